Context: an optimization exercise on an open-source flow, tuned for small area. The choices shown serve that exercise and are no tape-out recipe. RTL that was checked went through simulation tests only; none was proved equivalent to the original. Runs are listed by start time; runs that overlapped did not see each other's results, and the first one shown may already differ from the original design. Not every run is shown, and edits may drop behaviour that the tests do not exercise. Function not checked in run 3: the RTL went through the layout flow alone. Power is estimated from default activity; no workload was simulated.

==> flow/design.v <==
module irps_decoder #(
    parameter [31:0] LEADER_LO = 32'd4200,
    parameter [31:0] LEADER_HI = 32'd4700,
    parameter [31:0] REPEAT_LO = 32'd2000,
    parameter [31:0] REPEAT_HI = 32'd3000,
    parameter [31:0] ONE_LO    = 32'd1400,
    parameter [31:0] ONE_HI    = 32'd1800,
    parameter [31:0] ZERO_LO   = 32'd300,
    parameter [31:0] ZERO_HI   = 32'd800
) (
    input  wire        clk,
    input  wire        rst,         
    input  wire        us_tick,     
    input  wire        edge_ev,     
    input  wire        edge_fall,   
    input  wire        ms_tick,     
    input  wire        key_rd,      
    output reg  [1:0]  key_kind,
    output reg  [7:0]  key_raw,
    output reg         key_aok,
    output reg         key_cok,
    output reg  [31:0] snap_press,
    output reg  [31:0] snap_seq,
    output reg  [31:0] snap_age
);
    localparam [1:0] IDLE    = 2'd0;
    localparam [1:0] LEADER  = 2'd1;
    localparam [1:0] COLLECT = 2'd2;
    localparam [1:0] KIND_NONE    = 2'd0;
    localparam [1:0] KIND_VALID   = 2'd1;
    localparam [1:0] KIND_INVALID = 2'd2;
    reg [31:0] cap_cnt;
    reg [1:0]  phase;
    reg [7:0]  bit_count;
    reg [31:0] shift_reg;
    reg        repeat_armed;
    reg [31:0] since_last_ms;
    reg [31:0] key_press;
    reg [31:0] pub_seq;
    wire [31:0] d = cap_cnt;
    wire is_leader = (d >= LEADER_LO) && (d <= LEADER_HI);
    wire is_repeat = (d >= REPEAT_LO) && (d <= REPEAT_HI);
    wire is_one    = (d >= ONE_LO)    && (d <= ONE_HI);
    wire is_zero   = (d >= ZERO_LO)   && (d <= ZERO_HI);
    wire [31:0] word = {is_one, shift_reg[30:0]};
    wire addr_ok = (word[7:0]   == ~word[15:8]);
    wire cmd_ok  = (word[23:16] == ~word[31:24]);
    always @(posedge clk) begin
        if (rst) begin
            cap_cnt       <= 32'hFFFFFFFF;
            phase         <= IDLE;
            bit_count     <= 8'd0;
            shift_reg     <= 32'd0;
            repeat_armed  <= 1'b0;
            since_last_ms <= 32'hFFFFFFFF;
            key_kind      <= KIND_NONE;
            key_raw       <= 8'd0;
            key_aok       <= 1'b0;
            key_cok       <= 1'b0;
            key_press     <= 32'd0;
            pub_seq       <= 32'd0;
            snap_press    <= 32'd0;
            snap_seq      <= 32'd0;
            snap_age      <= 32'hFFFFFFFF;
        end else if (us_tick) begin
            if (cap_cnt != 32'hFFFFFFFF)
                cap_cnt <= cap_cnt + 32'd1;
        end else if (ms_tick) begin
            if (since_last_ms != 32'hFFFFFFFF)
                since_last_ms <= since_last_ms + 32'd1;
        end else if (key_rd) begin
            snap_press <= key_press;
            snap_seq   <= pub_seq;
            snap_age   <= since_last_ms;
        end else if (edge_ev) begin
            cap_cnt <= 32'd0;
            if (edge_fall) begin
                if (phase == IDLE) begin
                    if (is_leader) begin
                        phase        <= LEADER;
                        bit_count    <= 8'd0;
                        shift_reg    <= 32'd0;
                        repeat_armed <= 1'b0;
                    end else if (is_repeat && repeat_armed) begin
                        if (key_press != 32'hFFFFFFFF)
                            key_press <= key_press + 32'd1;
                        pub_seq       <= pub_seq + 32'd1;
                        since_last_ms <= 32'd0;
                    end
                end else if (is_zero || is_one) begin
                    if (bit_count == 8'd31) begin
                        if (addr_ok && cmd_ok) begin
                            key_kind     <= KIND_VALID;
                            key_raw      <= word[23:16];
                            key_press    <= 32'd1;
                            repeat_armed <= 1'b1;
                        end else begin
                            key_kind     <= KIND_INVALID;
                            key_raw      <= 8'd0;
                            key_press    <= 32'd0;
                            repeat_armed <= 1'b0;
                        end
                        key_aok       <= addr_ok;
                        key_cok       <= cmd_ok;
                        pub_seq       <= pub_seq + 32'd1;
                        since_last_ms <= 32'd0;
                        phase         <= IDLE;
                        bit_count     <= 8'd0;
                        shift_reg     <= 32'd0;
                    end else begin
                        shift_reg[bit_count[4:0]] <= is_one;
                        bit_count <= bit_count + 8'd1;
                        phase     <= COLLECT;
                    end
                end else begin
                    phase     <= IDLE;
                    bit_count <= 8'd0;
                    shift_reg <= 32'd0;
                end
            end
        end
    end
endmodule
module irps_sequencer #(
    parameter N_CH = 3            
) (
    input  wire            clk,
    input  wire            rst,          
    input  wire            arg_we,       
    input  wire            cmd_we,       
    input  wire            status_we,    
    input  wire [31:0]     wdata,
    input  wire            pulse_done,   
    input  wire [3:0]      pd_src,
    output reg  [31:0]     arg,
    output wire [32*N_CH-1:0] pend_flat,
    output reg  [N_CH-1:0] dir,
    output reg  [N_CH-1:0] dir_out,
    output reg  [N_CH-1:0] done,
    output reg             active_v,
    output reg  [2:0]      active_idx,
    output reg             mode,
    output reg             err,
    output reg             err_ovf,
    output reg  [3:0]      err_code,
    output reg  [3:0]      err_ch,
    output reg  [3:0]      err_op
);
    localparam [3:0] OP_NOP     = 4'h0;
    localparam [3:0] OP_PROGRAM = 4'h1;
    localparam [3:0] OP_START   = 4'h2;
    localparam [3:0] OP_ABORT   = 4'h3;
    localparam [3:0] E_PROG_BUSY   = 4'd1;
    localparam [3:0] E_START_BUSY  = 4'd2;
    localparam [3:0] E_START_OTHER = 4'd3;
    localparam [3:0] E_BAD_CH      = 4'd4;
    localparam [3:0] E_BAD_OP      = 4'd5;
    reg [31:0] pend [0:N_CH-1];
    genvar g;
    generate
        for (g = 0; g < N_CH; g = g + 1) begin : g_pend
            assign pend_flat[32*g +: 32] = pend[g];
        end
    endgenerate
    wire [3:0] op    = wdata[3:0];
    wire [3:0] ch    = wdata[7:4];
    wire       w_dir = wdata[8];
    wire       w_mode = wdata[9];
    wire       ch_ok = (ch < N_CH);
    wire [2:0] chi   = ch[2:0];
    wire       ch_busy = active_v && (active_idx == chi);
    wire        pd_hit  = active_v && ({1'b0, active_idx} == pd_src) && (pd_src < N_CH);
    wire [31:0] pd_next = pend[active_idx] - 32'd1;
    reg        succ_v;
    reg [2:0]  succ_idx;
    integer i;
    always @(*) begin
        succ_v   = 1'b0;
        succ_idx = 3'd0;
        for (i = N_CH - 1; i >= 0; i = i - 1) begin
            if (i > active_idx && pend[i] != 32'd0) begin
                succ_v   = 1'b1;
                succ_idx = i[2:0];
            end
        end
    end
    reg       cmd_err;
    reg [3:0] cmd_err_code;
    always @(*) begin
        cmd_err      = 1'b0;
        cmd_err_code = 4'd0;
        if (op > OP_ABORT) begin
            cmd_err = 1'b1; cmd_err_code = E_BAD_OP;
        end else if (op != OP_NOP) begin
            if (!ch_ok) begin
                cmd_err = 1'b1; cmd_err_code = E_BAD_CH;
            end else if (op == OP_PROGRAM && ch_busy) begin
                cmd_err = 1'b1; cmd_err_code = E_PROG_BUSY;
            end else if (op == OP_START && ch_busy) begin
                cmd_err = 1'b1; cmd_err_code = E_START_BUSY;
            end else if (op == OP_START && pend[chi] != 32'd0 && active_v) begin
                cmd_err = 1'b1; cmd_err_code = E_START_OTHER;
            end
        end
    end
    integer c;
    always @(posedge clk) begin
        if (rst) begin
            for (c = 0; c < N_CH; c = c + 1)
                pend[c] <= 32'd0;
            arg        <= 32'd0;
            dir        <= {N_CH{1'b0}};
            dir_out    <= {N_CH{1'b0}};
            done       <= {N_CH{1'b0}};
            active_v   <= 1'b0;
            active_idx <= 3'd0;
            mode       <= 1'b0;
            err        <= 1'b0;
            err_ovf    <= 1'b0;
            err_code   <= 4'd0;
            err_ch     <= 4'd0;
            err_op     <= 4'd0;
        end else if (arg_we) begin
            arg <= wdata;
        end else if (status_we) begin
            done <= done & ~wdata[8 +: N_CH];
            if (wdata[24]) begin
                err      <= 1'b0;
                err_ovf  <= 1'b0;
                err_code <= 4'd0;
                err_ch   <= 4'd0;
                err_op   <= 4'd0;
            end
        end else if (cmd_we) begin
            if (cmd_err) begin
                if (!err) begin
                    err      <= 1'b1;
                    err_code <= cmd_err_code;
                    err_ch   <= ch;
                    err_op   <= op;
                end else begin
                    err_ovf  <= 1'b1;
                end
            end else if (ch_ok) begin
                case (op)
                    OP_PROGRAM: begin
                        pend[chi] <= arg;
                        dir[chi]  <= w_dir;
                    end
                    OP_START: begin
                        if (pend[chi] == 32'd0) begin
                            done[chi] <= 1'b1;
                        end else begin
                            active_v     <= 1'b1;
                            active_idx   <= chi;
                            mode         <= w_mode;
                            dir_out[chi] <= dir[chi];
                            done[chi]    <= 1'b0;
                        end
                    end
                    OP_ABORT: begin
                        if (ch_busy) begin
                            active_v   <= 1'b0;
                            active_idx <= 3'd0;
                        end
                        pend[chi] <= 32'd0;
                    end
                    default: ;  
                endcase
            end
        end else if (pulse_done) begin
            if (pd_hit) begin
                pend[active_idx] <= pd_next;
                if (pd_next == 32'd0) begin
                    done[active_idx] <= 1'b1;
                    if (mode && succ_v) begin
                        active_idx        <= succ_idx;
                        dir_out[succ_idx] <= dir[succ_idx];
                        done[succ_idx]    <= 1'b0;
                    end else begin
                        active_v   <= 1'b0;
                        active_idx <= 3'd0;
                    end
                end
            end
        end
    end
endmodule
module irps (
    input  wire        clk,
    input  wire        rst,         
    input  wire        ev_valid,
    input  wire [3:0]  ev_kind,     
    input  wire [9:0]  ev_arg,
    input  wire [31:0] ev_wdata,
    output reg         rsp_valid,
    output reg         rsp_err,
    output reg  [31:0] rsp_rdata,
    output wire [2:0]  ch_en,
    output wire [2:0]  dir_out,
    output wire        err_out
);
    localparam N_CH = 3;
    localparam [3:0] K_RESET  = 4'd0;
    localparam [3:0] K_US     = 4'd1;
    localparam [3:0] K_EDGE   = 4'd2;
    localparam [3:0] K_MS     = 4'd3;
    localparam [3:0] K_PDONE  = 4'd4;
    localparam [3:0] K_BUS_RD = 4'd5;
    localparam [3:0] K_BUS_WR = 4'd6;
    wire ev_reset = ev_valid && (ev_kind == K_RESET);
    wire ev_us    = ev_valid && (ev_kind == K_US);
    wire ev_edge  = ev_valid && (ev_kind == K_EDGE);
    wire ev_ms    = ev_valid && (ev_kind == K_MS);
    wire ev_pdone = ev_valid && (ev_kind == K_PDONE);
    wire ev_rd    = ev_valid && (ev_kind == K_BUS_RD);
    wire ev_wr    = ev_valid && (ev_kind == K_BUS_WR);
    wire ev_bus   = ev_rd || ev_wr;
    wire srst = rst || ev_reset;
    wire [7:0] off    = {1'b0, ev_arg[6:0]};
    wire       bad    = (ev_arg[9:8] != 2'd2) || (ev_arg[1:0] != 2'b00) || ev_arg[7];
    wire       acc_rd = ev_rd && !bad;
    wire       acc_wr = ev_wr && !bad;
    wire [1:0]  key_kind;
    wire [7:0]  key_raw;
    wire        key_aok, key_cok;
    wire [31:0] snap_press, snap_seq, snap_age;
    irps_decoder u_dec (
        .clk        (clk),
        .rst        (srst),
        .us_tick    (ev_us),
        .edge_ev    (ev_edge),
        .edge_fall  (ev_arg[0]),
        .ms_tick    (ev_ms),
        .key_rd     (acc_rd && off == 8'h00),
        .key_kind   (key_kind),
        .key_raw    (key_raw),
        .key_aok    (key_aok),
        .key_cok    (key_cok),
        .snap_press (snap_press),
        .snap_seq   (snap_seq),
        .snap_age   (snap_age)
    );
    wire [31:0]        arg;
    wire [32*N_CH-1:0] pend_flat;
    wire [N_CH-1:0]    dir, dir_o, done;
    wire               active_v, mode, err, err_ovf;
    wire [2:0]         active_idx;
    wire [3:0]         err_code, err_ch, err_op;
    irps_sequencer #(.N_CH(N_CH)) u_seq (
        .clk        (clk),
        .rst        (srst),
        .arg_we     (acc_wr && off == 8'h20),
        .cmd_we     (acc_wr && off == 8'h24),
        .status_we  (acc_wr && off == 8'h28),
        .wdata      (ev_wdata),
        .pulse_done (ev_pdone),
        .pd_src     (ev_arg[3:0]),
        .arg        (arg),
        .pend_flat  (pend_flat),
        .dir        (dir),
        .dir_out    (dir_o),
        .done       (done),
        .active_v   (active_v),
        .active_idx (active_idx),
        .mode       (mode),
        .err        (err),
        .err_ovf    (err_ovf),
        .err_code   (err_code),
        .err_ch     (err_ch),
        .err_op     (err_op)
    );
    reg [N_CH-1:0] busy;
    integer b;
    always @(*) begin
        for (b = 0; b < N_CH; b = b + 1)
            busy[b] = active_v && (active_idx == b);
    end
    assign ch_en   = busy;
    assign dir_out = dir_o;
    assign err_out = err;
    reg [31:0] rdata;
    always @(*) begin
        rdata = 32'd0;
        case (off)
            8'h00: rdata = {20'd0, key_kind, key_cok, key_aok, key_raw};
            8'h04: rdata = snap_press;
            8'h08: rdata = snap_seq;
            8'h0C: rdata = snap_age;
            8'h20: rdata = arg;
            8'h28: rdata = {6'd0, err_ovf, err, 3'd0, active_idx, active_v, mode,
                            {(8-N_CH){1'b0}}, done, {(8-N_CH){1'b0}}, busy};
            8'h2C: rdata = {20'd0, err_op, err_ch, err_code};
            8'h30: rdata = {16'd0, {(8-N_CH){1'b0}}, dir_o, {(8-N_CH){1'b0}}, dir};
            8'h40: rdata = pend_flat[31:0];
            8'h44: rdata = pend_flat[63:32];
            8'h48: rdata = pend_flat[95:64];
            default: rdata = 32'd0;
        endcase
    end
    always @(posedge clk) begin
        if (rst) begin
            rsp_valid <= 1'b0;
            rsp_err   <= 1'b0;
            rsp_rdata <= 32'd0;
        end else begin
            rsp_valid <= ev_bus;
            rsp_err   <= ev_bus && bad;
            rsp_rdata <= (acc_rd) ? rdata : 32'd0;
        end
    end
endmodule
==> flow/run.sh <==
#!/bin/bash
# synth_recipe.tcl (not shown) runs the flow's synth.tcl, then flattens the netlist and writes it again
# the make line also repeats each setting of config.mk as NAME=value (left out here)
make -C /OpenROAD-flow-scripts/flow DESIGN_CONFIG=/design/flow/config.mk WORK_HOME=/design/flow/orfs CLKGATE_MAP_FILE= SYNTH_SCRIPT=/design/flow/synth_recipe.tcl finish
==> flow/config.mk <==
export PLATFORM = sky130hd
export DESIGN_NAME = irps
export DESIGN_NICKNAME = irps
export VERILOG_FILES = /design/flow/design.v
export SDC_FILE = /design/flow/constraint.sdc
export NUM_CORES = 4
export LEC_CHECK = 0
export CAP_MARGIN = 20
export CORE_MARGIN = 2
export CORE_UTILIZATION = 40
export SLEW_MARGIN = 20
==> flow/constraint.sdc <==
create_clock -name core_clock -period 8.0 [get_ports {clk}]
set_input_delay 1.6000 -clock core_clock [delete_from_list [all_inputs] [get_ports {clk}]]
set_output_delay 1.6000 -clock core_clock [all_outputs]
set_load 0.01 [all_outputs]
==> results.toml, run 1 <==
[setup_path]
start_kind = "input pin"
critPathCaptureType = "flop"
critPathKind = "input pin to flop"
cp_max_fo = 63
worstPathRequired_ns = 8.35
crit_arrival_ns = 6.09
worstRegToRegCells = 11

[die]
die_w_um = 251
fp-row-count = 90
dieArea_mm2 = 0.0629
start_util_pct = 40.4
io_pins = 90
core_mm2 = 0.0602
die_h_um = 251

[grt]
grt_use_total_pct = 26.5
grt_pass1_vias = 20300
grt_overflow = 0
antenna_found_initial = 1
grt_max_degree = 100
grt_pass1_wl_mm = 128

[finish]
top_register = "u_seq.pend"
n_fill_cell = 5738
drive_gt1_share_pct = 7.69
largest_register_ffs = 128
diodes = 0
area_growth_pct = 14.7
ff_latch_area_mm2 = 0.0113
fin_nets = 2847
multi_input_area_mm2 = 0.0121

[clock_tree]
clock-sinks = 501
cts-root-buf = "clkbuf_16"
cts_tree = "built"
cts_buffers = 56
cts-hold-fix-buffers = 0
cts_setup_buffers = 0
cts_resized = 0
cts_max_level = 2
cts_buffer_depth = 3
clock_latency_ns = 0.63
clk_pin_slew_ns = 0.06

[placement]
routabilityCongestion = 0.976
port_buffers = 89
dp_hpwl_mm = 61.9
dp_slack_ns = 1.70

[min_path]
min_path_cells = 2
hp-class = "flop to flop"

[drt]
dr_total_vias = 21800
post-route-drc-count = 0
firstDrtPassIters = 7
viasPerCell = 6.04
wire_per_inst_um = 23.6
ant_nets = 0
routed_wl_mm = 85.0
initialDrtViolationCount = 2495

[timing]
finalHoldViolations = 0
slew_violations = 0
layout_min_cycle_time_ns = 5.74
setup_viol = 0
skew_ns = 0.0275
layout_setup_ws_ns = 2.26
finalCritPeriodShare_pct = 71.7
worstMarginPinSlew_ns = 1.11
rsz0062_at_grt = "no"
maxSlewHeadroom_pct = 25.6
final.setup.tns_ns = 0
max_freq_ghz = 0.174

[power_and_ir_drop]
vdd_ir_drop_max_mv = 0.171
p_per_area_mw_per_mm2 = 206
leakage_nw = 9.59

[synth]
synth_top_flop_cell = "dfxtp_1"
synth_warnings = 3
syn_inst = 2769
yosys.area.top_type = "dfxtp_1"
synth_nets = 2841
yosysTopAreaCellShare_pct = 30.7
syn_area_mm2 = 0.0244
synth-seq-area-share_pct = 46.4
synth_cell_types = 87
ys_ff_latch = 501
netlist_top_cells_area = "dfxtp_1 31%, edfxtp_1 16%, nand2_1 6.1%"
synth-edff-count = 128
syn-mean-instance-area_um2 = 8.80
synthArstFlopShare_pct = 0

[run_status]
status = "no timing/DRC/antenna violations"

[run]
max_cap_viol_count = 0
layer usage:
layer | vias up | part of all wire (%) | track usage (%)
li1 | 9927 | - | -
met1 | 10700 | 44 | 38.3
met2 | 1027 | 43 | 39.3
met3 | 158 | 9.6 | 5.79
met4 | 0 | 3.4 | 8.74
met5 | - | 0 | 0
cell usage after synthesis (37+ instances only):
| cell type | instances |
|---|---|
| a21oi_1 | 231 |
| a221oi_1 | 40 |
| a22oi_1 | 50 |
| a31oi_1 | 37 |
| clkbuf_1 | 163 |
| dfxtp_1 | 373 |
| edfxtp_1 | 128 |
| inv_1 | 79 |
| mux2i_1 | 43 |
| nand2_1 | 395 |
| nand3_1 | 117 |
| nor2_1 | 306 |
| nor3_1 | 55 |
| nor4_1 | 67 |
| o21ai_0 | 127 |
| xnor2_1 | 80 |
| xor2_1 | 84 |
power by group:
part           switching (mW)  internal, mW
logic                   0.159        0.0944
clock network            1.11          1.71
registers              0.0532          2.62
cell type report:
| cell class | count | share of cell area (%) |
|---|---|---|
| Multi-Input combinational cell | 2008 | 43.4 |
| Sequential cell | 501 | 40.5 |
| Clock buffer | 80 | 5.94 |
| Timing Repair Buffer | 129 | 4.31 |
| Tap cell | 782 | 3.50 |
| Clock inverter | 26 | 1.31 |
| Inverter | 79 | 1.06 |
worst paths after layout:
kind	startpoint	endpoint	slack, ns
setup / recovery	ev_valid	u_seq.pend[1][27]	2.26
hold reg to reg	u_dec.snap_seq[6]	u_dec.snap_seq[6]	0.45
setup reg to reg	flop	flop	2.67
hold / removal	u_dec.snap_seq[6]	u_dec.snap_seq[6]	0.45
critical path, stage by stage:
cell,delay (ns)
clkdlybuf4s50_1,0.48
nor3b_1,0.88
a21o_4,0.66
nor3_2,0.09
buf_4,0.26
a21oi_2,0.14
buf_4,0.38
o21ai_1,0.25
o21ai_2,0.12
buf_4,0.34
nand2_1,0.44
buf_4,0.38
cells in the final DEF (no fill, tap or decap), types with 80 or more instances in the layout:
master,instances
xor2_1,84
o21ai_0,127
nand3_1,116
edfxtp_1,128
nor2_1,305
a21oi_1,229
clkdlybuf4s50_1,88
dfxtp_1,372
nand2_1,393
xnor2_1,80
logic make-up (layout without fill, tap and decap cells):
group                      Yosys count  count (layout)  share of synthesized area [%]
muxes                               82              82                           5.14
DFF                                501             501                           46.4
buffers and inverters              260             314                           4.16
adders and majority gates           23              23                           1.18
AOI/OAI and AO/OA                  599             599                           15.2
and+or+nand+nor                   1140            1140                           21.9
xor gates and xnor gates           164             164                           5.90
per-stage QoR:
stage               util, %  area [um^2]  hold slack, ns  cells  power, mW
floorplan                 -        24400           0.431   2769       2.87
global placement       43.0        25900           0.442   3497       2.97
detailed placement     43.0        25900           0.448   3497       2.98
CTS                    46.3        27900           0.456   3603       5.77
global route           46.4        27900           0.467   3605       5.90
finish                 46.4        27900           0.455   3605       5.74
==> run 2, diff against run 1 <==
==> flow/design.v (replaced) <==
module irps_decoder (
    input  wire        clk,
    input  wire        rst,         
    input  wire        us_tick,     
    input  wire        edge_ev,     
    input  wire        edge_fall,   
    input  wire        ms_tick,     
    input  wire        key_rd,      
    output wire [11:0] key_word,    
    output reg         snap_v,      
    output reg  [31:0] snap_press,  
    output reg  [31:0] snap_seq,    
    output reg  [31:0] snap_age     
);
    reg [12:0] cap_cnt;
    reg        active;           
    reg [31:0] shift_reg;        
    reg        repeat_armed;
    reg [31:0] since_last_ms;
    reg        key_pub;          
    reg        key_aok, key_cok;
    reg [7:0]  key_raw;          
    reg [31:0] key_press;
    reg [31:0] pub_seq;
    wire [12:0] d = cap_cnt;
    wire is_leader = (d >= 13'd4200) && (d <= 13'd4700);
    wire is_repeat = (d >= 13'd2000) && (d <= 13'd3000);
    wire is_one    = (d >= 13'd1400) && (d <= 13'd1800);
    wire is_zero   = (d >= 13'd300)  && (d <= 13'd800);
    wire is_bit    = is_one || is_zero;
    wire fall = edge_ev && edge_fall;
    wire        last = shift_reg[0];
    wire [31:0] word = {is_one, shift_reg[31:1]};
    wire addr_ok = (word[7:0]   == ~word[15:8]);
    wire cmd_ok  = (word[23:16] == ~word[31:24]);
    wire frame_ok = addr_ok && cmd_ok;
    wire complete = fall && active && is_bit && last;
    wire rep      = fall && !active && is_repeat && repeat_armed;
    wire publish  = complete || rep;
    wire key_valid = key_aok && key_cok;
    assign key_word = {key_pub && !key_valid, key_valid, key_cok, key_aok,
                       key_raw & {8{key_valid}}};
    reg [13:0] cap_c;
    reg [32:0] since_c, press_c, seq_c;
    integer i;
    always @(*) begin
        cap_c[0]   = us_tick && !(&cap_cnt);
        since_c[0] = ms_tick && !(&since_last_ms);
        press_c[0] = rep && !(&key_press);
        seq_c[0]   = publish;
        for (i = 0; i < 13; i = i + 1)
            cap_c[i+1] = cap_c[i] & cap_cnt[i];
        for (i = 0; i < 32; i = i + 1) begin
            since_c[i+1] = since_c[i] & since_last_ms[i];
            press_c[i+1] = press_c[i] & key_press[i];
            seq_c[i+1]   = seq_c[i] & pub_seq[i];
        end
    end
    always @(posedge clk) begin
        if (rst)
            cap_cnt <= 13'h1FFF;
        else if (edge_ev)
            cap_cnt <= 13'd0;
        else
            cap_cnt <= cap_cnt ^ cap_c[12:0];
    end
    always @(posedge clk) begin
        if (rst)
            active <= 1'b0;
        else if (fall) begin
            if (!active)
                active <= is_leader;
            else if (!is_bit || last)
                active <= 1'b0;
        end
    end
    always @(posedge clk) begin
        if (!active)
            shift_reg <= 32'h80000000;
        else if (fall && is_bit)
            shift_reg <= {is_one, shift_reg[31:1]};
    end
    always @(posedge clk) begin
        if (rst)
            repeat_armed <= 1'b0;
        else if (fall && !active && is_leader)
            repeat_armed <= 1'b0;
        else if (complete)
            repeat_armed <= frame_ok;
    end
    always @(posedge clk) begin
        if (rst) begin
            key_pub <= 1'b0;
            key_aok <= 1'b0;
            key_cok <= 1'b0;
        end else if (complete) begin
            key_pub <= 1'b1;
            key_aok <= addr_ok;
            key_cok <= cmd_ok;
        end
    end
    always @(posedge clk) begin
        if (complete)
            key_raw <= word[23:16];
    end
    always @(posedge clk) begin
        if (rst)
            key_press <= 32'd0;
        else if (complete)
            key_press <= {31'd0, frame_ok};
        else
            key_press <= key_press ^ press_c[31:0];
    end
    always @(posedge clk) begin
        if (rst)
            pub_seq <= 32'd0;
        else
            pub_seq <= pub_seq ^ seq_c[31:0];
    end
    always @(posedge clk) begin
        if (rst)
            since_last_ms <= 32'hFFFFFFFF;
        else if (publish)
            since_last_ms <= 32'd0;
        else
            since_last_ms <= since_last_ms ^ since_c[31:0];
    end
    always @(posedge clk) begin
        if (rst)
            snap_v <= 1'b0;
        else if (key_rd)
            snap_v <= 1'b1;
    end
    always @(posedge clk) begin
        if (key_rd) begin
            snap_press <= key_press;
            snap_seq   <= pub_seq;
            snap_age   <= since_last_ms;
        end
    end
endmodule
module irps_sequencer (
    input  wire        clk,
    input  wire        rst,          
    input  wire        arg_we,       
    input  wire        cmd_we,       
    input  wire        status_we,    
    input  wire [31:0] wdata,
    input  wire        pulse_done,   
    input  wire [3:0]  pd_src,
    output reg         arg_v,        
    output reg  [31:0] arg,          
    output reg  [31:0] pend0,
    output reg  [31:0] pend1,
    output reg  [31:0] pend2,
    output reg  [2:0]  dir,
    output reg  [2:0]  dir_out,
    output reg  [2:0]  done,
    output reg  [2:0]  busy,         
    output reg         mode,
    output wire        err,
    output reg         err_ovf,
    output wire [3:0]  err_code,
    output reg  [3:0]  err_ch,
    output reg  [3:0]  err_op
);
    reg err_start_other;
    assign err = |err_op;
    wire err_bad_op = err_op[3] | err_op[2];
    wire err_bad_ch = err_ch[3] | err_ch[2] | (err_ch[1] & err_ch[0]);
    assign err_code[3] = 1'b0;
    assign err_code[2] = err_bad_op | err_bad_ch;
    assign err_code[1] = !err_bad_op && !err_bad_ch && err_op[1];
    assign err_code[0] = err_bad_op |
                         (!err_bad_ch && (err_op[1] ? err_start_other : err_op[0]));
    wire [3:0] op     = wdata[3:0];
    wire [3:0] ch     = wdata[7:4];
    wire       w_dir  = wdata[8];
    wire       w_mode = wdata[9];
    wire       ch_ok  = !ch[3] && !ch[2] && !(ch[1] && ch[0]);
    wire [2:0] chsel  = {ch[1], !ch[1] && ch[0], !ch[1] && !ch[0]};
    wire nz0 = |pend0;
    wire nz1 = |pend1;
    wire nz2 = |pend2;
    wire [2:0] nz = {nz2, nz1, nz0};
    wire any_busy = |busy;
    wire ch_busy  = |(busy & chsel);
    wire ch_nz    = |(nz & chsel);
    wire is_prog  = (op == 4'd1);
    wire is_start = (op == 4'd2);
    wire is_abort = (op == 4'd3);
    wire bad_op  = op[3] | op[2];
    wire cmd_err = bad_op ||
                   ((op != 4'd0) && !ch_ok) ||
                   ((is_prog || is_start) && ch_busy) ||
                   (is_start && ch_nz && any_busy);
    wire do_prog  = cmd_we && !cmd_err && is_prog && ch_ok;
    wire do_start = cmd_we && !cmd_err && is_start && ch_ok;
    wire do_abort = cmd_we && is_abort && ch_ok;
    wire pd_hit = pulse_done && !rst &&
                  ((busy[0] && pd_src == 4'd0) ||
                   (busy[1] && pd_src == 4'd1) ||
                   (busy[2] && pd_src == 4'd2));
    wire        ld_arg = do_prog && arg_v && !rst;
    wire [31:0] pd_src_val = ({32{busy[0]}} & pend0) | ({32{busy[1]}} & pend1) |
                             ({32{busy[2]}} & pend2);
    wire [31:0] pm = ({32{ld_arg}} & arg) | ({32{pd_hit}} & pd_src_val);
    reg  [32:0] bw;
    integer i;
    always @(*) begin
        bw[0] = pd_hit;
        for (i = 0; i < 32; i = i + 1)
            bw[i+1] = bw[i] & !pm[i];
    end
    wire [31:0] pnew = pm ^ bw[31:0];
    wire last_pulse = pd_hit && pm[0] && !(|pm[31:1]);
    wire [2:0] pwe = {3{rst}} | ({3{do_prog || do_abort}} & chsel) |
                     ({3{pd_hit}} & busy);
    always @(posedge clk) begin
        if (pwe[0]) pend0 <= pnew;
        if (pwe[1]) pend1 <= pnew;
        if (pwe[2]) pend2 <= pnew;
    end
    wire [2:0] finish = {3{last_pulse}} & busy;
    wire [2:0] succ = !mode ? 3'b000 :
                      finish[0] ? (nz1 ? 3'b010 : nz2 ? 3'b100 : 3'b000) :
                      finish[1] ? (nz2 ? 3'b100 : 3'b000) : 3'b000;
    always @(posedge clk) begin
        if (rst)
            arg_v <= 1'b0;
        else if (arg_we)
            arg_v <= 1'b1;
    end
    always @(posedge clk) begin
        if (arg_we)
            arg <= wdata;
    end
    always @(posedge clk) begin
        if (rst)
            dir <= 3'd0;
        else if (do_prog)
            dir <= (dir & ~chsel) | ({3{w_dir}} & chsel);
    end
    wire [2:0] start_sel = (do_start && ch_nz) ? chsel : 3'b000;
    always @(posedge clk) begin
        if (rst) begin
            busy    <= 3'd0;
            mode    <= 1'b0;
            dir_out <= 3'd0;
        end else begin
            if (start_sel != 3'b000) begin
                busy <= start_sel;
                mode <= w_mode;
            end else if (do_abort && ch_busy)
                busy <= 3'd0;
            else if (last_pulse)
                busy <= succ;
            dir_out <= (dir_out & ~(start_sel | succ)) | (dir & (start_sel | succ));
        end
    end
    always @(posedge clk) begin
        if (rst)
            done <= 3'd0;
        else if (status_we)
            done <= done & ~wdata[10:8];
        else if (do_start)
            done <= ch_nz ? (done & ~chsel) : (done | chsel);
        else
            done <= (done | finish) & ~succ;
    end
    always @(posedge clk) begin
        if (rst) begin
            err_ovf         <= 1'b0;
            err_op          <= 4'd0;
            err_ch          <= 4'd0;
            err_start_other <= 1'b0;
        end else if (status_we) begin
            if (wdata[24]) begin
                err_ovf         <= 1'b0;
                err_op          <= 4'd0;
                err_ch          <= 4'd0;
                err_start_other <= 1'b0;
            end
        end else if (cmd_we && cmd_err) begin
            if (!err) begin
                err_op          <= op;
                err_ch          <= ch;
                err_start_other <= !ch_busy;
            end else
                err_ovf <= 1'b1;
        end
    end
endmodule
module irps (
    input  wire        clk,
    input  wire        rst,         
    input  wire        ev_valid,
    input  wire [3:0]  ev_kind,     
    input  wire [9:0]  ev_arg,
    input  wire [31:0] ev_wdata,
    output reg         rsp_valid,
    output reg         rsp_err,
    output reg  [31:0] rsp_rdata,
    output wire [2:0]  ch_en,
    output wire [2:0]  dir_out,
    output wire        err_out
);
    wire ev_reset = ev_valid && (ev_kind == 4'd0);
    wire ev_us    = ev_valid && (ev_kind == 4'd1);
    wire ev_edge  = ev_valid && (ev_kind == 4'd2);
    wire ev_ms    = ev_valid && (ev_kind == 4'd3);
    wire ev_pdone = ev_valid && (ev_kind == 4'd4);
    wire ev_rd    = ev_valid && (ev_kind == 4'd5);
    wire ev_wr    = ev_valid && (ev_kind == 4'd6);
    wire ev_bus   = ev_rd || ev_wr;
    wire srst = rst || ev_reset;
    wire [4:0] word_off = ev_arg[6:2];
    wire       bad      = (ev_arg[9:8] != 2'd2) || (ev_arg[1:0] != 2'b00) || ev_arg[7];
    wire       acc_rd   = ev_rd && !bad;
    wire       acc_wr   = ev_wr && !bad;
    wire [11:0] key_word;
    wire [31:0] snap_press, snap_seq, snap_age;
    wire        snap_v;
    irps_decoder u_dec (
        .clk        (clk),
        .rst        (srst),
        .us_tick    (ev_us),
        .edge_ev    (ev_edge),
        .edge_fall  (ev_arg[0]),
        .ms_tick    (ev_ms),
        .key_rd     (acc_rd && word_off == 5'h00),
        .key_word   (key_word),
        .snap_v     (snap_v),
        .snap_press (snap_press),
        .snap_seq   (snap_seq),
        .snap_age   (snap_age)
    );
    wire [31:0] arg, pend0, pend1, pend2;
    wire [2:0]  dir, dir_o, done, busy;
    wire        mode, err, err_ovf, arg_v;
    wire [3:0]  err_code, err_ch, err_op;
    irps_sequencer u_seq (
        .clk        (clk),
        .rst        (srst),
        .arg_we     (acc_wr && word_off == 5'h08),
        .cmd_we     (acc_wr && word_off == 5'h09),
        .status_we  (acc_wr && word_off == 5'h0A),
        .wdata      (ev_wdata),
        .pulse_done (ev_pdone),
        .pd_src     (ev_arg[3:0]),
        .arg_v      (arg_v),
        .arg        (arg),
        .pend0      (pend0),
        .pend1      (pend1),
        .pend2      (pend2),
        .dir        (dir),
        .dir_out    (dir_o),
        .done       (done),
        .busy       (busy),
        .mode       (mode),
        .err        (err),
        .err_ovf    (err_ovf),
        .err_code   (err_code),
        .err_ch     (err_ch),
        .err_op     (err_op)
    );
    assign ch_en   = busy;
    assign dir_out = dir_o;
    assign err_out = err;
    reg [4:0] rd_off;
    always @(posedge clk) begin
        if (rst) begin
            rsp_valid <= 1'b0;
            rsp_err   <= 1'b0;
        end else begin
            rsp_valid <= ev_bus;
            rsp_err   <= ev_bus && bad;
        end
        rd_off <= word_off;
    end
    wire s_key   = rd_off == 5'h00;
    wire s_press = rd_off == 5'h01 && snap_v;
    wire s_seq   = rd_off == 5'h02 && snap_v;
    wire s_age   = rd_off == 5'h03 && snap_v;
    wire s_ones  = rd_off == 5'h03 && !snap_v;
    wire s_arg   = rd_off == 5'h08 && arg_v;
    wire s_stat  = rd_off == 5'h0A;
    wire s_err   = rd_off == 5'h0B;
    wire s_dir   = rd_off == 5'h0C;
    wire s_p0    = rd_off == 5'h10;
    wire s_p1    = rd_off == 5'h11;
    wire s_p2    = rd_off == 5'h12;
    wire [31:0] status = {6'd0, err_ovf, err, 3'd0, 1'b0, busy[2], busy[1],
                          |busy, mode, 5'd0, done, 5'd0, busy};
    always @(*) begin
        rsp_rdata = ({32{s_key}}   & {20'd0, key_word}) |
                    ({32{s_press}} & snap_press) |
                    ({32{s_seq}}   & snap_seq) |
                    ({32{s_age}}   & snap_age) |
                    {32{s_ones}} |
                    ({32{s_arg}}   & arg) |
                    ({32{s_stat}}  & status) |
                    ({32{s_err}}   & {20'd0, err_op, err_ch, err_code}) |
                    ({32{s_dir}}   & {21'd0, dir_o, 5'd0, dir}) |
                    ({32{s_p0}}    & pend0) |
                    ({32{s_p1}}    & pend1) |
                    ({32{s_p2}}    & pend2);
    end
endmodule
==> run 2 against run 1 <==
Effect of this change:
- first-iteration DRC count down 26%
- sequential power down 15%
- cell count down 37%
- sequential share of layout area up 6.6 points
- utilization up 3.0 points
- critical path depth up 27
- synthesized area down 25%
- flip-flop and latch count down 91
- wire length down 35%
- non-clock buffer count up 43
- largest cell class is now flip-flops and latches
- largest power group is now sequential cells
==> results.toml, run 2 <==
[clock_tree]
cts_tree = "built"
cts_max_level = 2
cts-hold-fix-buffers = 0
clk_pin_slew_ns = 0.06
cts_buffers = 45
clock-sinks = 410
cts-root-buf = "clkbuf_16"
cts_buffer_depth = 3
clock_latency_ns = 0.58

[drt]
post-route-drc-count = 0
viasPerCell = 5.92
routed_wl_mm = 55.1
initialDrtViolationCount = 1857
ant_nets = 0
dr_total_vias = 13600
wire_per_inst_um = 24.1
firstDrtPassIters = 10

[synth]
synth_warnings = 3
yosys.area.top_type = "edfxtp_1"
synth_cell_types = 74
syn_inst = 1511
netlist_top_cells_area = "edfxtp_1 38%, dfxtp_1 19%, ha_1 9.3%"
synth_common_cells = "232 x edfxtp_1, 178 x dfxtp_1, 137 x ha_1"
yosysTopAreaCellShare_pct = 37.9
synth_top_flop_cell = "edfxtp_1"
syn-mean-instance-area_um2 = 12.2
synthArstFlopShare_pct = 0
synth_nets = 1697
synth-edff-count = 232
synth.most_common_cell = "edfxtp_1"
synth-seq-area-share_pct = 57.4
syn_area_mm2 = 0.0184
ys_ff_latch = 410

[power_and_ir_drop]
p_per_area_mw_per_mm2 = 200
leakage_nw = 8.78
power.total_mw = 4.47
vdd_ir_drop_max_mv = 0.148

[min_path]
hp-class = "flop to flop"

[setup_path]
critPathMaxStageDelay_ns = 0.45
cp_common_cell = "ha_4"
critPathKind = "input pin to flop"
worstPathRequired_ns = 8.31
start_kind = "input pin"
critPathCaptureType = "flop"
crit_arrival_ns = 8.17
cp_max_fo = 3
slowest_stage = "clkdlybuf4s50_1"

[timing]
finalHoldViolations = 0
max_freq_ghz = 0.127
skew_ns = 0.0210
worstMarginPinSlew_ns = 1.12
maxSlewHeadroom_pct = 25.6
slew_violations = 0
rsz0062_at_grt = "no"
setup_viol = 0
finalCritPeriodShare_pct = 98.3
layout_min_cycle_time_ns = 7.86

[placement]
routabilityCongestion = 0.965
post-place-cells = 2196
port_buffers = 89
dp_hpwl_mm = 40.2

[die]
fp-row-count = 78
io_pins = 90
start_util_pct = 40.5
core_mm2 = 0.0454
die_w_um = 218
dieArea_mm2 = 0.0476
die_h_um = 218

[finish]
fin_util_pct = 49.3
n_fill_cell = 4025
multi_input_area_mm2 = 0.00797
layout_common_cells = "232 x edfxtp_1, 178 x dfxtp_1, 99 x nand2_1"
ff_latch_area_mm2 = 0.0105
diodes = 0
fin_nets = 1838
final_cells = 2288
area_growth_pct = 22.0
final_common_cell = "edfxtp_1"
drive_gt1_share_pct = 15.8

[grt]
met2_usage_pct = 36.9
grt_use_met3_pct = 5.29
grt_pass1_wl_mm = 82.4
grt_overflow = 0
antenna_found_initial = 0
grt_pass1_vias = 13200
grt_max_degree = 77
use_met1_pct = 30.9
grt_use_total_pct = 23.2
busiest_layer = "met2"

[run_status]
status = "no timing/DRC/antenna violations"

[run]
max_cap_viol_count = 0
## run 2: cell count changes in the layout (fill, tap and decap cells not counted), sizes merged, moves of 80 or more
cell / delta
ha: +114
nand2: -295
nor2: -238
a21oi: -174
dfxtp: -195
edfxtp: +104
xor2: -83
o21ai: -114
nand3: -80
## run 2: metal layers
metal,up-vias,wire [um]
li1,6137,-
met1,6593,22700
met2,703,25200
met3,120,5070
met4,0,2080
met5,-,0
## run 2: critical path, delay by kind of cell
| kind | cells | cell delay, ns |
|---|---|---|
| simple gates | 4 | 0.90 |
| buf+inv | 2 | 0.50 |
| compound gates | 1 | 0.16 |
| xor+xnor | 1 | 0.13 |
| fa+ha+maj | 31 | 4.82 |
## run 2: report_power, final
| group | switching, mW | internal [mW] | total (mW) |
|---|---|---|---|
| registers | 0.0362 | 2.24 | 2.28 |
| logic | 0.0997 | 0.0735 | 0.173 |
| clock network | 0.837 | 1.19 | 2.02 |
| total | 0.973 | 3.50 | 4.47 |
## run 2: cell families (layout without fill, tap and decap cells)
logic type,Yosys count,in the layout,synth area share [%]
compound gates,316,316,13.3
xor+xnor,22,22,1.05
fa+ha+maj,137,137,9.34
buf+inv,119,296,2.69
flops,410,410,57.4
mux,47,47,2.58
simple gates,460,460,13.7
## run 2: area by class of cell
type	instances	share of cell area, %
Sequential cell	410	47.0
Multi-Input combinational cell	982	35.6
Timing Repair Buffer	172	6.90
Clock buffer	62	5.73
Tap cell	600	3.35
Clock inverter	21	0.715
Inverter	41	0.687
## run 2: repair_timing
action / CTS / global route
setup endpoints to repair: 13 / 16
setup buffers: 5 / 3
resized for setup: 14 / 34
pin swaps: 5 / 9
## run 2: worst paths after layout
kind	endpoint	start	cells after the start	slack [ns]
max	u_seq.pend2[31]	ev_arg[6]	39	0.14
min	u_dec.snap_seq[13]	u_dec.pub_seq[13]	0	0.43
max reg2reg	u_dec.pub_seq[30]	u_dec.cap_cnt[3]	39	0.82
min reg2reg	u_dec.snap_seq[13]	u_dec.pub_seq[13]	0	0.43
## run 2: through the flow
stage	hold slack (ns)	worst slack (ns)	TNS (ns)	instance area [um^2]
finish	0.431	0.136	0	22400
global route	0.448	0.00163	0	22400
CTS	0.439	-0.000211	-0.000211	22300
detailed placement	0.429	-0.761	-14.59	20800
global placement	0.419	-0.635	-11.17	20800
floorplan	0.415	-0.0125	-0.0375	18800
==> run 3, diff against run 2 <==
--- a/flow/design.v
+++ b/flow/design.v
@@ -15,5 +15,7 @@
     reg [12:0] cap_cnt;
     reg        active;           
-    reg [31:0] shift_reg;        
+    reg [4:0]  bit_count;
+    reg [7:0]  byte_reg;
+    reg        run_aok, run_cok;
     reg        repeat_armed;
     reg [31:0] since_last_ms;
@@ -30,8 +32,9 @@
     wire is_bit    = is_one || is_zero;
     wire fall = edge_ev && edge_fall;
-    wire        last = shift_reg[0];
-    wire [31:0] word = {is_one, shift_reg[31:1]};
-    wire addr_ok = (word[7:0]   == ~word[15:8]);
-    wire cmd_ok  = (word[23:16] == ~word[31:24]);
+    wire        last    = &bit_count;
+    wire        differs = is_one ^ byte_reg[0];
+    wire [7:0]  byte_nx = {bit_count[3] ? byte_reg[0] : is_one, byte_reg[7:1]};
+    wire addr_ok  = run_aok;
+    wire cmd_ok   = run_cok && differs;
     wire frame_ok = addr_ok && cmd_ok;
     wire complete = fall && active && is_bit && last;
@@ -76,8 +79,19 @@
     end
     always @(posedge clk) begin
-        if (!active)
-            shift_reg <= 32'h80000000;
-        else if (fall && is_bit)
-            shift_reg <= {is_one, shift_reg[31:1]};
+        if (!active) begin
+            bit_count <= 5'd0;
+            run_aok   <= 1'b1;
+            run_cok   <= 1'b1;
+        end else if (fall && is_bit) begin
+            bit_count <= bit_count + 5'd1;
+            if (bit_count[4:3] == 2'd1 && !differs)
+                run_aok <= 1'b0;
+            if (bit_count[4:3] == 2'd3 && !differs)
+                run_cok <= 1'b0;
+        end
+    end
+    always @(posedge clk) begin
+        if (fall && is_bit)
+            byte_reg <= byte_nx;
     end
     always @(posedge clk) begin
@@ -102,5 +116,5 @@
     always @(posedge clk) begin
         if (complete)
-            key_raw <= word[23:16];
+            key_raw <= byte_nx;
     end
     always @(posedge clk) begin
--- a/flow/config.mk
+++ b/flow/config.mk
@@ -9,3 +9,4 @@
 export CORE_MARGIN = 2
 export CORE_UTILIZATION = 40
+export CTS_BUF_LIST = sky130_fd_sc_hd__clkbuf_4 sky130_fd_sc_hd__clkbuf_2
 export SLEW_MARGIN = 20
==> run 3 against run 2 <==
Effect of this change:
- combinational power shrank 9%
- clock power decreased by 15%
- maximum frequency fell by 0.25%
==> results.toml, run 3 <==
[setup_path]
cp_num_buf_inv = 3
start_kind = "input pin"
cp_max_fo = 3
crit_arrival_ns = 8.45
cp_top_family = "adder cells"
cp_common_cell = "ha_4"
critPathKind = "input pin to flop"
critPathMaxStageDelay_ns = 0.54
worstPathRequired_ns = 8.57
slowest_stage = "or4b_4"
critPathCaptureType = "flop"
regToRegSetupSlack_ns = 0.50

[synth]
netlist_top_cells_area = "edfxtp_1 41%, dfxtp_1 18%, ha_1 10%"
ys_ff_latch = 393
synth-seq-area-share_pct = 58.9
syn_inst = 1437
syn-mean-instance-area_um2 = 12.1
yosysTopAreaCellShare_pct = 41.3
synth.most_common_cell = "edfxtp_1"
synth_nets = 1625
synth_top_flop_cell = "edfxtp_1"
yosys.area.top_type = "edfxtp_1"
synth_common_cells = "240 x edfxtp_1, 153 x dfxtp_1, 139 x ha_1"
synth_warnings = 3
syn_area_mm2 = 0.0174
synth-edff-count = 240
synthArstFlopShare_pct = 0
synth_cell_types = 72

[grt]
grt_pass1_vias = 12700
grt_pass1_wl_mm = 77.9
grt_max_degree = 91
antenna_found_initial = 1
grt_use_total_pct = 23.3
grt_overflow = 0

[die]
start_util_pct = 40.5
die_w_um = 213
io_pins = 90
fp-row-count = 76
core_mm2 = 0.0431
die_h_um = 213
dieArea_mm2 = 0.0453

[finish]
final_common_cell = "edfxtp_1"
n_fill_cell = 3887
fin_nets = 1801
fin_util_pct = 49.0
area_growth_pct = 21.0
layout_common_cells = "240 x edfxtp_1, 153 x dfxtp_1, 142 x clkbuf_4"
final_cells = 2284
drive_gt1_share_pct = 18.2
ff_latch_area_mm2 = 0.0103
multi_input_area_mm2 = 0.00721

[run_status]
status = "no timing/DRC/antenna violations"

[power_and_ir_drop]
leakage_nw = 8.42
p_per_area_mw_per_mm2 = 193
vdd_ir_drop_max_mv = 0.0997

[drt]
dr_total_vias = 13200
post-route-drc-count = 0
routed_wl_mm = 52.5
ant_nets = 0
firstDrtPassIters = 9
viasPerCell = 5.77
initialDrtViolationCount = 1823
wire_per_inst_um = 23.0

[min_path]
hp-class = "flop to flop"

[timing]
final.setup.tns_ns = 0
max_freq_ghz = 0.127
maxSlewHeadroom_pct = 43.1
setup_viol = 0
layout_setup_ws_ns = 0.116
worstMarginPinSlew_ns = 0.854
layout_min_cycle_time_ns = 7.88
rsz0062_at_grt = "no"
slew_violations = 0
fin_hold_ws_ns = 0.390
finalCritPeriodShare_pct = 98.5
finalHoldViolations = 0
skew_ns = 0.0719

[placement]
post-place-cells = 2093
routabilityCongestion = 0.925
dp_slack_ns = -0.791
dp_hpwl_mm = 37.3
port_buffers = 89

[clock_tree]
cts-root-buf = "clkbuf_4"
cts_tree = "built"
clock-sinks = 393
clock_latency_ns = 0.85
cts-hold-fix-buffers = 0
clk_pin_slew_ns = 0.06
cts_buffers = 102
cts_buffer_depth = 3
cts_max_level = 3

[run]
max_cap_viol_count = 0
-- run 3: changes by cell type after synthesis, sizes merged, moves of 23 or more --
cell    change
a221oi     -24
o21ai      +23
mux2i      -24
and2       -28
and3       +34
nor2b      -34
dfxtp      -25
-- run 3: worst register-to-register path, delay by kind of cell, from the launching register on --
kind,cells,cell delay [ns]
compound gates,4,1.02
xor+xnor,1,0.13
fa+ha+maj,31,5.54
flops,1,0.39
simple gates,4,0.30
-- run 3: logic make-up (layout without fill, tap and decap cells) --
group / after synthesis / count (layout) / synth area share [%]
AOI/OAI and AO/OA: 314 / 314 / 13.4
DFF: 393 / 393 / 58.9
adders and majority gates: 139 / 139 / 9.98
other: 0 / 2 / 0
xor gates and xnor gates: 9 / 9 / 0.452
and+or+nand+nor: 430 / 430 / 13.1
muxes: 21 / 21 / 1.21
buffers and inverters: 131 / 391 / 2.94
-- run 3: report_power, final --
part | leakage (nW) | switching (mW) | total, mW | internal (mW)
logic | 3.93 | 0.0891 | 0.158 | 0.0688
clock network | 0.771 | 0.858 | 1.72 | 0.862
registers | 3.72 | 0.0268 | 2.18 | 2.16
-- run 3: per-stage QoR --
| stage | instance area (um^2) | total power [mW] |
|---|---|---|
| after global routing | 21100 | 4.24 |
| final | 21100 | 4.06 |
| after floorplan | 17900 | 2.29 |
| after detailed placement | 19700 | 2.38 |
| after global placement | 19700 | 2.38 |
| after CTS | 21000 | 4.12 |
-- run 3: worst paths after layout --
path	start	end	cells after the start
min	u_dec.pub_seq[26]	u_dec.snap_seq[26]	0
min reg2reg	u_dec.pub_seq[26]	u_dec.snap_seq[26]	0
max reg2reg	u_dec.cap_cnt[4]	u_dec.pub_seq[31]	40
max	ev_arg[8]	u_seq.pend0[31]	40
-- run 3: timing repair --
item,4_1_cts,5_1_grt
resized for setup,0,16
setup buffers,0,1
setup endpoints to repair,0,13
-- run 3: layout make-up --
type	instances	area share [%]
flip-flops and latches	393	48.7
multi-input cells	913	34.2
repair buffers	156	6.65
clock buffers	142	5.06
well taps	585	3.47
clock inverters	46	1.09
inverters	47	0.837
diodes	2	0.0237
-- run 3: layer usage --
metal  GRT usage, %  share of wire [%]  up-vias
met5              0                  0        -
met4           9.12                3.5        0
met3           6.21                 10      119
met2           34.6                 43      715
met1           32.6                 43     6323
li1               -                  -     6030
==> run 4, diff against run 3 <==
--- a/flow/design.v
+++ b/flow/design.v
@@ -46,16 +46,34 @@
     reg [13:0] cap_c;
     reg [32:0] since_c, press_c, seq_c;
+    reg [3:0]  since_g, press_g, seq_g;   
+    reg [3:0]  since_p, press_p, seq_p;   
+    reg        cap_g;
     integer i;
     always @(*) begin
-        cap_c[0]   = us_tick && !(&cap_cnt);
-        since_c[0] = ms_tick && !(&since_last_ms);
-        press_c[0] = rep && !(&key_press);
+        cap_g = &cap_cnt[7:0];
+        for (i = 0; i < 4; i = i + 1) begin
+            since_g[i] = &since_last_ms[8*i +: 8];
+            press_g[i] = &key_press[8*i +: 8];
+            seq_g[i]   = &pub_seq[8*i +: 8];
+            since_p[i] = (i == 0) ? since_g[0] : (since_p[i-1] & since_g[i]);
+            press_p[i] = (i == 0) ? press_g[0] : (press_p[i-1] & press_g[i]);
+            seq_p[i]   = (i == 0) ? seq_g[0]   : (seq_p[i-1] & seq_g[i]);
+        end
+        cap_c[0]   = us_tick && !(cap_g && (&cap_cnt[12:8]));
+        since_c[0] = ms_tick && !since_p[3];
+        press_c[0] = rep && !press_p[3];
         seq_c[0]   = publish;
         for (i = 0; i < 13; i = i + 1)
-            cap_c[i+1] = cap_c[i] & cap_cnt[i];
+            cap_c[i+1] = (i == 7) ? (cap_c[0] & cap_g) : (cap_c[i] & cap_cnt[i]);
         for (i = 0; i < 32; i = i + 1) begin
-            since_c[i+1] = since_c[i] & since_last_ms[i];
-            press_c[i+1] = press_c[i] & key_press[i];
-            seq_c[i+1]   = seq_c[i] & pub_seq[i];
+            if (i % 8 == 7) begin
+                since_c[i+1] = since_c[0] & since_p[i/8];
+                press_c[i+1] = press_c[0] & press_p[i/8];
+                seq_c[i+1]   = seq_c[0] & seq_p[i/8];
+            end else begin
+                since_c[i+1] = since_c[i] & since_last_ms[i];
+                press_c[i+1] = press_c[i] & key_press[i];
+                seq_c[i+1]   = seq_c[i] & pub_seq[i];
+            end
         end
     end
@@ -219,14 +237,25 @@
     wire [31:0] pd_src_val = ({32{busy[0]}} & pend0) | ({32{busy[1]}} & pend1) |
                              ({32{busy[2]}} & pend2);
-    wire [31:0] pm = ({32{ld_arg}} & arg) | ({32{pd_hit}} & pd_src_val);
-    reg  [32:0] bw;
+    reg  [32:0] pz;
+    reg  [3:0]  pzg;
     integer i;
     always @(*) begin
-        bw[0] = pd_hit;
-        for (i = 0; i < 32; i = i + 1)
-            bw[i+1] = bw[i] & !pm[i];
+        for (i = 0; i < 4; i = i + 1)
+            pzg[i] = ~|pd_src_val[8*i +: 8];
+        pz[0] = 1'b1;
+        for (i = 0; i < 32; i = i + 1) begin
+            if (i == 7)
+                pz[i+1] = pzg[0];
+            else if (i == 15)
+                pz[i+1] = pzg[0] & pzg[1];
+            else if (i == 23)
+                pz[i+1] = pzg[0] & pzg[1] & pzg[2];
+            else
+                pz[i+1] = pz[i] & !pd_src_val[i];
+        end
     end
-    wire [31:0] pnew = pm ^ bw[31:0];
-    wire last_pulse = pd_hit && pm[0] && !(|pm[31:1]);
+    wire [31:0] pnew = ({32{ld_arg}} & arg) |
+                       ({32{pd_hit}} & (pd_src_val ^ pz[31:0]));
+    wire last_pulse = pd_hit && pd_src_val[0] && !(|pd_src_val[31:1]);
     wire [2:0] pwe = {3{rst}} | ({3{do_prog || do_abort}} & chsel) |
                      ({3{pd_hit}} & busy);
==> flow/flow/run.sh (new file) <==
#!/bin/bash
# Own layout flow: the standard synthesis; its combinational logic
# re-mapped by ABC with an area-oriented script (every flip-flop keeps its
# cell and name); then the standard layout steps, with the port buffers
# made of sky130_fd_sc_hd__buf_1. Each tool's output goes to a log here.
set -euo pipefail
W=$(pwd)
R=$W/orfs/results/$FLOW_PLATFORM/irps/base
bash standard.sh synth > $W/synth.log 2>&1
cp $R/1_2_yosys.v $W/standard_synth.v
REMAP_LIB=$FLOW_HOME/platforms/sky130hd/lib/sky130_fd_sc_hd__tt_025C_1v80.lib \
REMAP_IN=$W/standard_synth.v REMAP_OUT=$W/remapped.v REMAP_TOP=$FLOW_TOP \
REMAP_SCRIPT=$W/flow/abc_area.script \
  yosys -c $W/flow/remap.tcl > $W/remap.log 2>&1
cp $W/remapped.v $R/1_2_yosys.v
rm -f $R/1_synth.odb
bash standard.sh "BUFFER_PORTS_ARGS=-buffer_cell sky130_fd_sc_hd__buf_1" finish > $W/layout.log 2>&1
==> flow/flow/abc_area.script (new file) <==
strash
&get -n
&st
&syn2
&dch -f
&nf -R 1000 -p -F 8 -A 4
&put
==> flow/flow/remap.tcl (new file) <==
# Re-map the combinational logic of the standard synthesis for area.
# The flip-flops (their cells and instance names) are kept as they are.
yosys -import
set lib $::env(REMAP_LIB)
read_liberty -ignore_miss_func $lib
read_verilog -defer $::env(REMAP_IN)
hierarchy -top $::env(REMAP_TOP)
foreach c {sky130_fd_sc_hd__dfxtp_1 sky130_fd_sc_hd__edfxtp_1} {
  setattr -mod -set keep_hierarchy 1 =$c
}
flatten
opt_clean
select -module $::env(REMAP_TOP)
abc -script $::env(REMAP_SCRIPT) -liberty $lib \
  -dont_use *probe* -dont_use *lpflow*
select -clear
opt_clean -purge
hilomap -singleton -hicell sky130_fd_sc_hd__conb_1 HI \
  -locell sky130_fd_sc_hd__conb_1 LO
splitnets
opt_clean -purge
stat -liberty $lib
read_liberty -lib -overwrite $lib
check -assert -mapped
write_verilog -noattr -nohex -nodec $::env(REMAP_OUT)
==> flow/standard.sh (new file) <==
#!/bin/bash
# synth_recipe.tcl (not shown) runs the flow's synth.tcl, then flattens the netlist and writes it again
# the make line also repeats each setting of config.mk as NAME=value (left out here)
make -C /OpenROAD-flow-scripts/flow DESIGN_CONFIG=/design/flow/config.mk WORK_HOME=/design/flow/orfs CLKGATE_MAP_FILE= SYNTH_SCRIPT=/design/flow/synth_recipe.tcl "${@:-finish}"
--- a/flow/config.mk
+++ b/flow/config.mk
@@ -9,4 +9,6 @@
 export CORE_MARGIN = 2
 export CORE_UTILIZATION = 40
-export CTS_BUF_LIST = sky130_fd_sc_hd__clkbuf_4 sky130_fd_sc_hd__clkbuf_2
+export CTS_BUF_LIST = sky130_fd_sc_hd__clkbuf_8 sky130_fd_sc_hd__clkbuf_4
+export CTS_CLUSTER_DIAMETER = 50
+export CTS_CLUSTER_SIZE = 16
 export SLEW_MARGIN = 20
removed: flow/run.sh
==> run 4 against run 3 <==
Effect of this change:
- clock power down 5%
- via count down 0.72%
- flip-flop and latch count unchanged
- clock skew down 0.020 ns
- largest power group unchanged
==> results.toml, run 4 <==
[finish]
layout_common_cells = "240 x edfxtp_1, 151 x dfxtp_1, 110 x nor2_1"
diodes = 0
drive_gt1_share_pct = 7.30
stdcell_area_mm2 = 0.0190
area_growth_pct = 14.1
final_common_cell = "edfxtp_1"
fin_nets = 1632
n_fill_cell = 3825
multi_input_area_mm2 = 0.00639
ff_latch_area_mm2 = 0.0103

[synth]
syn_area_mm2 = 0.0166
syn-mean-instance-area_um2 = 11.7
synth_nets = 1472
syn_inst = 1423
synth_warnings = 3

[clock_tree]
cts_buffer_depth = 3
cts-hold-fix-buffers = 0
cts_buffers = 42
clk_pin_slew_ns = 0.09
cts_max_level = 2
cts_resized = 0
cts_tree = "built"
cts_setup_buffers = 0
cts-root-buf = "clkbuf_8"
clock_latency_ns = 0.67
clock-sinks = 393

[placement]
routabilityCongestion = 0.917
port_buffers = 89
dp_hpwl_mm = 34.1
placed_cell_area_mm2 = 0.0179

[power_and_ir_drop]
leakage_nw = 6.63
vdd_ir_drop_max_mv = 0.108
p_per_area_mw_per_mm2 = 209

[drt]
viasPerCell = 6.09
wire_per_inst_um = 23.3
ant_nets = 0
post-route-drc-count = 0
dr_total_vias = 13100
routed_wl_mm = 50.0
initialDrtViolationCount = 1571
firstDrtPassIters = 6

[setup_path]
slowest_stage = "nor4bb_1"
cp_max_fo = 15
crit_arrival_ns = 7.25
cp_common_cell = "and3_1"
critPathMaxStageDelay_ns = 0.65
critPathKind = "input pin to flop"
cp_num_buf_inv = 4
start_kind = "input pin"
critPathCaptureType = "flop"
worstPathRequired_ns = 8.55
cp_top_family = "simple AND/OR/NAND/NOR gates"

[timing]
finalCritPeriodShare_pct = 83.8
skew_ns = 0.0520
rsz0062_at_grt = "no"
layout_min_cycle_time_ns = 6.71
maxSlewHeadroom_pct = 28.2
worstMarginPinSlew_ns = 1.08
slew_violations = 0
finalHoldViolations = 0
final.setup.tns_ns = 0
setup_viol = 0
max_freq_ghz = 0.149

[die]
dieArea_mm2 = 0.0432
core_mm2 = 0.0409
die_h_um = 208
io_pins = 90
start_util_pct = 40.6
die_w_um = 208
fp-row-count = 74

[grt]
grt_pass1_vias = 12400
grt_pass1_wl_mm = 75.6
grt_overflow = 0
grt_use_total_pct = 22.7
grt_max_degree = 57
antenna_found_initial = 0

[run_status]
status = "no timing/DRC/antenna violations"

[min_path]
hp-class = "flop to flop"

[run]
max_cap_viol_count = 0
-- run 4: power by group --
part           total [mW]  internal (mW)  switching (mW)
clock network        1.63          0.799           0.826
registers            2.18           2.16          0.0271
logic               0.151         0.0449           0.106
-- run 4: cell type report --
type,count,share of cell area [%]
clock inverter,28,2.08
multi-input combinational,1020,33.7
clock buffer,50,3.53
tap,532,3.51
timing repair buffer,116,2.83
inverter,10,0.198
sequential,393,54.2
-- run 4: metrics by stage --
stage               utilization (%)  setup slack (ns)  total power [mW]  cells  hold slack [ns]
finish                         46.3              1.29              3.96   2149            0.454
global route                   46.3             0.574              4.08   2149            0.475
CTS                            46.3              1.33              3.99   2149            0.455
detailed placement             43.7             0.612              2.38   2071            0.433
global placement               43.7             0.982              2.38   2071            0.429
floorplan                         -             0.442              2.30   1423            0.418
-- run 4: final timing paths --
check             slack (ns)              start           endpoint  cells after the start
setup / recovery        1.29         ev_kind[1]  u_dec.pub_seq[31]                     25
hold reg to reg         0.45  u_dec.byte_reg[5]   u_dec.key_raw[4]                      0
setup reg to reg        2.07   u_dec.cap_cnt[0]  u_dec.pub_seq[31]                     22
hold / removal          0.45  u_dec.byte_reg[5]   u_dec.key_raw[4]                      0
-- run 4: worst reg2reg max path, stage by stage, from the launching register on --
cell and delay [ns]:
dfxtp_1 0.35, or3_1 0.42, a41o_1 0.26, nand4_1 0.10, a31oi_1 0.10, nor4b_1 0.67
or2_0 0.21, and2_0 0.26, nand4_1 0.13, clkinv_1 0.10, and3_1 0.19, and2_0 0.23
nand2_1 0.11, nor2_1 0.24, and3_1 0.28, nor2b_1 0.18, and2_0 0.24, and3_1 0.31
nand4_1 0.24, nor4bb_1 0.65, and3_1 0.32, and3_1 0.18, nor3_1 0.04
-- run 4: routing by layer --
layer | share of wire (%) | GRT usage, % | wire length (um)
met1 | 42 | 31.3 | 21200
met2 | 45 | 35.3 | 22500
met3 | 8.9 | 4.75 | 4480
met4 | 3.7 | 8.51 | 1870
met5 | 0 | 0 | 0
==> run 5, diff against run 4 <==
--- a/flow/flow/run.sh
+++ b/flow/flow/run.sh
@@ -3,5 +3,6 @@
 # re-mapped by ABC with an area-oriented script (every flip-flop keeps its
 # cell and name); then the standard layout steps, with the port buffers
-# made of sky130_fd_sc_hd__buf_1. Each tool's output goes to a log here.
+# made of sky130_fd_sc_hd__buf_1 and a clock tree of small buffers without
+# dummy loads. Each tool's output goes to a log here.
 set -euo pipefail
 W=$(pwd)
@@ -15,3 +16,7 @@
 cp $W/remapped.v $R/1_2_yosys.v
 rm -f $R/1_synth.odb
-bash standard.sh "BUFFER_PORTS_ARGS=-buffer_cell sky130_fd_sc_hd__buf_1" finish > $W/layout.log 2>&1
+CTS_ARGS="-sink_clustering_enable -repair_clock_nets -dont_use_dummy_load"
+CTS_ARGS="$CTS_ARGS -buf_list sky130_fd_sc_hd__clkbuf_4"
+CTS_ARGS="$CTS_ARGS -sink_clustering_size 10 -sink_clustering_max_diameter 40"
+bash standard.sh "BUFFER_PORTS_ARGS=-buffer_cell sky130_fd_sc_hd__buf_1" \
+  "CTS_ARGS=$CTS_ARGS" finish > $W/layout.log 2>&1
==> flow/flow/abc_area.script (replaced) <==
strash
&get -n
&st
&deepsyn -T 30
&st
&deepsyn -T 30
&dch -f
&nf -R 1000 -p
&put
==> flow/config.mk (replaced) <==
export PLATFORM = sky130hd
export DESIGN_NAME = irps
export DESIGN_NICKNAME = irps
export VERILOG_FILES = /design/flow/design.v
export SDC_FILE = /design/flow/constraint.sdc
export NUM_CORES = 4
export LEC_CHECK = 0
export CAP_MARGIN = 20
export CORE_MARGIN = 2
export CORE_UTILIZATION = 55
export SLEW_MARGIN = 20
==> run 5 against run 4 <==
Effect of this change:
- critical path type unchanged
- wire length rose by 4.5%
- clock-buffer cell count up 1
- clock power down 43%
- clock skew rose by 0.023 ns
- first-iteration DRC count up 55%
- total power is 19% lower
- combinational power is 26% lower
- register-to-register slack worse by 0.94 ns
- worst setup slack lost 0.74 ns
- largest cell class unchanged
- die area is 29% lower
- critical endpoint unchanged
- global-route usage rose by 11 points
- still clean on timing, DRC and antenna
==> results.toml, run 5 <==
[setup_path]
critPathKind = "input pin to flop"
regToRegSetupSlack_ns = 1.13
worstPathRequired_ns = 8.59
crit_end = "u_dec.pub_seq[31]"
critPathLaunch = "ev_kind[2]"
cp_common_cell = "and3_1"
start_kind = "input pin"
worstRegToRegCells = 32
cp_max_fo = 5
critPathMaxStageDelay_ns = 0.44
slowest_stage = "or3b_1"
r2r_end = "u_dec.pub_seq[31]"
reg2reg_from = "u_dec.cap_cnt[9]"
critPathCaptureType = "flop"
crit_arrival_ns = 8.04

[drt]
viasPerCell = 6.76
post-route-drc-count = 0
dr_total_vias = 13300
wire_per_inst_um = 26.6
routed_wl_mm = 52.3
initialDrtViolationCount = 2428
firstDrtPassIters = 10
ant_nets = 0

[clock_tree]
cts-hold-fix-buffers = 0
cts_max_level = 2
cts-root-buf = "clkbuf_4"
cts_buffer_depth = 3
clk_pin_slew_ns = 0.11
clock_latency_ns = 0.73
cts_setup_buffers = 0
cts_buffers = 51
cts_resized = 0
clock-sinks = 393
cts_tree = "built"

[placement]
port_buffers = 89
dp_slack_ns = -0.114
routabilityCongestion = 1.04
placed_cell_area_mm2 = 0.0173
dp_hpwl_mm = 36.9

[synth]
syn-mean-instance-area_um2 = 11.5
syn_inst = 1404
synth_warnings = 3
syn_area_mm2 = 0.0162
synth_nets = 1453

[timing]
setup_viol = 0
skew_ns = 0.0747
worstMarginPinSlew_ns = 1.06
max_freq_ghz = 0.134
finalCritPeriodShare_pct = 93.1
layout_setup_ws_ns = 0.549
rsz0062_at_grt = "no"
slew_violations = 0
layout_min_cycle_time_ns = 7.45
maxSlewHeadroom_pct = 29.1
finalHoldViolations = 0

[power_and_ir_drop]
vdd_ir_drop_max_mv = 0.0935
p_per_area_mw_per_mm2 = 182
leakage_nw = 6.40
power.total_mw = 3.22

[finish]
fin_util_pct = 61.5
area_growth_pct = 9.61
stdcell_area_mm2 = 0.0177
n_fill_cell = 2501
fin_nets = 1631
drive_gt1_share_pct = 6.46
layout_common_cells = "240 x edfxtp_1, 153 x dfxtp_1, 139 x nand2_1"
final_common_cell = "edfxtp_1"

[grt]
grt_max_degree = 62
grt_pass1_wl_mm = 77.7
grt_use_total_pct = 33.8
antenna_found_initial = 1
grt_pass1_vias = 12500
grt_overflow = 0

[die]
fp-row-count = 62
io_pins = 90
start_util_pct = 56.1
dieArea_mm2 = 0.0308
die_h_um = 176
core_mm2 = 0.0289
die_w_um = 176

[run_status]
status = "no timing/DRC/antenna violations"

[run]
max_cap_viol_count = 0

[min_path]
hp-class = "flop to flop"
## run 5: power by group
group	switching [mW]	total (mW)	internal (mW)
registers	0.0306	2.19	2.16
clock network	0.631	0.923	0.292
logic	0.0791	0.111	0.0314
total	0.741	3.22	2.48
## run 5: worst min path at each step
stage | from | to | slack, ns | cells after the start
global route | u_dec.byte_reg[4] | u_dec.key_raw[3] | 0.45 | 0
global placement | u_dec.byte_reg[4] | u_dec.key_raw[3] | 0.43 | 0
detailed placement | u_dec.pub_seq[22] | u_dec.snap_seq[22] | 0.43 | 0
floorplan | u_seq.err_start_other | u_seq.err_start_other | 0.42 | 2
CTS | u_dec.pub_seq[16] | u_dec.snap_seq[16] | 0.46 | 0
finish | u_dec.pub_seq[16] | u_dec.snap_seq[16] | 0.46 | 0
## run 5: stage by stage
step	setup TNS (ns)	instances	hold WS, ns
floorplan	0	1404	0.416
global placement	0	1912	0.430
detailed placement	-0.133	1912	0.432
CTS	0	1963	0.455
global route	0	1966	0.452
finish	0	1966	0.456
## run 5: worst max-delay path, delay by kind of cell
family / cells / cell delay [ns]
buffers and inverters: 1 / 0.08
XOR/XNOR: 1 / 0.17
AND/OR/NAND/NOR: 31 / 6.17
## run 5: layout make-up
class,instances,area (um^2),share of cell area (%)
antenna,2,5.00,0.0282
clock buffer,51,383,2.16
inverter,11,41.3,0.233
multi-input combinational,1000,5960,33.6
sequential,393,10300,57.9
tap,384,480,2.71
timing repair buffer,125,604,3.41
## run 5: per-layer routing
layer	share of wire, %	up-vias	global-route usage, %
met5	0	-	0
met4	4.3	0	13.4
met3	12	131	6.73
met2	45	886	51.7
met1	39	6303	47.6
li1	-	5977	-
==> run 6, diff against run 5 <==
--- a/flow/config.mk
+++ b/flow/config.mk
@@ -6,6 +6,6 @@
 export NUM_CORES = 4
 export LEC_CHECK = 0
-export CAP_MARGIN = 20
+export CAP_MARGIN = 0
 export CORE_MARGIN = 2
-export CORE_UTILIZATION = 55
-export SLEW_MARGIN = 20
+export CORE_UTILIZATION = 65
+export SLEW_MARGIN = 0
==> run 6 against run 5 <==
Effect of this change:
- critical path depth shrank 1
- highest routed layer is now met5
- combinational power increased by 4%
- flip-flop and latch count did not move
- register-to-register slack got worse by 0.21 ns
- still clean on timing, DRC and antenna
- maximum frequency is 0.61% lower
- worst hold slack got worse by 0.012 ns
- final area down 0.75%
- critical path type unchanged
- wire length decreased by 6.3%
==> results.toml, run 6 <==
[run_status]
status = "no timing/DRC/antenna violations"

[setup_path]
cp_common_cell = "and3_1"
critPathCaptureType = "flop"
start_kind = "input pin"
cp_max_fo = 5
slowest_stage = "or3b_1"
cp_top_family = "simple AND/OR/NAND/NOR gates"
crit_arrival_ns = 8.09
critPathKind = "input pin to flop"
cp_num_buf_inv = 1
critPathMaxStageDelay_ns = 0.46
worstPathRequired_ns = 8.59

[finish]
stdcell_area_mm2 = 0.0176
ff_latch_area_mm2 = 0.0103
multi_input_area_mm2 = 0.00595
n_fill_cell = 1818
final_common_cell = "edfxtp_1"
fin_nets = 1620
layout_common_cells = "240 x edfxtp_1, 153 x dfxtp_1, 147 x nand2_1"
drive_gt1_share_pct = 6.31
area_growth_pct = 9.27

[synth]
synth_warnings = 3
syn_area_mm2 = 0.0161
syn_inst = 1400
syn-mean-instance-area_um2 = 11.5
synth_nets = 1449

[placement]
placed_cell_area_mm2 = 0.0172
routabilityCongestion = 1.00
dp_hpwl_mm = 34.0
port_buffers = 89

[grt]
grt_max_degree = 52
grt_pass1_wl_mm = 73.9
grt_pass1_vias = 12300
antenna_found_initial = 3
grt_overflow = 0
grt_use_total_pct = 37.4

[clock_tree]
cts_tree = "built"
cts_buffer_depth = 3
cts-hold-fix-buffers = 0
cts_max_level = 2
clock_latency_ns = 0.71
clock-sinks = 393
cts_buffers = 50
cts-root-buf = "clkbuf_4"
clk_pin_slew_ns = 0.10

[timing]
finalCritPeriodShare_pct = 93.7
worstMarginPinSlew_ns = 1.03
skew_ns = 0.0723
finalHoldViolations = 0
setup_viol = 0
max_freq_ghz = 0.133
maxSlewHeadroom_pct = 31.4
final.setup.tns_ns = 0
slew_violations = 0
rsz0062_at_grt = "no"
layout_min_cycle_time_ns = 7.50

[drt]
dr_total_vias = 13400
firstDrtPassIters = 10
routed_wl_mm = 49.0
initialDrtViolationCount = 2589
post-route-drc-count = 0
ant_nets = 0
wire_per_inst_um = 25.9
viasPerCell = 7.09

[die]
io_pins = 90
die_h_um = 161
die_w_um = 161
dieArea_mm2 = 0.0261
start_util_pct = 66.3
fp-row-count = 57
core_mm2 = 0.0243

[min_path]
hp-class = "flop to flop"

[power_and_ir_drop]
leakage_nw = 6.37
vdd_ir_drop_max_mv = 0.142
p_seq_share_pct = 68.3
p_clk_share_pct = 28.1
power.internal_mw = 2.48
p_per_area_mw_per_mm2 = 182
netSwitchingPower_mw = 0.727
swShare_pct = 22.7
pwr-share-comb_pct = 3.6

[run]
max_cap_viol_count = 0
## run 6: cell count changes in the layout (fill, tap and decap cells not counted), sizes merged, moves of 6 or more
cell   before  now
buf       125  119
nand2     139  148
xnor2      15   23
nor2      110  104
## run 6: per-stage QoR
step | power [mW] | util, % | hold WS (ns) | worst slack, ns | cells
6_report | 3.20 | 72.4 | 0.444 | 0.504 | 1894
3_3_place_gp | 2.34 | 70.8 | 0.426 | 0.146 | 1843
3_5_place_dp | 2.34 | 70.8 | 0.436 | -0.188 | 1843
4_1_cts | 3.20 | 72.4 | 0.437 | 0.536 | 1893
5_1_grt | 3.29 | 72.4 | 0.445 | 0.0243 | 1894
2_1_floorplan | 2.28 | - | 0.417 | 0.0159 | 1400
## run 6: area by class of cell
cell class                      count  share of cell area (%)
Timing Repair Buffer              119                    3.18
Sequential cell                   393                    58.3
Inverter                           13                   0.277
Antenna cell                        1                  0.0142
Multi-Input combinational cell    994                    33.8
Clock buffer                       50                    2.13
Tap cell                          324                    2.30
## run 6: path summary, 6_finish.rpt
check	cells past startpoint	from	slack, ns	endpoint
setup / recovery	32	ev_kind[2]	0.50	u_dec.pub_seq[31]
hold / removal	0	u_dec.pub_seq[10]	0.44	u_dec.snap_seq[10]
setup reg to reg	33	u_dec.cap_cnt[5]	0.92	u_dec.pub_seq[31]
hold reg to reg	0	u_dec.pub_seq[10]	0.44	u_dec.snap_seq[10]
## run 6: timing repair
action / in CTS / in global routing
setup endpoints to repair: 0 / 2
gates resized for setup: 0 / 3
setup buffers: 0 / 0
hold endpoints to repair: 0 / 0
## run 6: worst register-to-register path: cells and delay by family (launching register included)
kind	cells	cell delay, ns
AO/OA/AOI/OAI	2	0.90
XOR/XNOR	1	0.17
AND/OR/NAND/NOR	30	5.57
flip-flops	1	0.39
## run 6: power groups by stage
stage / clock, mW / combinational (mW) / sequential [mW]
floorplan: 0 / 0.0583 / 2.22
global placement: 0 / 0.110 / 2.23
detailed placement: 0 / 0.111 / 2.23
CTS: 0.902 / 0.111 / 2.19
global route: 0.977 / 0.122 / 2.19
finish: 0.900 / 0.115 / 2.19
## run 6: layer usage
layer | part of all wire, % | vias up | global-route usage [%] | wire [um]
met5 | 0.051 | - | 0 | 25
met4 | 4.8 | 4 | 14.1 | 2370
li1 | - | 5916 | - | -
met1 | 38 | 6251 | 52.9 | 18400
met2 | 43 | 1069 | 54.8 | 20900
met3 | 15 | 192 | 11.8 | 7230
==> run 7, diff against run 6 <==
--- a/flow/design.v
+++ b/flow/design.v
@@ -26,5 +26,6 @@
     reg [31:0] pub_seq;
     wire [12:0] d = cap_cnt;
-    wire is_leader = (d >= 13'd4200) && (d <= 13'd4700);
+    wire le_4700   = (d <= 13'd4700);
+    wire is_leader = (d >= 13'd4200) && le_4700;
     wire is_repeat = (d >= 13'd2000) && (d <= 13'd3000);
     wire is_one    = (d >= 13'd1400) && (d <= 13'd1800);
@@ -60,5 +61,5 @@
             seq_p[i]   = (i == 0) ? seq_g[0]   : (seq_p[i-1] & seq_g[i]);
         end
-        cap_c[0]   = us_tick && !(cap_g && (&cap_cnt[12:8]));
+        cap_c[0]   = us_tick && le_4700;
         since_c[0] = ms_tick && !since_p[3];
         press_c[0] = rep && !press_p[3];
--- a/flow/config.mk
+++ b/flow/config.mk
@@ -6,6 +6,6 @@
 export NUM_CORES = 4
 export LEC_CHECK = 0
-export CAP_MARGIN = 0
+export CAP_MARGIN = 20
 export CORE_MARGIN = 2
-export CORE_UTILIZATION = 65
-export SLEW_MARGIN = 0
+export CORE_UTILIZATION = 55
+export SLEW_MARGIN = 20
==> run 7 against run 6 <==
Effect of this change:
- combinational power fell by 7%
- clock skew fell by 0.0058 ns
- first-iteration DRC count fell by 20%
- worst setup slack improved by 0.77 ns
- critical path type is now flop to flop
- critical endpoint is now u_seq.pend2[31]
- largest cell class unchanged
==> results.toml, run 7 <==
[run_status]
status = "no timing/DRC/antenna violations"

[timing]
maxSlewHeadroom_pct = 26.4
finalCritPeriodShare_pct = 84.0
slew_violations = 0
setup_viol = 0
rsz0062_at_grt = "no"
worstMarginPinSlew_ns = 1.10
max_freq_ghz = 0.149
skew_ns = 0.0664
finalHoldViolations = 0
final.setup.tns_ns = 0
layout_min_cycle_time_ns = 6.72

[die]
io_pins = 90
die_h_um = 176
fp-row-count = 62
core_mm2 = 0.0289
dieArea_mm2 = 0.0310
die_w_um = 176
start_util_pct = 56.2

[finish]
area_growth_pct = 8.96
final_common_cell = "edfxtp_1"
drive_gt1_share_pct = 5.76
ff_latch_area_mm2 = 0.0103
layout_common_cells = "240 x edfxtp_1, 153 x dfxtp_1, 101 x nor2_1"
n_fill_cell = 2410
multi_input_area_mm2 = 0.00604
fin_util_pct = 61.3
final_cells = 1914
fin_nets = 1580

[drt]
initialDrtViolationCount = 2061
dr_total_vias = 13400
routed_wl_mm = 51.2
wire_per_inst_um = 26.8
viasPerCell = 7.00
firstDrtPassIters = 10
ant_nets = 0
post-route-drc-count = 0

[grt]
antenna_found_initial = 1
grt_overflow = 0
grt_pass1_wl_mm = 75.9
grt_max_degree = 58
grt_use_total_pct = 32.7
grt_pass1_vias = 12200

[power_and_ir_drop]
netSwitchingPower_mw = 0.726
leakage_nw = 6.23
pwr-share-comb_pct = 3.3
power.total_mw = 3.20
p_per_area_mw_per_mm2 = 181
p_seq_share_pct = 67.9
power.internal_mw = 2.48
p_clk_share_pct = 28.8
swShare_pct = 22.7
vdd_ir_drop_max_mv = 0.136

[setup_path]
regToRegSetupSlack_ns = 1.28
worstPathRequired_ns = 8.51
worstRegToRegCells = 22
crit_arrival_ns = 7.23
start_kind = "flop"
critPathCaptureType = "flop"
cp_max_fo = 21
critPathKind = "flop to flop"
r2r_end = "u_seq.pend2[31]"
critPathMaxStageDelay_ns = 1.09
crit_end = "u_seq.pend2[31]"
critPathLaunch = "u_seq.busy[1]"
timing.critical_path.cells = "a222oi_1 -> nand4_1 -> nor2b_1 -> nand3_1 -> nand3b_1 -> nor2b_1 -> and2_0 -> and3_1 -> and2_0 -> nand3_1 -> nor2_1 -> and2_0 -> nand4_1 -> nor2b_1 -> nand4_1 -> nand2b_1 -> nor2b_1 -> and2_0 -> nand3_1 -> nand2_1 -> nand2_1 -> o21ai_0"
slowest_stage = "a222oi_1"
cp_num_buf_inv = 0
cp_top_family = "simple AND/OR/NAND/NOR gates"
reg2reg_from = "u_seq.busy[1]"
cp.depth = 22

[clock_tree]
cts_setup_buffers = 0
clk_pin_slew_ns = 0.10
cts-root-buf = "clkbuf_4"
cts_buffer_depth = 3
clock-sinks = 393
clock_latency_ns = 0.71
cts_tree = "built"
cts_buffers = 52
cts-hold-fix-buffers = 0
cts_max_level = 2
cts_resized = 0

[synth]
syn-mean-instance-area_um2 = 11.9
synth_warnings = 3
syn_inst = 1366
syn_area_mm2 = 0.0163
synth_nets = 1415

[run]
max_cap_viol_count = 0

[placement]
dp_hpwl_mm = 36.0
routabilityCongestion = 0.963
post-place-cells = 1861
port_buffers = 89

[min_path]
hp-class = "flop to flop"
## run 7: cell type report
class	instances	share of cell area, %
clock buffers	52	2.20
diodes	1	0.0141
multi-input cells	961	34.1
repair buffers	111	2.82
flip-flops and latches	393	57.9
well taps	384	2.71
inverters	12	0.254
## run 7: metrics by stage
stage	cell area [um^2]	worst slack, ns	hold WS (ns)
floorplan	16300	0.390	0.417
global placement	17300	1.04	0.443
detailed placement	17300	0.826	0.445
CTS	17700	1.55	0.468
global route	17700	0.722	0.485
finish	17700	1.28	0.465
## run 7: metal layers
layer | global-route usage (%) | routed length, um | share of wire [%]
met5 | 0 | 0 | 0
met4 | 13.1 | 2270 | 4.4
met1 | 47.8 | 21000 | 41
met2 | 47.3 | 21600 | 42
met3 | 7.67 | 6370 | 12
## run 7: worst min path at each step
stage / startpoint / to / slack [ns] / cells past startpoint
floorplan: u_seq.err_ovf / u_seq.err_ovf / 0.42 / 2
global placement: u_dec.since_last_ms[0] / u_dec.snap_age[0] / 0.44 / 0
detailed placement: u_dec.byte_reg[3] / u_dec.key_raw[2] / 0.44 / 0
CTS: u_dec.byte_reg[6] / u_dec.byte_reg[5] / 0.47 / 0
global route: u_dec.byte_reg[4] / u_dec.byte_reg[3] / 0.48 / 0
finish: u_dec.byte_reg[4] / u_dec.byte_reg[3] / 0.46 / 0
## run 7: power by group through the flow
stage               logic (mW)  registers [mW]  clock network [mW]
floorplan               0.0501            2.21                   0
global placement         0.102            2.22                   0
detailed placement       0.103            2.22                   0
CTS                      0.103            2.17               0.936
global route             0.112            2.18                1.01
finish                   0.107            2.17               0.922
==> run 8, diff against run 7 <==
==> flow/flow/run.sh (replaced) <==
#!/bin/bash
# Own layout flow: the standard synthesis; its combinational logic
# re-mapped by ABC with an area-oriented script, from four random seeds,
# keeping the smallest result (every flip-flop keeps its cell and name);
# then the standard layout steps, with the port buffers made of
# sky130_fd_sc_hd__buf_1 and a clock tree of small buffers without dummy
# loads. Each tool's output goes to a log here.
set -euo pipefail
W=$(pwd)
R=$W/orfs/results/$FLOW_PLATFORM/irps/base
bash standard.sh synth > $W/synth.log 2>&1
cp $R/1_2_yosys.v $W/standard_synth.v
for S in 1 2 3 4; do
  sed "s/@SEED@/$S/g" $W/flow/abc_area.script > $W/abc_area_$S.script
  REMAP_LIB=$FLOW_HOME/platforms/sky130hd/lib/sky130_fd_sc_hd__tt_025C_1v80.lib \
  REMAP_IN=$W/standard_synth.v REMAP_OUT=$W/remapped_$S.v REMAP_TOP=$FLOW_TOP \
  REMAP_SCRIPT=$W/abc_area_$S.script \
    yosys -c $W/flow/remap.tcl > $W/remap_$S.log 2>&1 &
done
wait
best=""; best_area=""
for S in 1 2 3 4; do
  a=$(grep "Chip area for module" $W/remap_$S.log | tail -1 | awk '{print $NF}')
  echo "seed $S area $a" >> $W/remap_choice.log
  if [[ -n "$a" && -f $W/remapped_$S.v ]]; then
    if [[ -z "$best" ]] || awk "BEGIN{exit !($a < $best_area)}"; then
      best=$S; best_area=$a
    fi
  fi
done
echo "chosen seed $best area $best_area" >> $W/remap_choice.log
cp $W/remapped_$best.v $R/1_2_yosys.v
rm -f $R/1_synth.odb
CTS_ARGS="-sink_clustering_enable -repair_clock_nets -dont_use_dummy_load"
CTS_ARGS="$CTS_ARGS -buf_list sky130_fd_sc_hd__clkbuf_4"
CTS_ARGS="$CTS_ARGS -sink_clustering_size 10 -sink_clustering_max_diameter 40"
bash standard.sh "BUFFER_PORTS_ARGS=-buffer_cell sky130_fd_sc_hd__buf_1" \
  "CTS_ARGS=$CTS_ARGS" finish > $W/layout.log 2>&1
==> flow/flow/abc_area.script (replaced) <==
strash
&get -n
&st
&deepsyn -T 30 -S @SEED@
&st
&deepsyn -T 30 -S @SEED@
&dch -f
&nf -R 1000 -p
&put
==> run 8 against run 7 <==
Effect of this change:
- sequential power about the same
- global-route usage shrank 0.20 points
- first-iteration DRC count fell by 2.5%
- largest power group unchanged
- critical path type is now input pin to flop
==> results.toml, run 8 <==
[run_status]
status = "no timing/DRC/antenna violations"

[timing]
skew_ns = 0.0610
maxSlewHeadroom_pct = 37.4
max_freq_ghz = 0.136
finalHoldViolations = 0
layout_min_cycle_time_ns = 7.35
finalCritPeriodShare_pct = 91.9
worstMarginPinSlew_ns = 0.939
rsz0062_at_grt = "no"
setup_viol = 0
slew_violations = 0
layout_setup_ws_ns = 0.647

[drt]
wire_per_inst_um = 26.4
ant_nets = 0
firstDrtPassIters = 10
dr_total_vias = 13000
viasPerCell = 6.83
routed_wl_mm = 50.1
initialDrtViolationCount = 2009
post-route-drc-count = 0

[die]
dieArea_mm2 = 0.0307
die_w_um = 175
start_util_pct = 56.0
io_pins = 90
die_h_um = 175
fp-row-count = 62
core_mm2 = 0.0288

[grt]
grt_pass1_vias = 11900
use_met1_pct = 47.2
busiest_layer = "met2"
grt_pass1_wl_mm = 74.8
grt_max_degree = 53
met2_usage_pct = 48.3
grt_use_met3_pct = 6.83
grt_use_total_pct = 32.5
grt_overflow = 0
antenna_found_initial = 1

[synth]
syn_area_mm2 = 0.0161
syn-mean-instance-area_um2 = 12.0
synth_warnings = 3
synth_nets = 1389
syn_inst = 1340

[setup_path]
cp_common_cell = "and3_1"
start_kind = "input pin"
reg2reg_from = "u_dec.cap_cnt[0]"
crit_arrival_ns = 7.94
critPathMaxStageDelay_ns = 0.29
worstPathRequired_ns = 8.58
regToRegSetupSlack_ns = 1.28
worstRegToRegCells = 29
critPathCaptureType = "flop"
slowest_stage = "and2_0"
critPathKind = "input pin to flop"
cp_max_fo = 7
r2r_end = "u_dec.pub_seq[31]"

[min_path]
min_path_cells = 0
hp-class = "flop to flop"
whs_endpoint = "u_dec.snap_seq[1]"
hold_path.startpoint = "u_dec.pub_seq[1]"

[clock_tree]
cts_buffer_depth = 3
cts-hold-fix-buffers = 0
cts_tree = "built"
cts_setup_buffers = 0
cts-root-buf = "clkbuf_4"
clk_pin_slew_ns = 0.09
clock_latency_ns = 0.73
cts_buffers = 52
clock-sinks = 393
cts_max_level = 2

[finish]
final_common_cell = "edfxtp_1"
area_growth_pct = 9.11
fin_nets = 1561
layout_common_cells = "240 x edfxtp_1, 153 x dfxtp_1, 96 x nor2_1"
drive_gt1_share_pct = 6.09
n_fill_cell = 2387

[power_and_ir_drop]
pwr-share-comb_pct = 3.2
power.internal_mw = 2.48
swShare_pct = 22.7
leakage_nw = 6.29
power.total_mw = 3.21
p_per_area_mw_per_mm2 = 183
netSwitchingPower_mw = 0.728
vdd_ir_drop_max_mv = 0.0956
p_clk_share_pct = 28.8
p_seq_share_pct = 67.9

[placement]
routabilityCongestion = 0.912
dp_hpwl_mm = 34.7
dp_slack_ns = -0.0939
port_buffers = 89

[run]
max_cap_viol_count = 0
-- run 8: worst max-delay path: cells and delay by family --
| family | cells | cell delay [ns] |
|---|---|---|
| xor gates and xnor gates | 1 | 0.15 |
| buffers and inverters | 1 | 0.22 |
| and+or+nand+nor | 28 | 5.96 |
-- run 8: worst max path at each step --
stage / startpoint / end / slack [ns] / depth (start not counted)
2_1_floorplan: ev_kind[2] / u_dec.pub_seq[31] / 0.04 / 28
3_3_place_gp: ev_kind[2] / u_dec.pub_seq[31] / 0.20 / 30
3_5_place_dp: ev_kind[2] / u_dec.pub_seq[31] / -0.09 / 30
4_1_cts: ev_kind[2] / u_dec.pub_seq[31] / 0.65 / 30
5_1_grt: ev_kind[1] / u_dec.pub_seq[31] / 0.03 / 30
6_report: ev_kind[1] / u_dec.pub_seq[31] / 0.65 / 30
-- run 8: per-stage QoR --
stage	util [%]	TNS [ns]	hold slack, ns	std cells	instance area [um^2]
4_1_cts	61.0	0	0.453	1894	17600
2_1_floorplan	-	0	0.417	1340	16100
3_5_place_dp	59.7	-0.0987	0.430	1842	17200
6_report	61.1	0	0.456	1895	17600
5_1_grt	61.1	0	0.471	1895	17600
3_3_place_gp	59.7	0	0.429	1842	17200
-- run 8: area by class of cell --
cell class / count / area [um^2] / area share [%]
sequential: 393 / 10300 / 58.4
multi-input combinational: 935 / 5830 / 33.2
timing repair buffer: 118 / 552 / 3.14
tap: 384 / 480 / 2.73
clock buffer: 52 / 390 / 2.22
inverter: 12 / 45.0 / 0.256
antenna: 1 / 2.50 / 0.0142
-- run 8: repair_timing --
action | CTS | global route
setup endpoints to repair | 0 | 1
hold endpoints to repair | 0 | 0
resized for setup | 0 | 2
-- run 8: routing by layer --
metal,vias to the layer above,part of all wire (%)
li1,5811,-
met1,6232,42
met2,794,44
met3,113,11
met4,0,3.8
met5,-,0
-- run 8: power groups by stage --
stage               clock [mW]  combinational [mW]  sequential (mW)
floorplan                    0              0.0498             2.22
global placement             0              0.0998             2.23
detailed placement           0               0.100             2.23
CTS                      0.939               0.101             2.18
global route              1.02               0.110             2.18
finish                   0.926               0.103             2.18
==> run 9, diff against run 8 <==
==> flow/flow/abc_area.script (replaced) <==
strash
&get -n
&st
&deepsyn -T 30 -S @SEED@
&st
&deepsyn -T 30 -S @SEED@
&dch -f
&nf -R 1000 -p -C 32 -F 16 -A 8
&put
==> run 9 against run 8 <==
Effect of this change:
- via count increased by 0.54%
- critical endpoint unchanged
- still clean
- register-to-register slack got worse by 0.29 ns
- synthesized area fell by 0.82%
- total power about the same
- flip-flop and latch count did not move
- sequential share of layout area is 0.44 points higher
- clock power about the same
- first-iteration DRC count grew 23%
- die area decreased by 0.80%
- maximum frequency rose by 3.0%
- worst setup slack improved by 0.21 ns
==> results.toml, run 9 <==
[run_status]
status = "no timing/DRC/antenna violations"

[setup_path]
slowest_stage = "or3_1"
critPathKind = "input pin to flop"
cp_common_cell = "and3_1"
critPathMaxStageDelay_ns = 0.41
cp_max_fo = 5
critPathCaptureType = "flop"
start_kind = "input pin"
crit_arrival_ns = 7.75
worstPathRequired_ns = 8.61

[placement]
dp_slack_ns = 0.230
dp_hpwl_mm = 34.8
routabilityCongestion = 0.951
port_buffers = 89
post-place-cells = 1809
placed_cell_area_mm2 = 0.0171

[grt]
grt_use_total_pct = 33.2
grt_pass1_vias = 12000
antenna_found_initial = 1
grt_overflow = 0
grt_max_degree = 79
grt_pass1_wl_mm = 75.6

[drt]
ant_nets = 0
routed_wl_mm = 50.8
firstDrtPassIters = 20
viasPerCell = 6.99
dr_total_vias = 13000
post-route-drc-count = 0
wire_per_inst_um = 27.3
initialDrtViolationCount = 2465

[min_path]
hp-class = "flop to flop"

[finish]
layout_common_cells = "240 x edfxtp_1, 153 x dfxtp_1, 98 x a21oi_1"
ff_latch_area_mm2 = 0.0103
fin_util_pct = 60.9
area_growth_pct = 9.19
final_cells = 1862
final_common_cell = "edfxtp_1"
stdcell_area_mm2 = 0.0174
drive_gt1_share_pct = 6.16
n_fill_cell = 2400
fin_nets = 1528
multi_input_area_mm2 = 0.00572

[power_and_ir_drop]
pwr-share-comb_pct = 3.2
netSwitchingPower_mw = 0.727
p_clk_share_pct = 28.8
power.internal_mw = 2.48
p_seq_share_pct = 68.0
swShare_pct = 22.7
vdd_ir_drop_max_mv = 0.118
p_per_area_mw_per_mm2 = 184
leakage_nw = 6.13

[timing]
final.setup.tns_ns = 0
maxSlewHeadroom_pct = 25.8
max_freq_ghz = 0.140
setup_viol = 0
finalCritPeriodShare_pct = 89.3
worstMarginPinSlew_ns = 1.11
layout_min_cycle_time_ns = 7.14
rsz0062_at_grt = "no"
finalHoldViolations = 0
layout_setup_ws_ns = 0.860
skew_ns = 0.0548
slew_violations = 0

[clock_tree]
cts-root-buf = "clkbuf_4"
cts_resized = 0
clock-sinks = 393
cts_buffers = 52
cts_setup_buffers = 0
clock_latency_ns = 0.73
clk_pin_slew_ns = 0.10
cts_max_level = 2
cts-hold-fix-buffers = 0
cts_buffer_depth = 3
cts_tree = "built"

[die]
start_util_pct = 55.8
die_w_um = 174
io_pins = 90
die_h_um = 174
core_mm2 = 0.0286
fp-row-count = 62
dieArea_mm2 = 0.0304

[synth]
syn-mean-instance-area_um2 = 12.2
synth_nets = 1358
syn_inst = 1309
syn_area_mm2 = 0.0160
synth_warnings = 3

[run]
max_cap_viol_count = 0
run 9: worst max-delay path: cells and delay by family:
| kind | cells | cell delay [ns] |
|---|---|---|
| and+or+nand+nor | 28 | 5.74 |
| buffers and inverters | 2 | 0.21 |
| xor gates and xnor gates | 1 | 0.16 |
run 9: layout make-up:
class	count	area share (%)
flip-flops and latches	393	58.9
repair buffers	116	3.08
well taps	384	2.75
multi-input cells	904	32.8
diodes	1	0.0143
clock buffers	52	2.24
inverters	12	0.258
run 9: final timing paths:
path / startpoint / to / slack, ns / depth (start not counted)
max: ev_kind[2] / u_dec.pub_seq[31] / 0.86 / 31
min: u_dec.bit_count[4] / u_dec.run_aok / 0.44 / 2
max reg2reg: u_dec.cap_cnt[0] / u_dec.pub_seq[31] / 0.99 / 32
min reg2reg: u_dec.bit_count[4] / u_dec.run_aok / 0.44 / 2
run 9: per-stage QoR:
step                      hold slack, ns  power, mW
final                              0.440       3.21
after detailed placement           0.436       2.33
after global placement             0.426       2.33
after global routing               0.463       3.31
after CTS                          0.440       3.22
after floorplan                    0.418       2.27
run 9: power by group through the flow:
stage / registers (mW) / clock network, mW / logic (mW)
2_1_floorplan: 2.22 / 0 / 0.0508
3_3_place_gp: 2.23 / 0 / 0.0997
3_5_place_dp: 2.23 / 0 / 0.101
4_1_cts: 2.18 / 0.938 / 0.101
5_1_grt: 2.18 / 1.02 / 0.110
6_report: 2.18 / 0.925 / 0.103
run 9: per-layer routing:
| layer | track usage [%] | wire [um] |
|---|---|---|
| met1 | 49.4 | 21400 |
| met2 | 46.5 | 21300 |
| met3 | 8.79 | 6010 |
| met4 | 12.5 | 2060 |
| met5 | 0 | 0 |
==> run 10, diff against run 9 <==
--- a/flow/design.v
+++ b/flow/design.v
@@ -47,34 +47,16 @@
     reg [13:0] cap_c;
     reg [32:0] since_c, press_c, seq_c;
-    reg [3:0]  since_g, press_g, seq_g;   
-    reg [3:0]  since_p, press_p, seq_p;   
-    reg        cap_g;
     integer i;
     always @(*) begin
-        cap_g = &cap_cnt[7:0];
-        for (i = 0; i < 4; i = i + 1) begin
-            since_g[i] = &since_last_ms[8*i +: 8];
-            press_g[i] = &key_press[8*i +: 8];
-            seq_g[i]   = &pub_seq[8*i +: 8];
-            since_p[i] = (i == 0) ? since_g[0] : (since_p[i-1] & since_g[i]);
-            press_p[i] = (i == 0) ? press_g[0] : (press_p[i-1] & press_g[i]);
-            seq_p[i]   = (i == 0) ? seq_g[0]   : (seq_p[i-1] & seq_g[i]);
-        end
         cap_c[0]   = us_tick && le_4700;
-        since_c[0] = ms_tick && !since_p[3];
-        press_c[0] = rep && !press_p[3];
+        since_c[0] = ms_tick && !(&since_last_ms);
+        press_c[0] = rep && !(&key_press);
         seq_c[0]   = publish;
         for (i = 0; i < 13; i = i + 1)
-            cap_c[i+1] = (i == 7) ? (cap_c[0] & cap_g) : (cap_c[i] & cap_cnt[i]);
+            cap_c[i+1] = cap_c[i] & cap_cnt[i];
         for (i = 0; i < 32; i = i + 1) begin
-            if (i % 8 == 7) begin
-                since_c[i+1] = since_c[0] & since_p[i/8];
-                press_c[i+1] = press_c[0] & press_p[i/8];
-                seq_c[i+1]   = seq_c[0] & seq_p[i/8];
-            end else begin
-                since_c[i+1] = since_c[i] & since_last_ms[i];
-                press_c[i+1] = press_c[i] & key_press[i];
-                seq_c[i+1]   = seq_c[i] & pub_seq[i];
-            end
+            since_c[i+1] = since_c[i] & since_last_ms[i];
+            press_c[i+1] = press_c[i] & key_press[i];
+            seq_c[i+1]   = seq_c[i] & pub_seq[i];
         end
     end
==> run 10 against run 9 <==
Effect of this change:
- worst hold slack got worse by 0.015 ns
- wire length decreased by 4.7%
- critical endpoint unchanged
- final area decreased by 0.47%
- register-to-register slack got worse by 0.22 ns
- clock power decreased by 1%
- sequential share of layout area increased by 0.28 points
- global-route usage decreased by 1.6 points
- still clean
- clock skew increased by 0.040 ns
==> results.toml, run 10 <==
[setup_path]
cp_max_fo = 5
start_kind = "input pin"
critPathCaptureType = "flop"
cp_num_buf_inv = 1
reg2reg_from = "u_dec.cap_cnt[5]"
cp_top_family = "simple AND/OR/NAND/NOR gates"
crit_arrival_ns = 7.85
worstRegToRegCells = 32
worstPathRequired_ns = 8.60
critPathMaxStageDelay_ns = 0.25
cp_common_cell = "and3_1"
regToRegSetupSlack_ns = 0.77
critPathKind = "input pin to flop"
slowest_stage = "and2_0"
r2r_end = "u_dec.pub_seq[31]"

[drt]
initialDrtViolationCount = 2329
dr_total_vias = 12600
routed_wl_mm = 48.4
wl_met3_mm = 5.98
post-route-drc-count = 0
ant_nets = 0
top_layer = "met4"
route.met2.wl_mm = 19.9
wire_per_inst_um = 26.0
met1_length_mm = 20.6
firstDrtPassIters = 13
viasPerCell = 6.76

[die]
io_pins = 90
core_mm2 = 0.0286
start_util_pct = 55.6
die_h_um = 174
die_w_um = 174
dieArea_mm2 = 0.0303
fp-row-count = 62

[power_and_ir_drop]
p_clk_share_pct = 28.7
vdd_ir_drop_max_mv = 0.140
p_per_area_mw_per_mm2 = 184
pwr-share-comb_pct = 3.1
netSwitchingPower_mw = 0.716
p_seq_share_pct = 68.2
leakage_nw = 6.17
swShare_pct = 22.5
power.internal_mw = 2.47

[run_status]
status = "no timing/DRC/antenna violations"

[min_path]
hold_path.startpoint = "u_dec.byte_reg[3]"
min_path_cells = 0
hp-class = "flop to flop"
whs_endpoint = "u_dec.byte_reg[2]"

[clock_tree]
clk_pin_slew_ns = 0.10
clock-sinks = 393
cts_resized = 0
clock_latency_ns = 0.72
cts_tree = "built"
cts-hold-fix-buffers = 0
cts_setup_buffers = 0
cts_buffer_depth = 3
cts-root-buf = "clkbuf_4"
cts_max_level = 2
cts_buffers = 51

[grt]
grt_use_total_pct = 31.6
grt_pass1_vias = 11400
antenna_found_initial = 1
grt_overflow = 0
grt_pass1_wl_mm = 71.9
grt_max_degree = 71

[synth]
syn_area_mm2 = 0.0159
synth_warnings = 3
syn_inst = 1313
synth_nets = 1362
syn-mean-instance-area_um2 = 12.1

[finish]
drive_gt1_share_pct = 6.16
n_fill_cell = 2385
fin_nets = 1529
fin_util_pct = 60.7
area_growth_pct = 9.07
final_common_cell = "edfxtp_1"
final_cells = 1863
layout_common_cells = "240 x edfxtp_1, 152 x dfxtp_1, 101 x o21ai_0"

[timing]
fin_hold_ws_ns = 0.425
rsz0062_at_grt = "no"
maxSlewHeadroom_pct = 22.4
finalCritPeriodShare_pct = 90.6
setup_viol = 0
max_freq_ghz = 0.138
slew_violations = 0
worstMarginPinSlew_ns = 1.16
skew_ns = 0.0951
finalHoldViolations = 0
layout_min_cycle_time_ns = 7.25

[run]
max_cap_viol_count = 0

[placement]
post-place-cells = 1811
port_buffers = 89
dp_hpwl_mm = 33.1
routabilityCongestion = 0.959
-- run 10: routing by layer --
layer,vias to the layer above,global-route usage (%)
li1,5666,-
met4,0,12.5
met3,105,7.94
met5,-,0
met2,803,43.3
met1,6016,47.9
-- run 10: worst register-to-register path, delay by kind of cell, from the launching register on --
kind | cells | cell delay, ns
and+or+nand+nor | 27 | 5.90
AOI/OAI and AO/OA | 4 | 0.69
DFF | 1 | 0.44
xor gates and xnor gates | 1 | 0.14
-- run 10: cell type report --
class	instances	area [um^2]	area share, %
inverter	16	60.1	0.346
sequential	393	10300	59.2
clock buffer	51	383	2.21
multi-input combinational	904	5640	32.5
tap	384	480	2.77
antenna	1	2.50	0.0144
timing repair buffer	114	522	3.00
-- run 10: power groups by stage --
stage / clock network [mW] / logic (mW) / registers [mW]
3_3_place_gp: 0 / 0.0961 / 2.22
6_report: 0.915 / 0.0998 / 2.17
4_1_cts: 0.936 / 0.0971 / 2.17
5_1_grt: 1.01 / 0.106 / 2.17
2_1_floorplan: 0 / 0.0474 / 2.21
3_5_place_dp: 0 / 0.0968 / 2.22
-- run 10: how the worst max path moves through the flow --
stage,startpoint,end,slack (ns),cells after the start
finish,ev_valid,u_dec.pub_seq[31],0.75,32
floorplan,ev_valid,u_dec.pub_seq[31],0.04,31
CTS,u_dec.cap_cnt[3],u_dec.pub_seq[31],0.59,32
global route,u_dec.cap_cnt[5],u_dec.pub_seq[31],0.004,32
global placement,ev_valid,u_dec.pub_seq[31],0.21,32
detailed placement,ev_valid,u_dec.pub_seq[31],-0.06,32
-- run 10: metrics by stage --
step	area, um^2	power [mW]	TNS, ns	setup WS, ns
floorplan	15900	2.26	0	0.0381
global placement	17000	2.31	0	0.209
detailed placement	17000	2.31	-0.0570	-0.0570
CTS	17400	3.20	0	0.587
global route	17400	3.29	0	0.00353
finish	17400	3.19	0	0.752

## static timing again, ports no longer ideal
In the flow no input, the clock included, has a driving cell. The finished layouts below were timed again as built, in two steps.
Step 1 assumes that a clkbuf_16 drives the clock port and a buf_2 every other input.
Step 2, shift: input delay + t, output delay - t, t = (earliest + latest rising clock arrival at the registers) / 2. This alone moves slack from input paths to output paths.
Three values: ideal, step 1, step 2; two values: the first two.
| run | t (ns) | setup slack, ns | slew at the worst register clock pin (ns) | worst data-port slew with drivers (ns) | pins driven straight from the clock port |
|---|---|---|---|---|---|
| run 1 | 0.681 | 2.261 / 2.300 / 1.618 | 0.07 / 0.07 | 0.06 | 1 |
| run 2 | 0.623 | 0.136 / 0.168 / -0.455 | 0.06 / 0.06 | 0.05 | 1 |
| run 3 | 0.867 | 0.116 / 0.141 / -0.726 | 0.08 / 0.08 | 0.04 | 1 |
| run 4 | 0.687 | 1.293 / 1.318 / 0.631 | 0.10 / 0.10 | 0.04 | 1 |
| run 5 | 0.736 | 0.549 / 0.577 / -0.158 | 0.11 / 0.11 | 0.05 | 1 |
| run 6 | 0.724 | 0.504 / 0.530 / -0.194 | 0.12 / 0.12 | 0.03 | 1 |
| run 7 | 0.728 | 1.278 / 1.278 / 0.776 | 0.11 / 0.11 | 0.04 | 1 |
| run 8 | 0.744 | 0.647 / 0.670 / -0.073 | 0.12 / 0.12 | 0.04 | 1 |
| run 9 | 0.750 | 0.860 / 0.883 / 0.133 | 0.11 / 0.11 | 0.04 | 1 |
| run 10 | 0.720 | 0.752 / 0.770 / 0.052 | 0.12 / 0.12 | 0.05 | 1 |
With both steps, setup timing fails in 5 of these runs, where it was met with ideal ports. The setup slack of run 3, which loses most, moves by +0.025 ns with the drivers and by -0.842 ns with both steps.
